This design comes from an exercise in tuning for small area on the open sky130 flow, not from production work.
The RTL was checked by simulation tests, not by an equivalence proof against the original design.
The runs stand in the order in which they began. Some may have run side by side, so a run need not build on the results above it, and the first need not be the original design.
The series may have gaps, and a smaller design here may also do less where the tests do not look.
Power is estimated from default activity; no workload was simulated.

$ cat flow/run.sh
#!/bin/bash
# synth_recipe.tcl (not shown) runs the flow's synth.tcl, then flattens the netlist and writes it again
# the make line also repeats each setting of config.mk as NAME=value (left out here)
make -C /OpenROAD-flow-scripts/flow DESIGN_CONFIG=/design/flow/config.mk WORK_HOME=/design/flow/orfs CLKGATE_MAP_FILE= SYNTH_SCRIPT=/design/flow/synth_recipe.tcl finish
$ cat flow/config.mk
export PLATFORM = sky130hd
export DESIGN_NAME = bmc_core
export DESIGN_NICKNAME = bmc_core
export VERILOG_FILES = /design/flow/design.v
export SDC_FILE = /design/flow/constraint.sdc
export NUM_CORES = 4
export LEC_CHECK = 0
export CAP_MARGIN = 20
export CORE_MARGIN = 2
export CORE_UTILIZATION = 40
export PLACE_DENSITY = 0.6
export SLEW_MARGIN = 20
$ cat flow/constraint.sdc
create_clock -name core_clock -period 10.0 [get_ports {clk}]
set_input_delay 2.0000 -clock core_clock [delete_from_list [all_inputs] [get_ports {clk}]]
set_output_delay 2.0000 -clock core_clock [all_outputs]
set_load 0.01 [all_outputs]
$ cat flow/design.v
module bmc_core (
    input  wire        clk,
    input  wire        rst,
    input  wire        cmd_valid,
    input  wire [1:0]  cmd_op,
    input  wire [15:0] cfg_stride,
    input  wire [15:0] cfg_count,
    input  wire [32:0] cfg_paylen,
    output wire [13:0] status,
    output wire [32:0] payload_len,
    output wire [35:0] payload_bits,
    output wire [32:0] produced,
    output reg         rin_re,
    output wire [31:0] rin_addr,
    input  wire [7:0]  rin_rdata,
    output reg         pres_re,
    output reg         pres_we,
    output wire [15:0] pres_addr,
    output wire        pres_wdata,
    input  wire        pres_rdata,
    output reg         pay_re,
    output reg         pay_we,
    output wire [32:0] pay_addr,
    output wire [7:0]  pay_wdata,
    input  wire [7:0]  pay_rdata,
    output reg         rout_we,
    output wire [31:0] rout_addr,
    output wire [7:0]  rout_wdata
);
    localparam ST_IDLE = 2'd0, ST_BUSY = 2'd1, ST_DONE = 2'd2, ST_ERROR = 2'd3;
    localparam [4:0]
        P_IDLE   = 5'd0,
        P_ROW    = 5'd1,
        E_SCAN   = 5'd2,
        E_SCANG  = 5'd3,
        E_CHK    = 5'd4,
        E_CR     = 5'd5,
        E_CG     = 5'd6,
        E_T1     = 5'd7,
        E_T2     = 5'd8,
        E_ADV    = 5'd9,
        E_LR     = 5'd10,
        E_LG     = 5'd11,
        E_FL     = 5'd12,
        D_PRES   = 5'd16,
        D_ABS    = 5'd17,
        D_T1R    = 5'd18,
        D_T1G    = 5'd19,
        D_T2R    = 5'd20,
        D_T2G    = 5'd21,
        D_RUN    = 5'd22,
        D_LR     = 5'd23,
        D_LG     = 5'd24;
    reg [1:0]  state_q;
    reg [1:0]  last_op_q;
    reg [32:0] paylen_q;
    reg [35:0] wn_q;
    reg [32:0] total_q;      
    wire err = (state_q == ST_ERROR);
    assign status       = {last_op_q, 2'b00, err, 1'b0, 3'b000, err, 2'b00, state_q};
    assign payload_len  = paylen_q;
    assign payload_bits = wn_q;
    assign produced     = total_q;
    reg [4:0]  ph;
    reg [15:0] s_q, n_q, r_q;
    reg [16:0] col_q;        
    reg [32:0] ridx_q;       
    reg [2:0]  rbit_q;       
    reg [15:0] q_q, m_q;     
    reg        over_q;       
    reg [6:0]  sr_q;         
    reg [2:0]  k_q;          
    reg        f0_q, f1_q;   
    wire enc = last_op_q[0];
    wire        cls     = (ph == E_CR);
    wire [16:0] colx    = {col_q[16:2], col_q[1:0] | (k_q[1:0] & {2{cls}})};
    wire        col_ge  = (colx >= {1'b0, s_q});
    wire        rd_got  = (ph == D_T1G) | (ph == D_T2G) | (ph == D_LG);
    wire        rcin    = rd_got & (rbit_q == 3'd7);
    wire [32:0] sum     = ridx_q + {17'd0, colx[15:0] & {16{enc}}} + {32'd0, rcin};
    wire        at_end  = (ridx_q == paylen_q);
    wire        r_eq_n  = (r_q == n_q);
    wire        rbitv   = pay_rdata[3'd7 - rbit_q];
    wire        lbitv   = rin_rdata[3'd7 - k_q];
    reg         emit;
    reg         ebit;
    always @(*) begin
        emit = 1'b0;
        ebit = 1'b0;
        case (ph)
        E_T1: begin emit = 1'b1; ebit = ~(k_q[2] & f1_q); end
        E_T2: begin emit = 1'b1; ebit = ~(k_q[2] & f0_q); end
        E_LG: begin emit = 1'b1; ebit = lbitv; end
        default: ;
        endcase
    end
    wire        fin     = (ph == P_ROW) & r_eq_n & enc;
    wire        c3      = (emit & (wn_q[2:0] == 3'd7)) | (fin & (wn_q[2:0] != 3'd0));
    wire [32:0] wn_hi   = wn_q[35:3] + {32'd0, c3};
    wire [2:0]  wn_lo   = wn_q[2:0] + {2'd0, emit};
    wire        prod    = ((ph == D_ABS) & ~col_ge) | (ph == D_RUN) | ((ph == D_LG) & (k_q == 3'd7));
    wire        q_zero  = (q_q == 16'd0);
    wire        m_one   = (m_q == 16'd1);
    assign rin_addr   = sum[31:0];
    assign pres_addr  = r_q;
    assign pres_wdata = (ph == E_SCANG);
    assign pay_addr   = enc ? wn_q[35:3] : ridx_q;
    assign pay_wdata  = {sr_q, ebit};
    assign rout_addr  = total_q[31:0];
    assign rout_wdata = (ph == D_LG) ? {sr_q, rbitv} : {8{f1_q}};
    always @(*) begin
        rin_re  = 1'b0;
        pres_re = 1'b0;
        pres_we = 1'b0;
        pay_re  = 1'b0;
        pay_we  = 1'b0;
        rout_we = prod & ~q_zero;
        case (ph)
        P_ROW:   pres_re = ~enc & ~r_eq_n;
        E_SCAN:  begin rin_re = ~col_ge; pres_we = col_ge; end
        E_SCANG: pres_we = (rin_rdata != 8'hFF);
        E_CR:    rin_re = ~col_ge & ~k_q[2];
        E_LR:    rin_re = ~col_ge;
        E_T1, E_T2, E_LG: pay_we = (wn_q[2:0] == 3'd7);
        E_FL:    pay_we = (k_q == 3'd7);
        D_T1R:   pay_re = ~col_ge & ~at_end;
        D_T2R, D_LR: pay_re = ~at_end;
        default: ;
        endcase
    end
    wire accept = cmd_valid & (state_q != ST_BUSY) & (cmd_op[0] ^ cmd_op[1]);
    always @(posedge clk) begin
        if (rst) begin
            state_q   <= ST_IDLE;
            last_op_q <= 2'd0;
            paylen_q  <= 33'd0;
            wn_q      <= 36'd0;
            total_q   <= 33'd0;
            ph        <= P_IDLE;
        end else begin
            if (emit) begin
                wn_q <= {wn_hi, wn_lo};
                sr_q <= {sr_q[5:0], ebit};
            end
            if (prod) begin
                total_q <= total_q + 33'd1;
                col_q   <= col_q + 17'd1;
                if (q_zero) over_q <= 1'b1;
                else if (m_one) begin
                    m_q <= s_q;
                    q_q <= q_q - 16'd1;
                end else m_q <= m_q - 16'd1;
            end
            if (rd_got) begin
                rbit_q <= rbit_q + 3'd1;
                ridx_q <= sum;
            end
            case (ph)
            P_IDLE: begin
                if (accept) begin
                    state_q   <= ST_BUSY;
                    last_op_q <= cmd_op;
                    s_q       <= cfg_stride;
                    n_q       <= cfg_count;
                    r_q       <= 16'd0;
                    ridx_q    <= 33'd0;
                    ph        <= P_ROW;
                    if (cmd_op[0]) begin
                        wn_q <= 36'd0;
                    end else begin
                        paylen_q <= cfg_paylen;
                        total_q  <= 33'd0;
                        rbit_q   <= 3'd0;
                        q_q      <= cfg_count;
                        m_q      <= cfg_stride;
                        over_q   <= 1'b0;
                    end
                end
            end
            P_ROW: begin
                col_q <= 17'd0;
                if (r_eq_n) begin
                    if (enc) begin
                        paylen_q <= wn_hi;
                        k_q      <= wn_q[2:0];
                        if (wn_q[2:0] == 3'd0) begin
                            state_q <= ST_DONE;
                            ph      <= P_IDLE;
                        end else ph <= E_FL;
                    end else begin
                        state_q <= (~over_q & (q_zero | (s_q == 16'd0))) ? ST_DONE : ST_ERROR;
                        ph      <= P_IDLE;
                    end
                end else ph <= enc ? E_SCAN : D_PRES;
            end
            E_SCAN: begin
                if (col_ge) begin             
                    r_q    <= r_q + 16'd1;
                    ridx_q <= sum;
                    ph     <= P_ROW;
                end else ph <= E_SCANG;
            end
            E_SCANG: begin
                if (rin_rdata != 8'hFF) begin
                    r_q   <= r_q + 16'd1;
                    col_q <= 17'd0;
                    ph    <= E_CHK;
                end else begin
                    col_q <= col_q + 17'd1;
                    ph    <= E_SCAN;
                end
            end
            E_CHK: begin
                k_q  <= 3'd0;
                f0_q <= 1'b1;
                f1_q <= 1'b1;
                if (col_ge) begin
                    ridx_q <= sum;
                    ph     <= P_ROW;
                end else ph <= E_CR;
            end
            E_CR: ph <= (col_ge | k_q[2]) ? E_T1 : E_CG;
            E_CG: begin
                f0_q <= f0_q & (rin_rdata == 8'h00);
                f1_q <= f1_q & (rin_rdata == 8'hFF);
                k_q  <= k_q + 3'd1;
                ph   <= E_CR;
            end
            E_T1: ph <= (k_q[2] & f1_q) ? E_ADV : E_T2;
            E_T2: begin
                k_q <= 3'd0;
                ph  <= (k_q[2] & f0_q) ? E_ADV : E_LR;
            end
            E_ADV: begin
                col_q <= col_q + 17'd1;
                if (col_q[1:0] == 2'd3) ph <= E_CHK;
            end
            E_LR: ph <= col_ge ? E_CHK : E_LG;
            E_LG: begin
                k_q <= k_q + 3'd1;
                if (k_q == 3'd7) begin
                    col_q <= col_q + 17'd1;
                    ph    <= (col_q[1:0] == 2'd3) ? E_CHK : E_LR;
                end else ph <= E_LR;
            end
            E_FL: begin
                sr_q <= {sr_q[5:0], 1'b0};
                k_q  <= k_q + 3'd1;
                if (k_q == 3'd7) begin
                    state_q <= ST_DONE;
                    ph      <= P_IDLE;
                end
            end
            D_PRES: begin
                r_q  <= r_q + 16'd1;
                f1_q <= 1'b1;
                ph   <= pres_rdata ? D_T1R : D_ABS;
            end
            D_ABS: if (col_ge) ph <= P_ROW;
            D_T1R: ph <= (col_ge | at_end) ? P_ROW : D_T1G;
            D_T1G: begin
                f1_q <= 1'b1;
                ph   <= rbitv ? D_T2R : D_RUN;
            end
            D_T2R: ph <= at_end ? P_ROW : D_T2G;
            D_T2G: begin
                f1_q <= 1'b0;
                k_q  <= 3'd0;
                ph   <= rbitv ? D_LR : D_RUN;
            end
            D_RUN: if (col_q[1:0] == 2'd3) ph <= D_T1R;
            D_LR: begin
                if (col_ge) ph <= D_T1R;
                else if (at_end) ph <= P_ROW;
                else ph <= D_LG;
            end
            D_LG: begin
                sr_q <= {sr_q[5:0], rbitv};
                k_q  <= k_q + 3'd1;
                if (k_q == 3'd7 && col_q[1:0] == 2'd3) ph <= D_T1R;
                else ph <= D_LR;
            end
            default: ph <= P_IDLE;
            endcase
        end
    end
endmodule
==> results.json, run 1 <==
{
  "grt_usage_pct": 24.7,
  "synth_seq_cells": 257,
  "antenna_found_initial": 1,
  "synth_edf_count": 146,
  "die_y_um": 212,
  "synthArstFlopShare_pct": 0,
  "leakagePower_uw": 0.00747,
  "cp-startpoint": "ph[3]",
  "cts.path.max_buffers": 3,
  "grt_setup_unrepaired": "false",
  "cts_hold_buf": 0,
  "numCtsBuffers": 31,
  "critical_path_class": "reg2out",
  "ir_drop_v": 0.000135,
  "arrival_ns": 5.91,
  "drive_gt1_share_pct": 8.03,
  "ys.flop_type": "edfxtp_1",
  "clk_pin_slew_ns": 0.06,
  "ant_nets": 0,
  "fmax_mhz": 126,
  "grt_pass1_wl_um": 87400,
  "grt_max_degree": 69,
  "r2r-start": "ph[3]",
  "synth_commonest_cells": "nor2_1, nand2_1, edfxtp_1",
  "start_util_pct": 40.3,
  "ios": 339,
  "path_max_fanout": 22,
  "cts_resized": 0,
  "port_buffers": 330,
  "totalWireLength_um": 57900,
  "tns_ns": 0,
  "synth_top_area_cell": "edfxtp_1",
  "syn_to_final_growth_pct": 25.5,
  "yosysUniqueCellTypes": 100,
  "syn-instance-count": 1949,
  "fin_crit_ns": 7.91,
  "routed_via_density": 5.71,
  "drcViolationCount": 0,
  "coreArea_um2": 43000,
  "root_buffer": "clkbuf_16",
  "endpoint_kind": "primary output",
  "maxCapViolations": 0,
  "gp_congestion": 0.904,
  "yosysSeqAreaShare_pct": 38.1,
  "min_period_over_period_pct": 79.1,
  "first_global_vias": 14500,
  "worstHoldStart": "paylen_q[30]",
  "finClkSkew_ns": 0.0109,
  "clock-sinks": 257,
  "status": "complete, no violations",
  "hold_path.class": "reg2reg",
  "clk_latency_ns": 0.57,
  "synth_top_area_share_pct": 25.3,
  "post_cts_buffers": 0,
  "hold_viol_final": 0,
  "hpwl_um": 42800,
  "power_density_nw_per_um2": 174,
  "overflow": 0,
  "finalSetupViolCount": 0,
  "stdcell_count": 2791,
  "fin_nets": 2315,
  "worst_ep_required_time_ns": 8.00,
  "drv_slew": 0,
  "fp.dieArea_um2": 45000,
  "std_cell_rows": 76,
  "max_slew.worst_pin.slew_ns": 1.05,
  "syn_area_um2": 17300,
  "htreeDepth": 1,
  "yosys_warnings": 1,
  "synth_area_leaders": "edfxtp_1, dfxtp_1, xnor2_1",
  "die_w_um": 212,
  "num_vias": 15900,
  "relSlewSlack_pct": 27.9,
  "cts_tree": "done",
  "dp_cells": 2733,
  "avgSynthCellArea_um2": 8.90,
  "wl_per_cell_um": 20.7,
  "yosysMostFrequentCell": "nor2_1",
  "drt_iter0_drc": 1376,
  "fill_cells": 4105,
  "drt-pass1-iter-count": 5,
  "cp-start-kind": "flip-flop"
}
-- layout by cell type (no fill, tap or decap), types with 43 or more instances in the layout --
| master | count |
|---|---|
| nor2_1 | 240 |
| nand2_1 | 175 |
| inv_1 | 65 |
| clkdlybuf4s50_1 | 329 |
| xor2_1 | 45 |
| edfxtp_1 | 146 |
| a211oi_1 | 47 |
| o21ai_0 | 78 |
| a21oi_1 | 121 |
| nand3_1 | 60 |
| ha_1 | 45 |
| dfxtp_1 | 110 |
| nand4_1 | 43 |
| xnor2_1 | 142 |
-- stage by stage --
stage	utilization, %	instance area [µm²]	worst slack, ns	hold slack, ns	power, µW
after detailed placement	48.3	20800	2.74	0.472	2700
after global routing	50.6	21800	1.74	0.510	3980
after CTS	50.6	21700	2.12	0.481	3800
final	50.6	21800	2.09	0.483	3780
after floorplan	-	17400	4.05	0.495	2160
after global placement	48.3	20800	2.76	0.469	2680
-- power breakdown --
| part | internal (µW) | leakage (µW) | switching, µW | total (µW) |
|---|---|---|---|---|
| clock network | 631 | 0.000481 | 459 | 1090 |
| registers | 1280 | 0.00230 | 185 | 1460 |
| logic | 535 | 0.00469 | 698 | 1230 |
-- critical path, cell delays in order, from the launching register on --
cell	delay, ns
dfxtp_1	0.77
or3b_2	0.53
nor2_1	0.13
buf_4	0.22
a31o_2	0.46
nand2_1	0.13
fa_1	0.42
nor2b_1	0.17
o2111ai_1	0.25
a2111oi_1	0.60
nor2_1	0.10
o21a_1	0.38
or3_1	0.46
xnor2_1	0.14
clkdlybuf4s50_1	0.56
-- final cells by class --
class	count	area (µm²)	share of cell area, %
multi-input combinational	1471	9720	44.7
sequential	257	6610	30.4
timing repair buffer	354	3480	16.0
clock buffer	50	928	4.27
tap	585	732	3.36
inverter	66	249	1.14
clock inverter	7	42.5	0.196
antenna	1	2.50	0.0115
-- cells by family (layout without fill, tap and decap cells) --
kind of cell,Yosys count,after routing,synth area share (%)
simple gates,732,732,21.0
buf+inv,228,477,6.28
xor+xnor,187,187,9.44
fa+ha+maj,47,47,3.48
other cells,1,9,0.0216
flops,257,257,38.1
mux,54,54,3.62
compound gates,443,443,18.1
-- registers in the layout (all words and copies together), names as in the netlist, 17 cells and up --
| name | cells |
|---|---|
| wn_q | 36 |
| ridx_q | 33 |
| paylen_q | 33 |
| col_q | 17 |
| total_q | 33 |
-- routing by layer --
metal / routed length (µm) / track usage (%) / vias to the layer above
met5: 0 / 0 / -
met4: 1300 / 5.76 / 0
met3: 3850 / 3.44 / 67
met2: 26200 / 38.9 / 572
met1: 26500 / 35.8 / 7800
li1: - / - / 7487
-- final timing paths --
check	to	slack, ns	cells after the start
worst max register to register	ridx_q[26]	4.39	14
worst min register to register	paylen_q[30]	0.48	2
worst min-delay path	paylen_q[30]	0.48	2
worst max-delay path	rin_addr[25]	2.09	14
==> run 2: changes to the inputs <==
--- a/flow/design.v
+++ b/flow/design.v
@@ -51,5 +51,6 @@
         D_RUN    = 5'd22,
         D_LR     = 5'd23,
-        D_LG     = 5'd24;
+        D_LG     = 5'd24,
+        D_CKC    = 5'd25;
     reg [1:0]  state_q;
     reg [1:0]  last_op_q;
@@ -67,6 +68,5 @@
     reg [32:0] ridx_q;       
     reg [2:0]  rbit_q;       
-    reg [15:0] q_q, m_q;     
-    reg        over_q;       
+    reg [1:0]  pass_q;       
     reg [6:0]  sr_q;         
     reg [2:0]  k_q;          
@@ -77,7 +77,9 @@
     wire        col_ge  = (colx >= {1'b0, s_q});
     wire        rd_got  = (ph == D_T1G) | (ph == D_T2G) | (ph == D_LG);
-    wire        rcin    = rd_got & (rbit_q == 3'd7);
+    wire        ck_step = (ph == D_CKC) & ~col_ge;
+    wire        rcin    = (rd_got & (rbit_q == 3'd7)) | ck_step;
     wire [32:0] sum     = ridx_q + {17'd0, colx[15:0] & {16{enc}}} + {32'd0, rcin};
     wire        at_end  = (ridx_q == paylen_q);
+    wire        ck_eq   = (ridx_q == total_q);
     wire        r_eq_n  = (r_q == n_q);
     wire        rbitv   = pay_rdata[3'd7 - rbit_q];
@@ -100,6 +102,4 @@
     wire [2:0]  wn_lo   = wn_q[2:0] + {2'd0, emit};
     wire        prod    = ((ph == D_ABS) & ~col_ge) | (ph == D_RUN) | ((ph == D_LG) & (k_q == 3'd7));
-    wire        q_zero  = (q_q == 16'd0);
-    wire        m_one   = (m_q == 16'd1);
     assign rin_addr   = sum[31:0];
     assign pres_addr  = r_q;
@@ -108,5 +108,5 @@
     assign pay_wdata  = {sr_q, ebit};
     assign rout_addr  = total_q[31:0];
-    assign rout_wdata = (ph == D_LG) ? {sr_q, rbitv} : {8{f1_q}};
+    assign rout_wdata = {sr_q, (ph == D_LG) ? rbitv : sr_q[0]};
     always @(*) begin
         rin_re  = 1'b0;
@@ -115,7 +115,7 @@
         pay_re  = 1'b0;
         pay_we  = 1'b0;
-        rout_we = prod & ~q_zero;
+        rout_we = prod & pass_q[1];
         case (ph)
-        P_ROW:   pres_re = ~enc & ~r_eq_n;
+        P_ROW:   pres_re = ~enc & ~r_eq_n & ~pass_q[0];
         E_SCAN:  begin rin_re = ~col_ge; pres_we = col_ge; end
         E_SCANG: pres_we = (rin_rdata != 8'hFF);
@@ -146,9 +146,4 @@
                 total_q <= total_q + 33'd1;
                 col_q   <= col_q + 17'd1;
-                if (q_zero) over_q <= 1'b1;
-                else if (m_one) begin
-                    m_q <= s_q;
-                    q_q <= q_q - 16'd1;
-                end else m_q <= m_q - 16'd1;
             end
             if (rd_got) begin
@@ -172,7 +167,5 @@
                         total_q  <= 33'd0;
                         rbit_q   <= 3'd0;
-                        q_q      <= cfg_count;
-                        m_q      <= cfg_stride;
-                        over_q   <= 1'b0;
+                        pass_q   <= 2'd0;
                     end
                 end
@@ -188,9 +181,24 @@
                             ph      <= P_IDLE;
                         end else ph <= E_FL;
+                    end else if (pass_q == 2'd0) begin
+                        pass_q <= 2'd1;
+                        r_q    <= 16'd0;
+                        ridx_q <= 33'd0;
+                    end else if (pass_q == 2'd1) begin
+                        if (ck_eq) begin        
+                            pass_q  <= 2'd2;
+                            r_q     <= 16'd0;
+                            ridx_q  <= 33'd0;
+                            rbit_q  <= 3'd0;
+                            total_q <= 33'd0;
+                        end else begin
+                            state_q <= ST_ERROR;
+                            ph      <= P_IDLE;
+                        end
                     end else begin
-                        state_q <= (~over_q & (q_zero | (s_q == 16'd0))) ? ST_DONE : ST_ERROR;
+                        state_q <= ST_DONE;
                         ph      <= P_IDLE;
                     end
-                end else ph <= enc ? E_SCAN : D_PRES;
+                end else ph <= enc ? E_SCAN : (pass_q[0] ? D_CKC : D_PRES);
             end
             E_SCAN: begin
@@ -254,5 +262,5 @@
             D_PRES: begin
                 r_q  <= r_q + 16'd1;
-                f1_q <= 1'b1;
+                sr_q <= 7'h7F;
                 ph   <= pres_rdata ? D_T1R : D_ABS;
             end
@@ -260,10 +268,10 @@
             D_T1R: ph <= (col_ge | at_end) ? P_ROW : D_T1G;
             D_T1G: begin
-                f1_q <= 1'b1;
+                sr_q <= 7'h7F;
                 ph   <= rbitv ? D_T2R : D_RUN;
             end
             D_T2R: ph <= at_end ? P_ROW : D_T2G;
             D_T2G: begin
-                f1_q <= 1'b0;
+                sr_q <= 7'h00;
                 k_q  <= 3'd0;
                 ph   <= rbitv ? D_LR : D_RUN;
@@ -281,4 +289,13 @@
                 else ph <= D_LR;
             end
+            D_CKC: begin
+                if (col_ge) begin
+                    r_q <= r_q + 16'd1;
+                    ph  <= P_ROW;
+                end else begin
+                    col_q  <= col_q + 17'd1;
+                    ridx_q <= sum;
+                end
+            end
             default: ph <= P_IDLE;
             endcase
==> results.json, run 2 <==
{
  "status": "complete, no violations",
  "grt_max_degree": 69,
  "cp-startpoint": "ph[3]",
  "cp-endpoint": "rin_addr[24]",
  "syn-instance-count": 1706,
  "drv_slew": 0,
  "maxCapViolations": 0,
  "synthArstFlopShare_pct": 0,
  "relSlewSlack_pct": 25.0,
  "hold_path.class": "reg2reg",
  "num_vias": 13900,
  "synth_seq_cells": 226,
  "drt-pass1-iter-count": 6,
  "numCtsBuffers": 28,
  "leakagePower_uw": 0.00680,
  "gp_congestion": 0.931,
  "worst_slack_ns": 1.09,
  "clk_latency_ns": 0.57,
  "routed_via_density": 5.71,
  "drcViolationCount": 0,
  "ios": 339,
  "r2r-end": "ridx_q[26]",
  "ys.flop_type": "edfxtp_1",
  "final_common_cell": "clkdlybuf4s50_1",
  "synth_top_area_share_pct": 23.0,
  "std_cell_rows": 70,
  "fp.dieArea_um2": 39100,
  "synth_commonest_cells": "nor2_1, nand2_1, xnor2_1",
  "syn_to_final_growth_pct": 28.0,
  "totalWireLength_um": 55000,
  "finClkSkew_ns": 0.0132,
  "layout_common_cells": "clkdlybuf4s50_1, nor2_1, nand2_1",
  "reg2reg_depth": 23,
  "worst_ep_required_time_ns": 8.00,
  "yosys_warnings": 1,
  "clock-sinks": 226,
  "yosysUniqueCellTypes": 84,
  "root_buffer": "clkbuf_16",
  "clk_pin_slew_ns": 0.06,
  "coreArea_um2": 36800,
  "hold_depth": 2,
  "post_cts_buffers": 0,
  "start_util_pct": 40.8,
  "antenna_found_initial": 3,
  "htreeDepth": 1,
  "fmax_mhz": 112,
  "first_global_vias": 13000,
  "fin_crit_ns": 8.91,
  "wl_per_cell_um": 22.5,
  "die_y_um": 198,
  "cts_tree": "done",
  "tns_ns": 0,
  "yosysSeqAreaShare_pct": 37.8,
  "endpoint_kind": "primary output",
  "min_period_over_period_pct": 89.1,
  "synth_top_area_cell": "edfxtp_1",
  "hpwl_um": 40900,
  "grt_setup_unrepaired": "false",
  "port_buffers": 330,
  "drt_iter0_drc": 1053,
  "power_density_nw_per_um2": 245,
  "drive_gt1_share_pct": 6.92,
  "fin_nets": 2077,
  "ant_nets": 0,
  "cts_hold_buf": 0,
  "finalSetupViolCount": 0,
  "synth_area_leaders": "edfxtp_1, dfxtp_1, xnor2_1",
  "syn_area_um2": 15000,
  "largest_reg_flops": 36,
  "critical_path_class": "reg2out",
  "hold_viol_final": 0,
  "place_ws_ns": 1.79,
  "cts_resized": 0,
  "top_register": "wn_q",
  "die_w_um": 198,
  "overflow": 0,
  "grt_pass1_wl_um": 81300,
  "r2r-start": "ph[3]",
  "avgSynthCellArea_um2": 8.80,
  "fill_cells": 3537,
  "arrival_ns": 6.91,
  "cts.path.max_buffers": 3,
  "path_max_fanout": 22,
  "cp-start-kind": "flip-flop",
  "grt_usage_pct": 27.5,
  "ir_drop_v": 0.000177,
  "reg2reg_slack_ns": 3.80,
  "max_slew.worst_pin.slew_ns": 1.11,
  "yosysMostFrequentCell": "nor2_1",
  "synth_edf_count": 115
}
[run 2: final cells by class]
| class | count | area [µm²] | area share (%) |
|---|---|---|---|
| inverter | 46 | 173 | 0.899 |
| clock inverter | 8 | 42.5 | 0.221 |
| tap | 468 | 586 | 3.05 |
| multi-input combinational | 1293 | 8400 | 43.7 |
| antenna | 3 | 7.51 | 0.0391 |
| sequential | 226 | 5680 | 29.6 |
| clock buffer | 42 | 870 | 4.53 |
| timing repair buffer | 351 | 3460 | 18.0 |
[run 2: stage by stage]
stage | instance area [µm²] | total power (µW) | cells | utilization, % | hold slack, ns
after floorplan | 15000 | 2740 | 1713 | - | 0.499
after global placement | 18300 | 3670 | 2384 | 49.7 | 0.458
after detailed placement | 18300 | 3670 | 2384 | 49.7 | 0.469
after CTS | 19200 | 4700 | 2434 | 52.2 | 0.490
after global routing | 19200 | 4950 | 2436 | 52.2 | 0.509
final | 19200 | 4700 | 2437 | 52.2 | 0.486
[run 2: worst min-delay path by stage]
stage                       startpoint      endpoint
final                     last_op_q[1]  last_op_q[1]
after global routing      paylen_q[31]  paylen_q[31]
after CTS                 paylen_q[30]  paylen_q[30]
after detailed placement  last_op_q[1]  last_op_q[1]
after global placement    last_op_q[1]  last_op_q[1]
after floorplan           paylen_q[29]  paylen_q[29]
[run 2: power by group]
| part | switching [µW] | total, µW | internal (µW) | leakage (µW) |
|---|---|---|---|---|
| logic | 1190 | 2110 | 921 | 0.00434 |
| registers | 355 | 1570 | 1220 | 0.00200 |
| clock network | 418 | 1010 | 596 | 0.000457 |
| total | 1970 | 4700 | 2740 | 0.00680 |
[run 2: metal layers]
layer  track usage (%)  routed length, µm  share of wire, %  up-vias
li1                  -                  -                 -     6532
met1              37.4              23600                43     6674
met2              43.4              24900                45      602
met3              5.07               4160               7.6      110
met4              10.5               2260               4.1        0
met5                 0                  0                 0        -
[run 2: cell families after synthesis]
| kind of cell | after synthesis | share of synthesized area [%] |
|---|---|---|
| flops | 226 | 37.8 |
| fa+ha+maj | 44 | 3.77 |
| compound gates | 335 | 14.7 |
| xor+xnor | 211 | 12.3 |
| mux | 44 | 3.60 |
| simple gates | 651 | 21.2 |
| buf+inv | 194 | 6.58 |
| other cells | 1 | 0.0250 |
[run 2: worst max-delay path: stages (launching register included)]
cell and delay, ns:
dfxtp_1 0.83, nor2b_1 0.26, nand2_1 0.23, nor2_1 0.09, a21oi_1 0.16, inv_1 0.06, ha_1 0.29, nand2b_1 0.08
a21oi_1 0.06, o31ai_1 0.37, a31oi_2 0.13, buf_4 0.22, nor3_1 0.32, a21oi_1 0.12, fa_1 0.43, fa_1 0.42
nor2b_1 0.16, o31a_1 0.21, o2111ai_1 0.14, nand3_1 0.19, a221oi_4 0.17, or2_0 0.36, nor2_1 0.17, xor2_1 0.25
clkdlybuf4s50_1 0.59
==> run 3: changes to the inputs <==
==> flow/design.v (replaced) <==
module bmc_core (
    input  wire        clk,
    input  wire        rst,
    input  wire        cmd_valid,
    input  wire [1:0]  cmd_op,
    input  wire [15:0] cfg_stride,
    input  wire [15:0] cfg_count,
    input  wire [32:0] cfg_paylen,
    output wire [13:0] status,
    output wire [32:0] payload_len,
    output wire [35:0] payload_bits,
    output wire [32:0] produced,
    output reg         rin_re,
    output wire [31:0] rin_addr,
    input  wire [7:0]  rin_rdata,
    output reg         pres_re,
    output reg         pres_we,
    output wire [15:0] pres_addr,
    output wire        pres_wdata,
    input  wire        pres_rdata,
    output reg         pay_re,
    output reg         pay_we,
    output wire [32:0] pay_addr,
    output wire [7:0]  pay_wdata,
    input  wire [7:0]  pay_rdata,
    output reg         rout_we,
    output wire [31:0] rout_addr,
    output wire [7:0]  rout_wdata
);
    localparam ST_IDLE = 2'd0, ST_BUSY = 2'd1, ST_DONE = 2'd2, ST_ERROR = 2'd3;
    localparam [4:0]
        P_IDLE   = 5'd0,
        P_ROW    = 5'd1,
        E_SCAN   = 5'd2,
        E_SCANG  = 5'd3,
        E_CHK    = 5'd4,
        E_CR     = 5'd5,
        E_CG     = 5'd6,
        E_T1     = 5'd7,
        E_T2     = 5'd8,
        E_ADV    = 5'd9,
        E_LR     = 5'd10,
        E_LG     = 5'd11,
        E_FL     = 5'd12,
        D_PRES   = 5'd16,
        D_ABS    = 5'd17,
        D_T1R    = 5'd18,
        D_T1G    = 5'd19,
        D_T2R    = 5'd20,
        D_T2G    = 5'd21,
        D_RUN    = 5'd22,
        D_RUNE   = 5'd23,
        D_LR     = 5'd24,
        D_LG     = 5'd25,
        D_CKR    = 5'd26,
        D_CKC    = 5'd27;
    reg [1:0]  state_q;
    reg [1:0]  last_op_q;
    reg [32:0] paylen_q;     
    reg [35:0] wn_q;
    reg [32:0] total_q;      
    wire err = (state_q == ST_ERROR);
    assign status       = {last_op_q, 2'b00, err, 1'b0, 3'b000, err, 2'b00, state_q};
    assign payload_len  = paylen_q;
    assign payload_bits = wn_q;
    assign produced     = total_q;
    reg [4:0]  ph;
    reg [15:0] s_q, n_q, r_q;
    reg [15:0] col_q;        
    reg [32:0] ridx_q;       
    reg [2:0]  rbit_q;       
    reg        wp_q;         
    reg [6:0]  sr_q;         
    reg [2:0]  k_q;          
    reg        f0_q, f1_q;   
    wire enc = last_op_q[0];
    wire        cls     = (ph == E_CR);
    wire [15:0] colx    = {col_q[15:2], col_q[1:0] | (k_q[1:0] & {2{cls}})};
    wire        col_eq  = (colx == s_q);
    wire        at_end  = (ridx_q == paylen_q);
    wire        ck_eq   = (ridx_q == total_q);
    wire        r_eq_n  = (r_q == n_q);
    wire        rbitv   = pay_rdata[3'd7 - rbit_q];
    wire        lbitv   = rin_rdata[3'd7 - k_q];
    wire [32:0] rin_sum = paylen_q + {17'd0, colx};
    reg         step;
    reg         ebit;
    always @(*) begin
        step = 1'b0;
        ebit = 1'b0;
        case (ph)
        E_T1:  begin step = 1'b1; ebit = ~(k_q[2] & f1_q); end
        E_T2:  begin step = 1'b1; ebit = ~(k_q[2] & f0_q); end
        E_LG:  begin step = 1'b1; ebit = lbitv; end
        E_FL:  step = 1'b1;
        D_T1G, D_T2G, D_LG: step = 1'b1;
        default: ;
        endcase
    end
    wire        fin     = (ph == P_ROW) & r_eq_n & enc;
    wire        ck_step = (ph == D_CKC) & ~col_eq;
    wire        rcin    = (step & (rbit_q == 3'd7)) | ck_step | (fin & (rbit_q != 3'd0));
    wire [32:0] ridx_inc = ridx_q + {32'd0, rcin};
    wire        prod    = ((ph == D_ABS) & ~col_eq) | (ph == D_RUN) | (ph == D_RUNE) |
                          ((ph == D_LG) & (k_q == 3'd7));
    assign rin_addr   = rin_sum[31:0];
    assign pres_addr  = r_q;
    assign pres_wdata = (ph == E_SCANG);
    assign pay_addr   = ridx_q;
    assign pay_wdata  = {sr_q, ebit};
    assign rout_addr  = total_q[31:0];
    assign rout_wdata = {sr_q, (ph == D_LG) ? rbitv : sr_q[0]};
    always @(*) begin
        rin_re  = 1'b0;
        pres_re = 1'b0;
        pres_we = 1'b0;
        pay_re  = 1'b0;
        pay_we  = 1'b0;
        rout_we = prod & wp_q;
        case (ph)
        P_ROW:   pres_re = ~enc & ~r_eq_n;
        E_SCAN:  begin rin_re = ~col_eq; pres_we = col_eq; end
        E_SCANG: pres_we = (rin_rdata != 8'hFF);
        E_CR:    rin_re = ~col_eq & ~k_q[2];
        E_LR:    rin_re = ~col_eq;
        E_T1, E_T2, E_LG, E_FL: pay_we = (rbit_q == 3'd7);
        D_T1R:   pay_re = ~col_eq & ~at_end;
        D_T2R, D_LR: pay_re = ~at_end;
        default: ;
        endcase
    end
    wire accept = cmd_valid & (state_q != ST_BUSY) & (cmd_op[0] ^ cmd_op[1]);
    always @(posedge clk) begin
        if (rst) begin
            state_q   <= ST_IDLE;
            last_op_q <= 2'd0;
            paylen_q  <= 33'd0;
            wn_q      <= 36'd0;
            total_q   <= 33'd0;
            ph        <= P_IDLE;
        end else begin
            if (step) begin
                rbit_q <= rbit_q + 3'd1;
                ridx_q <= ridx_inc;
                sr_q   <= {sr_q[5:0], enc ? ebit : rbitv};
            end
            if (prod) begin
                total_q <= total_q + 33'd1;
                col_q   <= col_q + 16'd1;
            end
            case (ph)
            P_IDLE: begin
                if (accept) begin
                    state_q   <= ST_BUSY;
                    last_op_q <= cmd_op;
                    s_q       <= cfg_stride;
                    n_q       <= cfg_count;
                    r_q       <= 16'd0;
                    ridx_q    <= 33'd0;
                    rbit_q    <= 3'd0;
                    wp_q      <= 1'b0;
                    ph        <= P_ROW;
                    if (cmd_op[0]) begin
                        paylen_q <= 33'd0;
                    end else begin
                        paylen_q <= cfg_paylen;
                        total_q  <= 33'd0;
                    end
                end
            end
            P_ROW: begin
                col_q <= 16'd0;
                if (r_eq_n) begin
                    if (enc) begin
                        wn_q     <= {ridx_q, rbit_q};
                        paylen_q <= ridx_inc;
                        if (rbit_q == 3'd0) begin
                            state_q <= ST_DONE;
                            ph      <= P_IDLE;
                        end else ph <= E_FL;
                    end else if (!wp_q) begin
                        r_q    <= 16'd0;
                        ridx_q <= 33'd0;
                        ph     <= D_CKR;
                    end else begin
                        state_q <= ST_DONE;
                        ph      <= P_IDLE;
                    end
                end else ph <= enc ? E_SCAN : D_PRES;
            end
            E_SCAN: begin
                if (col_eq) begin             
                    r_q      <= r_q + 16'd1;
                    paylen_q <= rin_sum;
                    ph       <= P_ROW;
                end else ph <= E_SCANG;
            end
            E_SCANG: begin
                if (rin_rdata != 8'hFF) begin
                    r_q   <= r_q + 16'd1;
                    col_q <= 16'd0;
                    ph    <= E_CHK;
                end else begin
                    col_q <= col_q + 16'd1;
                    ph    <= E_SCAN;
                end
            end
            E_CHK: begin
                k_q  <= 3'd0;
                f0_q <= 1'b1;
                f1_q <= 1'b1;
                if (col_eq) begin
                    paylen_q <= rin_sum;
                    ph       <= P_ROW;
                end else ph <= E_CR;
            end
            E_CR: ph <= (col_eq | k_q[2]) ? E_T1 : E_CG;
            E_CG: begin
                f0_q <= f0_q & (rin_rdata == 8'h00);
                f1_q <= f1_q & (rin_rdata == 8'hFF);
                k_q  <= k_q + 3'd1;
                ph   <= E_CR;
            end
            E_T1: ph <= (k_q[2] & f1_q) ? E_ADV : E_T2;
            E_T2: begin
                k_q <= 3'd0;
                ph  <= (k_q[2] & f0_q) ? E_ADV : E_LR;
            end
            E_ADV: begin
                col_q <= col_q + 16'd1;
                if (col_q[1:0] == 2'd3) ph <= E_CHK;
            end
            E_LR: ph <= col_eq ? E_CHK : E_LG;
            E_LG: begin
                k_q <= k_q + 3'd1;
                if (k_q == 3'd7) begin
                    col_q <= col_q + 16'd1;
                    ph    <= (col_q[1:0] == 2'd3) ? E_CHK : E_LR;
                end else ph <= E_LR;
            end
            E_FL: begin                      
                if (rbit_q == 3'd7) begin
                    state_q <= ST_DONE;
                    ph      <= P_IDLE;
                end
            end
            D_PRES: begin
                r_q  <= r_q + 16'd1;
                sr_q <= 7'h7F;
                ph   <= pres_rdata ? D_T1R : D_ABS;
            end
            D_ABS: if (col_eq) ph <= P_ROW;
            D_T1R: ph <= (col_eq | at_end) ? P_ROW : D_T1G;
            D_T1G: begin
                sr_q <= 7'h7F;
                ph   <= rbitv ? D_T2R : D_RUN;
            end
            D_T2R: ph <= at_end ? P_ROW : D_T2G;
            D_T2G: begin
                sr_q <= 7'h00;
                k_q  <= 3'd0;
                ph   <= rbitv ? D_LR : D_RUN;
            end
            D_RUN: begin                     
                if (col_eq) ph <= (col_q[1:0] == 2'd3) ? P_ROW : D_RUNE;
                else if (col_q[1:0] == 2'd3) ph <= D_T1R;
            end
            D_RUNE: if (col_q[1:0] == 2'd3) ph <= P_ROW;    
            D_LR: begin
                if (col_eq) ph <= D_T1R;
                else if (at_end) ph <= P_ROW;
                else ph <= D_LG;
            end
            D_LG: begin
                k_q <= k_q + 3'd1;
                if (k_q == 3'd7 && col_q[1:0] == 2'd3) ph <= D_T1R;
                else ph <= D_LR;
            end
            D_CKR: begin
                col_q <= 16'd0;
                if (r_eq_n) begin
                    if (ck_eq) begin         
                        wp_q    <= 1'b1;
                        r_q     <= 16'd0;
                        ridx_q  <= 33'd0;
                        rbit_q  <= 3'd0;
                        total_q <= 33'd0;
                        ph      <= P_ROW;
                    end else begin
                        state_q <= ST_ERROR;
                        ph      <= P_IDLE;
                    end
                end else ph <= D_CKC;
            end
            D_CKC: begin
                if (col_eq) begin
                    r_q <= r_q + 16'd1;
                    ph  <= D_CKR;
                end else begin
                    col_q  <= col_q + 16'd1;
                    ridx_q <= ridx_inc;
                end
            end
            default: ph <= P_IDLE;
            endcase
        end
    end
endmodule
==> flow/flow/run.sh (new file) <==
#!/bin/bash
# Layout flow: the standard ORFS flow (standard.sh, unchanged synthesis),
# except that the port buffers that global placement inserts on every input
# and output are sky130_fd_sc_hd__buf_1 cells instead of the default choice.
# make's full output goes to orfs_make.log in the work folder; each ORFS step
# also keeps its own log under orfs/logs/.
set -euo pipefail
cd "$(dirname "$0")/.."
bash standard.sh BUFFER_PORTS_ARGS="-buffer_cell sky130_fd_sc_hd__buf_1" finish > orfs_make.log 2>&1
==> flow/standard.sh (new file) <==
#!/bin/bash
# synth_recipe.tcl (not shown) runs the flow's synth.tcl, then flattens the netlist and writes it again
# the make line also repeats each setting of config.mk as NAME=value (left out here)
make -C /OpenROAD-flow-scripts/flow DESIGN_CONFIG=/design/flow/config.mk WORK_HOME=/design/flow/orfs CLKGATE_MAP_FILE= SYNTH_SCRIPT=/design/flow/synth_recipe.tcl "${@:-finish}"
--- a/flow/config.mk
+++ b/flow/config.mk
@@ -7,6 +7,8 @@
 export LEC_CHECK = 0
 export CAP_MARGIN = 20
-export CORE_MARGIN = 2
-export CORE_UTILIZATION = 40
+export CORE_AREA = 2.3 2.72 178.71 178.2
+export CTS_BUF_LIST = sky130_fd_sc_hd__clkbuf_4
+export CTS_CLUSTER_SIZE = 30
+export DIE_AREA = 0 0 181 181
 export PLACE_DENSITY = 0.6
 export SLEW_MARGIN = 20
removed: flow/run.sh
==> results.json, run 3 <==
{
  "post_cts_buffers": 0,
  "synth-adder-area-share_pct": 2.38,
  "num_vias": 14100,
  "dp_cells": 2275,
  "port_buffers": 330,
  "die_w_um": 181,
  "hpwl_um": 37300,
  "syn-instance-count": 1694,
  "top_register": "wn_q",
  "reg2reg_depth": 16,
  "largest_reg_flops": 36,
  "sequentialPowerShare_pct": 34.3,
  "synth_commonest_cells": "nand2_1, nor2_1, xnor2_1",
  "clock-sinks": 224,
  "min_period_over_period_pct": 68.3,
  "power_switching_uw": 2260,
  "cts_tree": "done",
  "drt_iter0_drc": 1528,
  "fin_crit_ns": 6.83,
  "grt_usage_pct": 30.0,
  "syn_to_final_growth_pct": 13.6,
  "finClkSkew_ns": 0.0728,
  "crit_family": "compound AO/OA/AOI/OAI gates",
  "ys.flop_type": "edfxtp_1",
  "finalPower_uw": 4790,
  "hold_depth": 2,
  "status": "complete, no violations",
  "drv_slew": 0,
  "antenna_found_initial": 1,
  "hold_viol_final": 0,
  "cts.path.max_buffers": 3,
  "ir_drop_v": 0.000129,
  "p_sw_share_pct": 47.2,
  "p_comb_share_pct": 46.2,
  "drcViolationCount": 0,
  "synth_top_area_cell": "edfxtp_1",
  "grt_pass1_wl_um": 77100,
  "ant_nets": 0,
  "stdcell_count": 2395,
  "drt-pass1-iter-count": 6,
  "avgSynthCellArea_um2": 8.55,
  "synthArstFlopShare_pct": 0,
  "synth_seq_cells": 224,
  "worst_ep_required_time_ns": 8.00,
  "r2r-start": "ph[2]",
  "crit_chain": "nor3b_4 -> a31o_2 -> ha_1 -> inv_1 -> fa_1 -> nor2b_1 -> o211ai_1 -> a21boi_0 -> o21ai_1 -> o31ai_2 -> buf_4 -> and2_1 -> xor2_1 -> buf_1",
  "worst_path_max_delay_cell": "dfxtp_1",
  "overflow": 0,
  "max_slew.worst_pin.slew_ns": 1.07,
  "synth_top_area_share_pct": 23.4,
  "cts_resized": 0,
  "critical_path_class": "reg2out",
  "cp_slowest_stage_delay_ns": 0.74,
  "syn_area_um2": 14500,
  "tns_ns": 0,
  "synthMuxAreaShare_pct": 1.28,
  "yosysMostFrequentCell": "nand2_1",
  "endpoint_kind": "primary output",
  "synth_compound_area_share_pct": 17.4,
  "synth_xor_area_share_pct": 12.2,
  "die_y_um": 181,
  "synth-simple-area-share_pct": 20.6,
  "numCtsBuffers": 67,
  "totalWireLength_um": 51300,
  "grt_max_degree": 71,
  "cts_hold_buf": 0,
  "crit_cells": 14,
  "htreeDepth": 3,
  "root_buffer": "clkbuf_4",
  "clk_latency_ns": 0.70,
  "coreArea_um2": 30700,
  "clk_pin_slew_ns": 0.06,
  "wl_per_cell_um": 21.4,
  "fin_nets": 2063,
  "ios": 339,
  "path_max_fanout": 21,
  "yosys_warnings": 1,
  "synth_edf_count": 113,
  "power_density_nw_per_um2": 291,
  "yosysSeqAreaShare_pct": 38.8,
  "maxCapViolations": 0,
  "cp-startpoint": "ph[2]",
  "finalSetupViolCount": 0,
  "cp-endpoint": "rin_addr[20]",
  "fp.dieArea_um2": 32800,
  "synth_comb_area_leader": "simple AND/OR/NAND/NOR gates",
  "routed_via_density": 5.89,
  "final_common_cell": "buf_1",
  "gp_congestion": 0.941,
  "arrival_ns": 4.83,
  "cp-start-kind": "flip-flop",
  "layout_common_cells": "buf_1, nand2_1, nor2_1",
  "synth_area_leaders": "edfxtp_1, dfxtp_1, xnor2_1",
  "cp_num_buf_inv": 3,
  "start_util_pct": 47.2,
  "std_cell_rows": 64,
  "reg2reg_slack_ns": 4.81,
  "internal_power_uw": 2530,
  "fmax_mhz": 146,
  "drive_gt1_share_pct": 8.76,
  "first_global_vias": 12900,
  "clock_power_share_pct": 19.5,
  "yosysUniqueCellTypes": 79,
  "r2r-end": "paylen_q[26]",
  "leakagePower_uw": 0.00558,
  "relSlewSlack_pct": 28.1,
  "hold_path.class": "reg2reg",
  "grt_setup_unrepaired": "false"
}
-- run 3: worst min-delay path, cell delays in order, from the launching register on --
cell and delay [ns]:
dfxtp_1 0.31, nand2_1 0.05, a21oi_1 0.05
-- run 3: through the flow --
stage          setup WS [ns]  utilization (%)  hold WS, ns  area (µm²)
2_1_floorplan           3.98                -        0.481       14500
3_3_place_gp            4.19             50.7        0.442       15500
3_5_place_dp            3.98             50.7        0.447       15500
4_1_cts                 3.24             53.6        0.456       16400
5_1_grt                 2.83             53.7        0.474       16500
6_report                3.17             53.7        0.454       16500
-- run 3: layer usage --
metal	share of wire (%)	GRT usage, %	wire length, µm
met1	43	42.5	22200
met5	0	0	0
met2	43	44.0	22100
met3	10	8.00	5330
met4	3.1	10.5	1580
-- run 3: worst min path at each step --
stage / end / startpoint / slack [ns]
6_report: wn_q[29] / wn_q[29] / 0.45
5_1_grt: wn_q[29] / wn_q[29] / 0.47
4_1_cts: wn_q[7] / wn_q[7] / 0.46
3_5_place_dp: wn_q[7] / wn_q[7] / 0.45
3_3_place_gp: wn_q[30] / wn_q[30] / 0.44
2_1_floorplan: wn_q[0] / wn_q[0] / 0.48
-- run 3: final cells by class --
class	instances	area [µm²]
Tap cell	396	495
Antenna cell	1	2.50
Inverter	38	144
Fill cell	3031	14200
Clock buffer	102	766
Clock inverter	16	128
Multi-Input combinational cell	1264	7890
Sequential cell	224	5620
Timing Repair Buffer	354	1420
-- run 3: cells by family after synthesis --
kind of cell / Yosys count
flip-flops: 224
AO/OA/AOI/OAI: 385
buffers and inverters: 213
XOR/XNOR: 201
multiplexers: 13
other: 1
adder cells (fa/ha/maj): 27
AND/OR/NAND/NOR: 630
-- run 3: power groups by stage --
stage,Sequential [µW],Combinational [µW],Clock (µW)
CTS,1630,2170,958
detailed placement,1650,2160,0
finish,1640,2210,936
global route,1670,2400,1000
global placement,1640,2150,0
floorplan,1470,1600,0
==> run 4: changes to the inputs <==
--- a/flow/design.v
+++ b/flow/design.v
@@ -98,7 +98,6 @@
         endcase
     end
-    wire        fin     = (ph == P_ROW) & r_eq_n & enc;
     wire        ck_step = (ph == D_CKC) & ~col_eq;
-    wire        rcin    = (step & (rbit_q == 3'd7)) | ck_step | (fin & (rbit_q != 3'd0));
+    wire        rcin    = (step & (rbit_q == 3'd7)) | ck_step;
     wire [32:0] ridx_inc = ridx_q + {32'd0, rcin};
     wire        prod    = ((ph == D_ABS) & ~col_eq) | (ph == D_RUN) | (ph == D_RUNE) |
@@ -241,5 +240,6 @@
             E_FL: begin                      
                 if (rbit_q == 3'd7) begin
-                    state_q <= ST_DONE;
+                    paylen_q <= ridx_inc;
+                    state_q  <= ST_DONE;
                     ph      <= P_IDLE;
                 end
==> flow/flow/run.sh (replaced) <==
#!/bin/bash
set -euo pipefail
cd "$(dirname "$0")/.."
export FLOW_WORK_DIR="$PWD"
bash standard.sh SYNTH_SCRIPT="$PWD/flow/abc_synth.tcl" \
  BUFFER_PORTS_ARGS="-buffer_cell sky130_fd_sc_hd__buf_1" \
  CTS_ARGS="-sink_clustering_enable -repair_clock_nets -dont_use_dummy_load -sink_clustering_size 16 -sink_clustering_max_diameter 50 -buf_list sky130_fd_sc_hd__clkbuf_8" \
  finish > orfs_make.log 2>&1
==> flow/flow/abc_synth.tcl (new file) <==
proc abc {args} {
  set i [lsearch -exact $args -script]
  if {$i >= 0} {
    set args [lreplace $args $i [expr {$i + 1}] -script $::env(FLOW_WORK_DIR)/flow/area.abc]
  }
  yosys abc {*}$args
}
source $::env(FLOW_WORK_DIR)/synth_recipe.tcl
==> flow/flow/area.abc (new file) <==
strash
dc2
&get -n
&dch -f
&nf -R 1000
&put
--- a/flow/config.mk
+++ b/flow/config.mk
@@ -8,6 +8,4 @@
 export CAP_MARGIN = 20
 export CORE_AREA = 2.3 2.72 178.71 178.2
-export CTS_BUF_LIST = sky130_fd_sc_hd__clkbuf_4
-export CTS_CLUSTER_SIZE = 30
 export DIE_AREA = 0 0 181 181
 export PLACE_DENSITY = 0.6
==> results.json, run 4 <==
{
  "status": "complete, no violations",
  "start_util_pct": 41.8,
  "numCtsBuffers": 31,
  "finClkSkew_ns": 0.0637,
  "clock_power_share_pct": 15.6,
  "cp_slowest_stage_delay_ns": 0.74,
  "syn_area_um2": 12800,
  "clk_pin_slew_ns": 0.08,
  "cpMostUsedCell": "a21oi_1",
  "cp-start-kind": "flip-flop",
  "antenna_found_initial": 2,
  "grt_usage_pct": 26.1,
  "root_buffer": "clkbuf_8",
  "die_y_um": 181,
  "syn_to_final_growth_pct": 15.8,
  "synth_edf_count": 113,
  "synthArstFlopShare_pct": 0,
  "num_vias": 12600,
  "synth_top_area_cell": "edfxtp_1",
  "cts_resized": 0,
  "fp.dieArea_um2": 32800,
  "synth_commonest_cells": "nand2_1, a21oi_1, edfxtp_1",
  "relSlewSlack_pct": 26.6,
  "post_cts_buffers": 0,
  "grt_pass1_wl_um": 67800,
  "internal_power_uw": 2100,
  "critical_path_class": "reg2out",
  "clk_latency_ns": 0.62,
  "die_w_um": 181,
  "hold_viol_final": 0,
  "arrival_ns": 6.98,
  "p_comb_share_pct": 43.9,
  "top_register": "wn_q",
  "wl_per_cell_um": 20.8,
  "drt_iter0_drc": 1258,
  "hold_depth": 2,
  "fmax_mhz": 111,
  "drive_gt1_share_pct": 3.68,
  "grt_setup_unrepaired": "false",
  "synth_seq_cells": 224,
  "grt_max_degree": 88,
  "sequentialPowerShare_pct": 40.5,
  "stdcell_count": 2138,
  "drv_slew": 0,
  "synth_area_leaders": "edfxtp_1, dfxtp_1, nand2_1",
  "syn-instance-count": 1406,
  "std_cell_rows": 64,
  "power_switching_uw": 1790,
  "final_util_pct": 48.4,
  "ios": 339,
  "largest_reg_flops": 36,
  "totalWireLength_um": 44400,
  "first_global_vias": 11800,
  "drcViolationCount": 0,
  "routed_via_density": 5.88,
  "clock-sinks": 224,
  "yosys_warnings": 1,
  "worst_ep_required_time_ns": 8.00,
  "maxCapViolations": 0,
  "drt-pass1-iter-count": 5,
  "overflow": 0,
  "finalSetupViolCount": 0,
  "p_sw_share_pct": 46.1,
  "max_slew.worst_pin.slew_ns": 1.10,
  "path_max_fanout": 15,
  "layout_common_cells": "buf_1, nand2_1, a21oi_1",
  "ir_drop_v": 0.000158,
  "synth_top_area_share_pct": 26.5,
  "leakagePower_uw": 0.00524,
  "whs_ns": 0.457,
  "ant_nets": 0,
  "final_common_cell": "buf_1",
  "yosysMostFrequentCell": "nand2_1",
  "coreArea_um2": 30700,
  "gp_congestion": 0.894,
  "avgSynthCellArea_um2": 9.12,
  "cts_tree": "done",
  "cts.path.max_buffers": 3,
  "ys.flop_type": "edfxtp_1",
  "hpwl_um": 32700,
  "hold_path.class": "reg2reg",
  "min_period_over_period_pct": 89.8,
  "cts_hold_buf": 0,
  "yosysSeqAreaShare_pct": 43.8,
  "power_density_nw_per_um2": 262,
  "htreeDepth": 1,
  "fin_nets": 1856,
  "reg2reg_depth": 26,
  "worst_path_max_delay_cell": "nor3_1",
  "port_buffers": 330,
  "yosysUniqueCellTypes": 54,
  "endpoint_kind": "primary output",
  "fin_crit_ns": 8.98,
  "dp_cells": 2104
}
-- run 4: cell types whose count changed after synthesis, moves of 26 or more --
cell | previous run | this run
and3_1 | 29 | 56
nor3_1 | 31 | 57
nor2_1 | 176 | 108
inv_1 | 38 | 0
clkinv_1 | 0 | 42
clkbuf_1 | 91 | 0
xnor2_1 | 148 | 75
-- run 4: kinds of logic after synthesis --
group	share of synthesized area (%)
mux	1.10
xor+xnor	10.1
compound gates	17.6
buf+inv	4.22
flops	43.8
other cells	0.0293
simple gates	20.4
fa+ha+maj	2.69
-- run 4: layout make-up --
type                       count  area (µm²)
timing repair buffer         347        1400
clock buffer                  31         427
antenna                        2        5.00
tap                          396         495
inverter                      42         158
sequential                   224        5620
fill                        3096       15800
multi-input combinational   1096        6740
-- run 4: final timing paths --
check | from | endpoint | slack [ns]
min | wn_q[8] | wn_q[8] | 0.46
max | ph[0] | rin_addr[30] | 1.02
min reg2reg | wn_q[8] | wn_q[8] | 0.46
max reg2reg | ph[0] | paylen_q[32] | 3.08
-- run 4: power groups by stage --
| stage | combinational, µW | clock, µW | sequential (µW) |
|---|---|---|---|
| after floorplan | 1050 | 0 | 1520 |
| after global placement | 1670 | 0 | 1580 |
| after detailed placement | 1690 | 0 | 1590 |
| after CTS | 1700 | 619 | 1570 |
| after global routing | 1870 | 652 | 1610 |
| final | 1710 | 607 | 1580 |
-- run 4: per-layer routing --
metal	track usage (%)	routed length [µm]	vias to the layer above
li1	-	-	5861
met1	37.5	20000	6043
met2	41.4	19900	609
met3	3.12	3430	55
met4	7.36	1060	0
met5	0	0	-
-- run 4: stage by stage --
step | total power, µW | area, µm² | setup TNS [ns] | setup WS (ns)
finish | 3890 | 14800 | 0 | 1.02
global route | 4130 | 14800 | 0 | 0.340
CTS | 3880 | 14800 | 0 | 1.11
detailed placement | 3270 | 14400 | 0 | 1.72
global placement | 3250 | 14400 | 0 | 1.93
floorplan | 2580 | 12900 | -0.206 | -0.206
-- run 4: critical path, delay by kind of cell, from the launching register on --
| family | cells | cell delay (ns) |
|---|---|---|
| compound gates | 15 | 2.53 |
| buf+inv | 4 | 0.42 |
| fa+ha+maj | 2 | 0.61 |
| simple gates | 9 | 2.28 |
| flops | 1 | 0.58 |
==> run 5: changes to the inputs <==
--- a/flow/design.v
+++ b/flow/design.v
@@ -43,4 +43,5 @@
         E_LG     = 5'd11,
         E_FL     = 5'd12,
+        E_PL     = 5'd13,
         D_PRES   = 5'd16,
         D_ABS    = 5'd17,
@@ -76,5 +77,6 @@
     wire enc = last_op_q[0];
     wire        cls     = (ph == E_CR);
-    wire [15:0] colx    = {col_q[15:2], col_q[1:0] | (k_q[1:0] & {2{cls}})};
+    wire [15:0] colx    = {col_q[15:2], col_q[1] | (k_q[1] & cls),
+                           col_q[0] | (k_q[0] & cls) | (ph == E_PL)};
     wire        col_eq  = (colx == s_q);
     wire        at_end  = (ridx_q == paylen_q);
@@ -173,9 +175,6 @@
                     if (enc) begin
                         wn_q     <= {ridx_q, rbit_q};
-                        paylen_q <= ridx_inc;
-                        if (rbit_q == 3'd0) begin
-                            state_q <= ST_DONE;
-                            ph      <= P_IDLE;
-                        end else ph <= E_FL;
+                        paylen_q <= 33'd0;
+                        ph       <= (rbit_q == 3'd0) ? E_PL : E_FL;
                     end else if (!wp_q) begin
                         r_q    <= 16'd0;
@@ -239,9 +238,11 @@
             end
             E_FL: begin                      
-                if (rbit_q == 3'd7) begin
-                    paylen_q <= ridx_inc;
-                    state_q  <= ST_DONE;
+                if (rbit_q == 3'd7) ph <= E_PL;
+            end
+            E_PL: begin                      
+                if (at_end) begin
+                    state_q <= ST_DONE;
                     ph      <= P_IDLE;
-                end
+                end else paylen_q <= rin_sum;
             end
             D_PRES: begin
==> results.json, run 5 <==
{
  "syn_area_um2": 12700,
  "die_w_um": 181,
  "p_comb_share_pct": 39.3,
  "overflow": 0,
  "synth_seq_cells": 224,
  "path_max_fanout": 13,
  "met3_usage_pct": 4.23,
  "finalSetupViolCount": 0,
  "hold_viol_final": 0,
  "grt_max_degree": 80,
  "met1_usage_pct": 35.3,
  "drive_gt1_share_pct": 3.79,
  "totalWireLength_um": 43200,
  "ir_drop_v": 0.000144,
  "yosys_warnings": 1,
  "first_global_vias": 11600,
  "power_switching_uw": 1540,
  "fin_nets": 1858,
  "synth_top_area_cell": "edfxtp_1",
  "leakagePower_uw": 0.00520,
  "fmax_mhz": 114,
  "endpoint_kind": "primary output",
  "cts_tree": "done",
  "layout_common_cells": "buf_1, nand2_1, nor2_1",
  "sequentialPowerShare_pct": 42.7,
  "coreArea_um2": 30700,
  "grt_usage_pct": 25.5,
  "largest_reg_flops": 36,
  "cp_slowest_stage_delay_ns": 0.66,
  "tns_ns": 0,
  "yosysSeqAreaShare_pct": 44.0,
  "clock_power_share_pct": 18.0,
  "grt_setup_unrepaired": "false",
  "fin_crit_ns": 8.81,
  "synth_edf_count": 113,
  "yosysMostFrequentCell": "nand2_1",
  "ys.flop_type": "edfxtp_1",
  "p_sw_share_pct": 43.6,
  "worst_ep_required_time_ns": 8.00,
  "fill_cells": 3025,
  "cp-start-kind": "flip-flop",
  "grt.met2_usage_pct": 41.0,
  "root_buffer": "clkbuf_8",
  "clk_latency_ns": 0.55,
  "avgSynthCellArea_um2": 9.09,
  "yosysUniqueCellTypes": 51,
  "syn_to_final_growth_pct": 15.9,
  "hold_path.class": "reg2reg",
  "critical_path_class": "reg2out",
  "arrival_ns": 6.81,
  "drcViolationCount": 0,
  "post_cts_buffers": 0,
  "routed_via_density": 5.80,
  "finalPower_uw": 3530,
  "final_common_cell": "buf_1",
  "grt_pass1_wl_um": 66600,
  "status": "complete, no violations",
  "start_util_pct": 41.6,
  "clock-sinks": 224,
  "htreeDepth": 2,
  "synth_top_area_share_pct": 26.6,
  "maxCapViolations": 0,
  "clk_pin_slew_ns": 0.06,
  "cts.path.max_buffers": 3,
  "power_density_nw_per_um2": 239,
  "drt-pass1-iter-count": 5,
  "synthArstFlopShare_pct": 0,
  "worst_path_max_delay_cell": "nor3_1",
  "drt_iter0_drc": 1174,
  "top_register": "wn_q",
  "wl_per_cell_um": 20.2,
  "ios": 339,
  "cpMostUsedCell": "a21oi_1",
  "relSlewSlack_pct": 30.9,
  "internal_power_uw": 1990,
  "synth_commonest_cells": "nand2_1, nor2_1, edfxtp_1",
  "std_cell_rows": 64,
  "max_slew.worst_pin.slew_ns": 1.03,
  "antenna_found_initial": 0,
  "numCtsBuffers": 34,
  "num_vias": 12400,
  "ant_nets": 0,
  "die_y_um": 181,
  "antenna_cells": 0,
  "drv_slew": 0,
  "hpwl_um": 31800,
  "cts_resized": 0,
  "port_buffers": 330,
  "finClkSkew_ns": 0.0770,
  "min_period_over_period_pct": 88.1,
  "fp.dieArea_um2": 32800,
  "cts_hold_buf": 0,
  "syn-instance-count": 1402,
  "synth_area_leaders": "edfxtp_1, dfxtp_1, xor2_1",
  "gp_congestion": 0.934,
  "top_usage_layer": "met2"
}
[run 5: metrics by stage]
step | instance area (µm²) | std cells | worst slack [ns] | util (%) | hold WS (ns)
floorplan | 12800 | 1409 | 2.86 | - | 0.474
global placement | 14300 | 2104 | 2.00 | 46.7 | 0.440
detailed placement | 14300 | 2104 | 1.86 | 46.7 | 0.446
CTS | 14800 | 2138 | 1.24 | 48.2 | 0.455
global route | 14800 | 2138 | 0.444 | 48.2 | 0.479
finish | 14800 | 2138 | 1.19 | 48.2 | 0.452
[run 5: area by class of cell]
cell class | count | area, µm² | area share (%)
Inverter | 52 | 195 | 1.32
Tap cell | 396 | 495 | 3.35
Clock buffer | 34 | 468 | 3.17
Sequential cell | 224 | 5620 | 38.0
Timing Repair Buffer | 350 | 1390 | 9.40
Multi-Input combinational cell | 1082 | 6620 | 44.8
[run 5: path summary, 6_finish.rpt]
kind / from / end / slack (ns) / cells after the start
hold reg to reg: wn_q[3] / wn_q[3] / 0.45 / 2
setup reg to reg: ph[0] / ridx_q[32] / 3.13 / 30
hold / removal: wn_q[3] / wn_q[3] / 0.45 / 2
setup / recovery: ph[0] / rin_addr[30] / 1.19 / 31
[run 5: worst max-delay path: cells and delay by family (launching register included)]
family | cells | cell delay [ns]
AO/OA/AOI/OAI | 15 | 2.41
XOR/XNOR | 1 | 0.21
adder cells (fa/ha/maj) | 2 | 0.59
buffers and inverters | 4 | 0.42
flip-flops | 1 | 0.59
AND/OR/NAND/NOR | 9 | 2.10
[run 5: cells by family (layout without fill, tap and decap cells)]
family / count (synthesis) / after routing / share of synthesized area, %
and+or+nand+nor: 555 / 555 / 21.0
AOI/OAI and AO/OA: 350 / 350 / 17.5
DFF: 224 / 224 / 44.0
xor gates and xnor gates: 138 / 138 / 9.48
buffers and inverters: 103 / 436 / 4.53
adders and majority gates: 27 / 27 / 2.71
muxes: 4 / 4 / 0.707
other: 1 / 8 / 0.0294
[run 5: power by group through the flow]
| stage | Clock [µW] | Sequential, µW | Combinational, µW |
|---|---|---|---|
| after floorplan | 0 | 1450 | 856 |
| after global placement | 0 | 1520 | 1370 |
| after detailed placement | 0 | 1520 | 1380 |
| after CTS | 650 | 1500 | 1380 |
| after global routing | 690 | 1540 | 1530 |
| final | 634 | 1510 | 1390 |
[run 5: layer usage]
layer	up-vias	wire, µm
met5	-	0
met4	0	1260
met3	86	3310
met2	572	19800
met1	5887	18800
li1	5859	-
==> run 6: changes to the inputs <==
==> flow/flow/area.abc (replaced) <==
strash
dc2
&get -n
&dch -f
&nf -R 2000 -C 32
&put
strash
dc2
&get -n
&dch -f
&nf -R 2000 -C 32
&put
strash
dc2
&get -n
&dch -f
&nf -R 2000 -C 32
&put
strash
dc2
&get -n
&dch -f
&nf -R 2000 -C 32
&put
strash
dc2
&get -n
&dch -f
&nf -R 2000 -C 32
&put
strash
dc2
&get -n
&dch -f
&nf -R 2000 -C 32
&put
==> results.json, run 6 <==
{
  "gp_congestion": 0.959,
  "port_buffers": 330,
  "cts_hold_buf": 0,
  "status": "complete, no violations",
  "yosys_warnings": 1,
  "synth_top_area_share_pct": 27.5,
  "top_register": "wn_q",
  "place_ws_ns": 1.43,
  "synth_seq_cells": 224,
  "clock-sinks": 224,
  "dp_cells": 2028,
  "grt_max_degree": 73,
  "drt_iter0_drc": 1426,
  "r2r-end": "paylen_q[32]",
  "die_y_um": 181,
  "drive_gt1_share_pct": 3.72,
  "grt_setup_unrepaired": "false",
  "critical_path_class": "reg2out",
  "worst_ep_required_time_ns": 8.00,
  "endpoint_kind": "primary output",
  "yosysSeqAreaShare_pct": 45.5,
  "whs_ns": 0.453,
  "cts_tree": "done",
  "relSlewSlack_pct": 33.4,
  "cts.path.max_buffers": 3,
  "syn_area_um2": 12300,
  "ys.flop_type": "edfxtp_1",
  "synth_edf_count": 113,
  "ir_drop_v": 0.000143,
  "hold_viol_final": 0,
  "min_period_over_period_pct": 92.9,
  "tns_ns": 0,
  "grt.met2_usage_pct": 41.3,
  "antenna_cells": 0,
  "max_slew.worst_pin.slew_ns": 0.989,
  "antenna_found_initial": 0,
  "arrival_ns": 7.29,
  "fin_crit_ns": 9.29,
  "synthArstFlopShare_pct": 0,
  "std_cell_rows": 64,
  "routed_via_density": 5.93,
  "met1_usage_pct": 36.8,
  "worst_path_max_delay_cell": "dfxtp_1",
  "synth_top_area_cell": "edfxtp_1",
  "cp-startpoint": "ph[2]",
  "drcViolationCount": 0,
  "avgSynthCellArea_um2": 9.27,
  "met3_usage_pct": 4.86,
  "synth_commonest_cells": "nor2_1, a21oi_1, edfxtp_1",
  "clk_pin_slew_ns": 0.06,
  "fp.dieArea_um2": 32800,
  "cp-start-kind": "flip-flop",
  "yosysMostFrequentCell": "nor2_1",
  "syn_to_final_growth_pct": 16.3,
  "cp-endpoint": "rin_addr[30]",
  "cpMostUsedCell": "a21oi_1",
  "clk_latency_ns": 0.55,
  "finalPower_uw": 3710,
  "fin_nets": 1783,
  "drt-pass1-iter-count": 6,
  "ant_nets": 0,
  "top_usage_layer": "met2",
  "ios": 339,
  "hold_path.class": "reg2reg",
  "cts_resized": 0,
  "hpwl_um": 33700,
  "reg2reg_depth": 34,
  "first_global_vias": 11400,
  "layout_common_cells": "buf_1, nor2_1, a21oi_1, edfxtp_1, dfxtp_1",
  "yosysUniqueCellTypes": 57,
  "wl_per_cell_um": 21.8,
  "die_w_um": 181,
  "finClkSkew_ns": 0.0612,
  "num_vias": 12200,
  "finalSetupViolCount": 0,
  "root_buffer": "clkbuf_8",
  "worst_slack_ns": 0.708,
  "overflow": 0,
  "syn-instance-count": 1331,
  "coreArea_um2": 30700,
  "maxCapViolations": 0,
  "power_density_nw_per_um2": 259,
  "synth_area_leaders": "edfxtp_1, dfxtp_1, a21oi_1",
  "fmax_mhz": 108,
  "final_common_cell": "buf_1",
  "cp_slowest_stage_delay_ns": 0.52,
  "largest_reg_flops": 36,
  "stdcell_count": 2063,
  "grt_pass1_wl_um": 68300,
  "start_util_pct": 40.2,
  "path_max_fanout": 11,
  "totalWireLength_um": 45000,
  "leakagePower_uw": 0.00495,
  "post_cts_buffers": 0,
  "r2r-start": "ph[2]",
  "reg2reg_slack_ns": 2.66,
  "htreeDepth": 2,
  "numCtsBuffers": 34,
  "drv_slew": 0,
  "grt_usage_pct": 26.5
}
## run 6: cell types whose count changed in the layout (fill, tap and decap cells not counted), moves of 9 or more
cell and delta:
xor2_1 -47, and3_1 +23, clkinv_1 +47, a21oi_1 +14, xnor2_1 -30, nor3_1 +21, o21ai_0 -41, nand4_1 -17
o22ai_1 +29, a211oi_1 +31, nand2_1 -64, nor2_1 -20, nor4_1 -14, and4_1 -9
## run 6: layout make-up
type	count	area, µm²
tap	396	495
sequential	224	5620
fill	3084	16300
multi-input combinational	964	6030
timing repair buffer	346	1380
inverter	99	372
clock buffer	34	468
## run 6: per-stage QoR
| stage | utilization (%) | instance area, µm² |
|---|---|---|
| floorplan | - | 12400 |
| CTS | 46.7 | 14300 |
| detailed placement | 45.2 | 13900 |
| global placement | 45.2 | 13900 |
| finish | 46.8 | 14400 |
| global route | 46.8 | 14400 |
## run 6: critical path, delay by kind of cell, from the launching register on
family,cells,cell delay [ns]
compound gates,15,2.41
xor+xnor,1,0.26
fa+ha+maj,2,0.63
buf+inv,3,0.34
flops,1,0.52
simple gates,11,2.62
## run 6: cell families after synthesis
group,Yosys count,synth area share [%]
AOI/OAI and AO/OA,404,22.1
xor gates and xnor gates,61,4.33
adders and majority gates,27,2.80
buffers and inverters,150,6.11
DFF,224,45.5
muxes,9,1.14
other,1,0.0304
and+or+nand+nor,455,18.0
## run 6: worst min-delay path by stage
stage / startpoint / end / slack, ns / cells past startpoint
after floorplan: last_op_q[1] / last_op_q[1] / 0.47 / 2
after detailed placement: wn_q[3] / wn_q[3] / 0.45 / 2
final: wn_q[3] / wn_q[3] / 0.45 / 2
after CTS: wn_q[3] / wn_q[3] / 0.46 / 2
after global placement: wn_q[25] / wn_q[25] / 0.45 / 2
after global routing: last_op_q[1] / last_op_q[1] / 0.48 / 2
## run 6: metal layers
| layer | vias up | wire (µm) |
|---|---|---|
| met5 | - | 0 |
| met4 | 0 | 1560 |
| met3 | 102 | 3700 |
| met2 | 590 | 20200 |
| met1 | 5807 | 19500 |
| li1 | 5741 | - |
## run 6: where the power goes
part           internal (µW)  switching, µW  leakage [µW]
sequential              1190            317       0.00199
clock                    301            341      0.000244
combinational            529           1040       0.00271
total                   2020           1700       0.00495
==> run 7: changes to the inputs <==
--- a/flow/design.v
+++ b/flow/design.v
@@ -105,4 +105,26 @@
     wire        prod    = ((ph == D_ABS) & ~col_eq) | (ph == D_RUN) | (ph == D_RUNE) |
                           ((ph == D_LG) & (k_q == 3'd7));
+    wire accept = cmd_valid & (state_q != ST_BUSY) & (cmd_op[0] ^ cmd_op[1]);
+    wire start  = (ph == P_IDLE) & accept;
+    wire rd_nff = (rin_rdata != 8'hFF);
+    wire ck_ok  = (ph == D_CKR) & r_eq_n & ck_eq;       
+    wire ck_go  = (ph == P_ROW) & r_eq_n & ~enc & ~wp_q;  
+    wire clr_col = (ph == P_ROW) | (ph == D_CKR) | ((ph == E_SCANG) & rd_nff);
+    wire inc_col = prod | ((ph == E_SCANG) & ~rd_nff) | (ph == E_ADV) |
+                   ((ph == E_LG) & (k_q == 3'd7)) | ((ph == D_CKC) & ~col_eq);
+    wire clr_r   = start | ck_go | ck_ok;
+    wire inc_r   = ((ph == E_SCAN) & col_eq) | ((ph == E_SCANG) & rd_nff) |
+                   (ph == D_PRES) | ((ph == D_CKC) & col_eq);
+    wire clr_k   = (ph == E_CHK) | (ph == E_T2) | (ph == D_T2G);
+    wire inc_k   = (ph == E_CG) | (ph == E_LG) | (ph == D_LG);
+    wire clr_tot = rst | (start & ~cmd_op[0]) | ck_ok;
+    always @(posedge clk) begin
+        total_q <= clr_tot ? 33'd0 : total_q + {32'd0, prod};
+        ridx_q  <= clr_r ? 33'd0 : ridx_inc;
+        rbit_q  <= (start | ck_ok) ? 3'd0 : rbit_q + {2'd0, step};
+        r_q     <= clr_r ? 16'd0 : r_q + {15'd0, inc_r};
+        col_q   <= clr_col ? 16'd0 : col_q + {15'd0, inc_col};
+        k_q     <= clr_k ? 3'd0 : k_q + {2'd0, inc_k};
+    end
     assign rin_addr   = rin_sum[31:0];
     assign pres_addr  = r_q;
@@ -131,5 +153,4 @@
         endcase
     end
-    wire accept = cmd_valid & (state_q != ST_BUSY) & (cmd_op[0] ^ cmd_op[1]);
     always @(posedge clk) begin
         if (rst) begin
@@ -138,16 +159,7 @@
             paylen_q  <= 33'd0;
             wn_q      <= 36'd0;
-            total_q   <= 33'd0;
             ph        <= P_IDLE;
         end else begin
-            if (step) begin
-                rbit_q <= rbit_q + 3'd1;
-                ridx_q <= ridx_inc;
-                sr_q   <= {sr_q[5:0], enc ? ebit : rbitv};
-            end
-            if (prod) begin
-                total_q <= total_q + 33'd1;
-                col_q   <= col_q + 16'd1;
-            end
+            if (step) sr_q <= {sr_q[5:0], enc ? ebit : rbitv};
             case (ph)
             P_IDLE: begin
@@ -157,7 +169,4 @@
                     s_q       <= cfg_stride;
                     n_q       <= cfg_count;
-                    r_q       <= 16'd0;
-                    ridx_q    <= 33'd0;
-                    rbit_q    <= 3'd0;
                     wp_q      <= 1'b0;
                     ph        <= P_ROW;
@@ -166,10 +175,8 @@
                     end else begin
                         paylen_q <= cfg_paylen;
-                        total_q  <= 33'd0;
                     end
                 end
             end
             P_ROW: begin
-                col_q <= 16'd0;
                 if (r_eq_n) begin
                     if (enc) begin
@@ -178,6 +185,4 @@
                         ph       <= (rbit_q == 3'd0) ? E_PL : E_FL;
                     end else if (!wp_q) begin
-                        r_q    <= 16'd0;
-                        ridx_q <= 33'd0;
                         ph     <= D_CKR;
                     end else begin
@@ -189,5 +194,4 @@
             E_SCAN: begin
                 if (col_eq) begin             
-                    r_q      <= r_q + 16'd1;
                     paylen_q <= rin_sum;
                     ph       <= P_ROW;
@@ -196,14 +200,10 @@
             E_SCANG: begin
                 if (rin_rdata != 8'hFF) begin
-                    r_q   <= r_q + 16'd1;
-                    col_q <= 16'd0;
                     ph    <= E_CHK;
                 end else begin
-                    col_q <= col_q + 16'd1;
                     ph    <= E_SCAN;
                 end
             end
             E_CHK: begin
-                k_q  <= 3'd0;
                 f0_q <= 1'b1;
                 f1_q <= 1'b1;
@@ -217,21 +217,16 @@
                 f0_q <= f0_q & (rin_rdata == 8'h00);
                 f1_q <= f1_q & (rin_rdata == 8'hFF);
-                k_q  <= k_q + 3'd1;
                 ph   <= E_CR;
             end
             E_T1: ph <= (k_q[2] & f1_q) ? E_ADV : E_T2;
             E_T2: begin
-                k_q <= 3'd0;
                 ph  <= (k_q[2] & f0_q) ? E_ADV : E_LR;
             end
             E_ADV: begin
-                col_q <= col_q + 16'd1;
                 if (col_q[1:0] == 2'd3) ph <= E_CHK;
             end
             E_LR: ph <= col_eq ? E_CHK : E_LG;
             E_LG: begin
-                k_q <= k_q + 3'd1;
                 if (k_q == 3'd7) begin
-                    col_q <= col_q + 16'd1;
                     ph    <= (col_q[1:0] == 2'd3) ? E_CHK : E_LR;
                 end else ph <= E_LR;
@@ -247,5 +242,4 @@
             end
             D_PRES: begin
-                r_q  <= r_q + 16'd1;
                 sr_q <= 7'h7F;
                 ph   <= pres_rdata ? D_T1R : D_ABS;
@@ -260,5 +254,4 @@
             D_T2G: begin
                 sr_q <= 7'h00;
-                k_q  <= 3'd0;
                 ph   <= rbitv ? D_LR : D_RUN;
             end
@@ -274,17 +267,11 @@
             end
             D_LG: begin
-                k_q <= k_q + 3'd1;
                 if (k_q == 3'd7 && col_q[1:0] == 2'd3) ph <= D_T1R;
                 else ph <= D_LR;
             end
             D_CKR: begin
-                col_q <= 16'd0;
                 if (r_eq_n) begin
                     if (ck_eq) begin         
                         wp_q    <= 1'b1;
-                        r_q     <= 16'd0;
-                        ridx_q  <= 33'd0;
-                        rbit_q  <= 3'd0;
-                        total_q <= 33'd0;
                         ph      <= P_ROW;
                     end else begin
@@ -296,9 +283,6 @@
             D_CKC: begin
                 if (col_eq) begin
-                    r_q <= r_q + 16'd1;
                     ph  <= D_CKR;
                 end else begin
-                    col_q  <= col_q + 16'd1;
-                    ridx_q <= ridx_inc;
                 end
             end
==> results.json, run 7 <==
{
  "start_util_pct": 37.1,
  "grt_max_degree": 83,
  "top_register": "wn_q",
  "largest_reg_flops": 36,
  "crit_family": "simple AND/OR/NAND/NOR gates",
  "num_vias": 11600,
  "whs_ns": 0.484,
  "fin_crit_ns": 8.25,
  "critical_path_class": "reg2out",
  "clk_pin_slew_ns": 0.08,
  "coreArea_um2": 30700,
  "layout_common_cells": "buf_1, dfxtp_1, nor2_1",
  "drive_gt1_share_pct": 2.95,
  "clock_power_share_pct": 23.1,
  "power_switching_uw": 959,
  "ant_nets": 0,
  "numCtsBuffers": 28,
  "hold_viol_final": 0,
  "cpMostUsedCell": "a21oi_1",
  "drcViolationCount": 0,
  "post_cts_buffers": 0,
  "maxCapViolations": 0,
  "endpoint_kind": "primary output",
  "yosysSeqAreaShare_pct": 43.1,
  "yosys_warnings": 1,
  "leakagePower_uw": 0.00491,
  "cts.path.max_buffers": 3,
  "cp_slowest_stage_delay_ns": 0.55,
  "worst_ep_required_time_ns": 8.00,
  "finalSetupViolCount": 0,
  "cp-start-kind": "flip-flop",
  "ios": 339,
  "worst_path_max_delay_cell": "dfxtp_1",
  "synth_edf_count": 42,
  "synthArstFlopShare_pct": 0,
  "synth_area_leaders": "dfxtp_1, edfxtp_1, nor3_1",
  "first_global_vias": 10700,
  "fp.dieArea_um2": 32800,
  "htreeDepth": 1,
  "fin_nets": 1744,
  "drv_slew": 0,
  "root_buffer": "clkbuf_8",
  "p_comb_share_pct": 32.1,
  "antenna_found_initial": 0,
  "syn-instance-count": 1299,
  "drt_iter0_drc": 884,
  "port_buffers": 330,
  "die_w_um": 181,
  "status": "complete, no violations",
  "clk_latency_ns": 0.61,
  "multi_input_area_um2": 5810,
  "drt-pass1-iter-count": 5,
  "relSlewSlack_pct": 31.9,
  "internal_power_uw": 1510,
  "cp_num_buf_inv": 1,
  "synth_top_area_cell": "dfxtp_1",
  "grt_pass1_wl_um": 64200,
  "yosysUniqueCellTypes": 56,
  "routed_via_density": 5.74,
  "reg2reg_slack_ns": 2.77,
  "die_y_um": 181,
  "grt_setup_unrepaired": "false",
  "syn_to_final_growth_pct": 16.4,
  "p_sw_share_pct": 38.9,
  "grt_usage_pct": 24.9,
  "ir_drop_v": 0.000123,
  "path_max_fanout": 12,
  "synth_seq_cells": 224,
  "avgSynthCellArea_um2": 8.75,
  "max_slew.worst_pin.slew_ns": 1.02,
  "hold_path.class": "reg2reg",
  "syn_area_um2": 11400,
  "wl_per_cell_um": 21.0,
  "power_density_nw_per_um2": 186,
  "finClkSkew_ns": 0.0591,
  "gp_congestion": 0.952,
  "std_cell_rows": 64,
  "arrival_ns": 6.25,
  "min_period_over_period_pct": 82.5,
  "hpwl_um": 32600,
  "cts_tree": "done",
  "synth_top_area_share_pct": 32.1,
  "cts_hold_buf": 0,
  "fmax_mhz": 121,
  "overflow": 0,
  "tns_ns": 0,
  "final_common_cell": "buf_1",
  "sequentialPowerShare_pct": 44.8,
  "antenna_cells": 0,
  "ys.flop_type": "dfxtp_1",
  "fill_cells": 3135,
  "yosysMostFrequentCell": "dfxtp_1",
  "final_util_pct": 43.2,
  "seq_area_um2": 4900,
  "totalWireLength_um": 42500,
  "cts_resized": 0,
  "synth_commonest_cells": "dfxtp_1, nor2_1, nor3_1",
  "clock-sinks": 224
}
## run 7: changes by cell type after synthesis, sizes merged, moves of 16 or more
cell / previous run / this run
and3: 63 / 82
o21ai: 34 / 17
nand2: 86 / 50
nor2: 120 / 143
clkinv: 99 / 83
a211oi: 57 / 40
o22ai: 40 / 23
edfxtp: 113 / 42
nor3: 80 / 143
dfxtp: 111 / 182
## run 7: kinds of logic (layout without fill, tap and decap cells)
group                      after synthesis  in the layout  share of synthesized area [%]
AOI/OAI and AO/OA                      319            319                           19.0
xor gates and xnor gates                65             65                           5.01
adders and majority gates               30             30                           3.37
buffers and inverters                  134            453                           6.11
DFF                                    224            224                           43.1
muxes                                    6              6                          0.881
other                                    1              8                         0.0330
and+or+nand+nor                        520            520                           22.5
## run 7: area by class of cell
| class | instances | area share, % |
|---|---|---|
| sequential | 224 | 37.1 |
| multi-input combinational | 948 | 43.9 |
| clock buffer | 28 | 2.91 |
| tap | 396 | 3.74 |
| timing repair buffer | 342 | 10.0 |
| inverter | 83 | 2.35 |
## run 7: final timing paths
kind / from / endpoint / depth (start not counted)
max: ph[0] / rin_addr[30] / 28
min: last_op_q[1] / last_op_q[1] / 1
max reg2reg: ph[0] / total_q[32] / 30
min reg2reg: last_op_q[1] / last_op_q[1] / 1
## run 7: through the flow
step                      total power, µW  area [µm²]  setup slack, ns  cells
after floorplan                      1590       11400             3.31   1306
after global placement               1900       12800             2.56   1993
after detailed placement             1900       12800             2.54   1993
after CTS                            2470       13200             1.82   2021
after global routing                 2600       13200             1.13   2021
final                                2470       13200             1.75   2021
## run 7: per-layer routing
layer | share of wire (%) | vias to the layer above | global-route usage (%) | wire (µm)
met4 | 3.5 | 0 | 8.58 | 1470
met1 | 43 | 5527 | 33.0 | 18300
li1 | - | 5454 | - | -
met2 | 47 | 524 | 41.8 | 19800
met5 | 0 | - | 0 | 0
met3 | 6.7 | 94 | 3.18 | 2860
## run 7: power by group through the flow
stage	Sequential [µW]	Clock [µW]	Combinational [µW]
after floorplan	1100	0	489
after global routing	1110	619	863
after CTS	1100	582	785
final	1110	569	793
after global placement	1120	0	780
after detailed placement	1120	0	780
==> run 8: changes to the inputs <==
==> flow/flow/run.sh (replaced) <==
#!/bin/bash
set -euo pipefail
cd "$(dirname "$0")/.."
export FLOW_WORK_DIR="$PWD"
bash standard.sh SYNTH_SCRIPT="$PWD/flow/abc_synth.tcl" \
  BUFFER_PORTS_ARGS="-buffer_cell sky130_fd_sc_hd__buf_1" \
  CTS_ARGS="-sink_clustering_enable -repair_clock_nets -dont_use_dummy_load -sink_clustering_size 10 -sink_clustering_max_diameter 35 -buf_list sky130_fd_sc_hd__clkbuf_4" \
  finish > orfs_make.log 2>&1
--- a/flow/config.mk
+++ b/flow/config.mk
@@ -7,6 +7,6 @@
 export LEC_CHECK = 0
 export CAP_MARGIN = 20
-export CORE_AREA = 2.3 2.72 178.71 178.2
-export DIE_AREA = 0 0 181 181
-export PLACE_DENSITY = 0.6
+export CORE_AREA = 2.3 2.72 151.57 151.2
+export DIE_AREA = 0 0 154 154
+export PLACE_DENSITY = 0.7
 export SLEW_MARGIN = 20
==> results.json, run 8 <==
{
  "largest_reg_flops": 36,
  "synth_comb_area_leader": "simple AND/OR/NAND/NOR gates",
  "finClkSkew_ns": 0.0701,
  "synth_seq_cells": 224,
  "final_common_cell": "buf_1",
  "worst_path_max_delay_cell": "dfxtp_1",
  "synth_edf_count": 42,
  "yosys_warnings": 1,
  "synth-simple-area-share_pct": 22.5,
  "gp_congestion": 0.956,
  "antenna_found_initial": 2,
  "start_util_pct": 51.9,
  "cp-start-kind": "flip-flop",
  "synthMuxAreaShare_pct": 0.881,
  "syn-instance-count": 1299,
  "drt_iter0_drc": 1215,
  "r2r-end": "total_q[32]",
  "finalPower_uw": 2400,
  "ios": 339,
  "cpMostUsedCell": "a21oi_1",
  "synth_top_area_cell": "dfxtp_1",
  "drv_slew": 0,
  "leakagePower_uw": 0.00489,
  "syn_area_um2": 11400,
  "grt_setup_unrepaired": "false",
  "layout_common_cells": "buf_1, dfxtp_1, nor2_1",
  "tns_ns": 0,
  "synthArstFlopShare_pct": 0,
  "status": "complete, no violations",
  "die_w_um": 154,
  "cp_slowest_stage_delay_ns": 0.54,
  "die_y_um": 154,
  "synth_top_area_share_pct": 32.1,
  "coreArea_um2": 21900,
  "grt_max_degree": 63,
  "yosysSeqAreaShare_pct": 43.1,
  "synth_xor_area_share_pct": 5.01,
  "met3_usage_pct": 6.17,
  "arrival_ns": 6.23,
  "grt_usage_pct": 32.7,
  "worst_ep_required_time_ns": 8.00,
  "endpoint_kind": "primary output",
  "std_cell_rows": 54,
  "ys.flop_type": "dfxtp_1",
  "synth_compound_area_share_pct": 19.0,
  "root_buffer": "clkbuf_4",
  "fin_crit_ns": 8.23,
  "clock-sinks": 224,
  "routed_via_density": 6.15,
  "place_ws_ns": 2.50,
  "critical_path_class": "reg2out",
  "top_register": "wn_q",
  "grt_pass1_wl_um": 61400,
  "reg2reg_depth": 30,
  "cts_resized": 0,
  "hold_path.class": "reg2reg",
  "cts.path.max_buffers": 3,
  "clk_latency_ns": 0.65,
  "grt.met2_usage_pct": 52.0,
  "overflow": 0,
  "avgSynthCellArea_um2": 8.75,
  "relSlewSlack_pct": 33.8,
  "fp.dieArea_um2": 23700,
  "drt-pass1-iter-count": 6,
  "min_period_over_period_pct": 82.3,
  "post_cts_buffers": 0,
  "top_usage_layer": "met2",
  "reg2reg_slack_ns": 2.83,
  "fin_nets": 1755,
  "synth_commonest_cells": "dfxtp_1, nor2_1, nor3_1",
  "cts_tree": "done",
  "synth_area_leaders": "dfxtp_1, edfxtp_1, nor3_1",
  "cts_hold_buf": 0,
  "r2r-start": "ph[0]",
  "synth-adder-area-share_pct": 3.37,
  "num_vias": 11800,
  "drcViolationCount": 0,
  "met1_usage_pct": 43.6,
  "drive_gt1_share_pct": 3.61,
  "port_buffers": 330,
  "clk_pin_slew_ns": 0.05,
  "totalWireLength_um": 40500,
  "yosysMostFrequentCell": "dfxtp_1",
  "ant_nets": 0,
  "hold_viol_final": 0,
  "htreeDepth": 2,
  "max_slew.worst_pin.slew_ns": 0.985,
  "first_global_vias": 10800,
  "finalSetupViolCount": 0,
  "wl_per_cell_um": 21.1,
  "power_density_nw_per_um2": 184,
  "worst_slack_ns": 1.77,
  "worstHoldStart": "wn_q[2]",
  "ir_drop_v": 0.000142,
  "syn_to_final_growth_pct": 14.4,
  "yosysUniqueCellTypes": 56,
  "path_max_fanout": 12,
  "holdPathEnd": "wn_q[2]",
  "numCtsBuffers": 38,
  "maxCapViolations": 0,
  "hold_depth": 2,
  "hpwl_um": 30800,
  "fmax_mhz": 122
}
[run 8: worst max path at each step]
stage | from | to | slack [ns]
floorplan | ph[0] | total_q[32] | 3.31
global placement | ph[0] | rin_addr[30] | 2.63
detailed placement | ph[0] | rin_addr[30] | 2.50
CTS | ph[0] | rin_addr[30] | 1.83
global route | ph[0] | rin_addr[31] | 1.11
finish | ph[0] | rin_addr[30] | 1.77
[run 8: kinds of logic after synthesis]
| group | Yosys count |
|---|---|
| and+or+nand+nor | 520 |
| AOI/OAI and AO/OA | 319 |
| DFF | 224 |
| buffers and inverters | 134 |
| xor gates and xnor gates | 65 |
| adders and majority gates | 30 |
| muxes | 6 |
| other | 1 |
[run 8: layout make-up]
class                      count  area (µm²)
timing repair buffer         343        1340
clock buffer                  38         285
inverter                      83         312
antenna                        2        5.00
tap                          280         350
multi-input combinational    948        5810
fill                        2135        8890
sequential                   224        4900
[run 8: critical path: cells and delay by family, from the launching register on]
family	cells	cell delay, ns
AOI/OAI and AO/OA	10	1.39
xor gates and xnor gates	1	0.19
adders and majority gates	2	0.43
buffers and inverters	1	0.19
DFF	1	0.54
and+or+nand+nor	14	2.88
[run 8: metal layers]
metal / routed length, µm / share of wire [%] / vias up
met1: 16800 / 41 / 5536
met3: 3410 / 8.4 / 120
met4: 1610 / 4.0 / 0
met2: 18700 / 46 / 638
li1: - / - / 5499
met5: 0 / 0 / -
[run 8: through the flow]
step	area, µm²	cells	hold slack, ns	utilization [%]
finish	13000	1918	0.496	59.4
global route	13000	1918	0.526	59.4
CTS	13000	1916	0.500	59.4
detailed placement	12700	1878	0.490	58.1
global placement	12700	1878	0.463	58.1
floorplan	11400	1306	0.458	-
[run 8: power breakdown]
part	total (µW)	leakage [µW]	switching [µW]	internal, µW
logic	805	0.00286	536	269
clock network	481	0.000175	307	174
registers	1110	0.00185	113	996
total	2400	0.00489	956	1440

==> what the ideal ports hide <==
In the flow no input, the clock included, has a driving cell. The finished layouts below were timed again as built, in two steps.
Step 1 (the two cells are an assumption about what drives the block):
set clk [get_ports {clk}]
set_driving_cell -lib_cell sky130_fd_sc_hd__clkbuf_16 $clk
set_driving_cell -lib_cell sky130_fd_sc_hd__buf_2 [delete_from_list [all_inputs] $clk]
Step 2, shift: input delay + t, output delay - t, t = (earliest + latest rising clock arrival at the registers) / 2. This alone moves slack from input paths to output paths.
a / b / c = ideal / step 1 / step 2; a / b = the first two.
run | shift t [ns] | setup slack, ns | clock arrival spread, ns | slew at the worst register clock pin (ns)
run 1 | 0.621 | 2.091 / 2.035 / 2.656 | 0.014 / 0.014 | 0.06 / 0.06
run 2 | 0.613 | 1.090 / 1.037 / 1.649 | 0.013 / 0.013 | 0.06 / 0.06
run 3 | 0.710 | 3.172 / 3.125 / 3.835 | 0.073 / 0.073 | 0.07 / 0.07
run 4 | 0.643 | 1.018 / 0.967 / 1.610 | 0.064 / 0.064 | 0.09 / 0.09
run 5 | 0.553 | 1.190 / 1.143 / 1.696 | 0.077 / 0.077 | 0.09 / 0.09
run 6 | 0.556 | 0.708 / 0.659 / 1.215 | 0.079 / 0.080 | 0.09 / 0.09
run 7 | 0.613 | 1.754 / 1.708 / 2.321 | 0.077 / 0.078 | 0.09 / 0.09
run 8 | 0.662 | 1.773 / 1.730 / 2.392 | 0.071 / 0.070 | 0.11 / 0.11
After both steps setup and hold are still met in every run listed.
